This design comes from an exercise in tuning for small area, a short achievable clock period and few clock cycles on the open sky130 flow, not from production work. Where RTL was checked, it was by simulation tests only, not by an equivalence proof against the original. Order is by start time. A run may have started before the one above it ended, and the first run may already hold edits. Some runs may be left out. An edit can pass the tests and still lose a function that they never use. No functional check of the RTL was part of runs 2 and 3.

===== flow/run.sh =====
#!/bin/bash
# synth_recipe.tcl (not shown) runs the flow's synth.tcl, then flattens the netlist and writes it again
# the make line also repeats each setting of config.mk as NAME=value (left out here)
make -C /OpenROAD-flow-scripts/flow DESIGN_CONFIG=/design/flow/config.mk WORK_HOME=/design/flow/orfs CLKGATE_MAP_FILE= SYNTH_SCRIPT=/design/flow/synth_recipe.tcl finish

===== flow/design.v =====
module bie_cksum (
    input  wire        clk,
    input  wire        rst_n,        
    input  wire        bus_valid,
    input  wire        bus_write,
    input  wire [1:0]  bus_size,     
    input  wire [15:0] bus_addr,
    input  wire [31:0] bus_wdata,
    output reg         bus_rvalid,
    output reg  [31:0] bus_rdata,
    output reg         bus_err,
    output wire        irq
);
    localparam BUF_BYTES = 256;
    localparam BUF_WORDS = BUF_BYTES / 4;
    localparam A_ID       = 16'h0000;
    localparam A_CFG_NR   = 16'h0004;
    localparam A_CFG_RB   = 16'h0008;
    localparam A_CFG_BB   = 16'h000C;
    localparam A_CTRL     = 16'h0010;
    localparam A_STATUS   = 16'h0014;
    localparam A_CMD      = 16'h0018;
    localparam A_ARG0     = 16'h0020;
    localparam A_ARG1     = 16'h0024;
    localparam A_ARG2     = 16'h0028;
    localparam A_ARG3     = 16'h002C;
    localparam A_ARG4     = 16'h0030;
    localparam A_RESULT0  = 16'h0040;
    localparam A_RESULT1  = 16'h0044;
    localparam A_BUF      = 16'h1000;
    localparam E_ILLEGAL  = 8'h01;
    localparam E_BUFRANGE = 8'h05;
    localparam S_IDLE   = 3'd0;
    localparam S_CHECK  = 3'd1;
    localparam S_LOAD   = 3'd2;
    localparam S_BIT    = 3'd3;
    localparam S_FINISH = 3'd4;
    reg        ctrl_ie;
    reg        st_done, st_err, st_werr;
    reg [7:0]  st_errcode;
    reg [31:0] cmd_r;
    reg [31:0] arg0, arg1, arg2, arg3, arg4;
    reg [31:0] result0, result1;
    reg [31:0] buf_mem [0:BUF_WORDS-1];    
    reg [2:0]  state;
    wire       busy = (state != S_IDLE);
    assign irq = st_done & ctrl_ie;
    wire acc_ok    = bus_valid && (bus_size == 2'd2) && (bus_addr[1:0] == 2'b00);
    wire is_buf    = (bus_addr >= A_BUF) && (bus_addr < A_BUF + BUF_BYTES);
    wire [5:0] buf_widx = bus_addr[7:2];
    reg mapped;
    always @(*) begin
        case (bus_addr)
            A_ID, A_CFG_NR, A_CFG_RB, A_CFG_BB, A_CTRL, A_STATUS, A_CMD,
            A_ARG0, A_ARG1, A_ARG2, A_ARG3, A_ARG4, A_RESULT0, A_RESULT1: mapped = 1'b1;
            default: mapped = is_buf;
        endcase
    end
    wire acc_good = acc_ok && mapped;
    wire wr       = acc_good && bus_write;
    wire rd       = acc_good && !bus_write;
    wire [31:0] status_word = {16'h0, st_errcode, 2'b00, irq, st_werr, 1'b0, st_err, st_done, busy};
    reg [31:0] rdata_mux;
    always @(*) begin
        case (bus_addr)
            A_ID:      rdata_mux = 32'h42490100;
            A_CFG_NR:  rdata_mux = 32'd0;
            A_CFG_RB:  rdata_mux = 32'd0;
            A_CFG_BB:  rdata_mux = BUF_BYTES;
            A_CTRL:    rdata_mux = {30'h0, ctrl_ie, 1'b0};
            A_STATUS:  rdata_mux = status_word;
            A_CMD:     rdata_mux = cmd_r;
            A_ARG0:    rdata_mux = arg0;
            A_ARG1:    rdata_mux = arg1;
            A_ARG2:    rdata_mux = arg2;
            A_ARG3:    rdata_mux = arg3;
            A_ARG4:    rdata_mux = arg4;
            A_RESULT0: rdata_mux = result0;
            A_RESULT1: rdata_mux = result1;
            default:   rdata_mux = is_buf ? buf_mem[buf_widx] : 32'h0;
        endcase
    end
    always @(posedge clk) begin
        if (!rst_n) begin
            bus_rvalid <= 1'b0;
            bus_rdata  <= 32'h0;
            bus_err    <= 1'b0;
        end else begin
            bus_rvalid <= bus_valid;
            bus_err    <= bus_valid && !acc_good;
            bus_rdata  <= rd ? rdata_mux : 32'h0;
        end
    end
    wire wr_cmd    = wr && (bus_addr == A_CMD);
    wire wr_arg    = wr && (bus_addr >= A_ARG0) && (bus_addr <= A_ARG4);
    wire wr_buf    = wr && is_buf;
    wire wr_ctrl   = wr && (bus_addr == A_CTRL);
    wire wr_status = wr && (bus_addr == A_STATUS);
    wire soft_rst  = wr_ctrl && bus_wdata[0];
    wire dropped   = busy && (wr_cmd || wr_arg || wr_buf);
    wire issue     = !busy && wr_cmd;
    always @(posedge clk) begin
        if (wr_buf && !busy)
            buf_mem[buf_widx] <= bus_wdata;
    end
    wire [7:0] opc = cmd_r[7:0];
    wire       is_nop   = (opc == 8'h00);
    wire       is_crc   = (opc[7:4] == 4'h1) && (opc[3:2] == 2'b00);
    wire       is_add   = (opc[7:4] == 4'h2) && (opc[3:2] == 2'b00);
    wire       is_xorb  = (opc == 8'h24);
    wire       is_par8  = (opc == 8'h25);
    wire       is_lfsr  = (opc[7:4] == 4'h3) && (opc[3:2] == 2'b00);
    wire       legal    = (cmd_r[31:8] == 24'h0) &&
                          (is_nop || is_crc || is_add || is_xorb || is_par8 || is_lfsr);
    wire       refl     = opc[0];    
    wire       w16      = opc[1];    
    wire       uses_buf = is_crc || is_add || is_xorb || is_lfsr;
    wire       range_bad = ({1'b0, arg0} + {1'b0, arg1}) > BUF_BYTES;
    wire [15:0] poly = w16 ? arg2[15:0] : {8'h00, arg2[7:0]};
    wire [15:0] seed = w16 ? arg3[15:0] : {8'h00, arg3[7:0]};
    wire [15:0] xo   = w16 ? arg4[15:0] : {8'h00, arg4[7:0]};
    reg [7:0]  ptr;        
    reg [8:0]  cnt;        
    reg [2:0]  bitn;       
    reg [15:0] crc;        
    reg [15:0] acc;        
    reg [7:0]  eac;        
    reg [15:0] sum;        
    reg [7:0]  sh;         
    wire [31:0] cur_word = buf_mem[ptr[7:2]];
    wire [7:0]  cur_byte = cur_word[8*ptr[1:0] +: 8];
    function [7:0] eac_add(input [7:0] c, input [7:0] v);
        reg [8:0] t;
        begin
            t = {1'b0, c} + {1'b0, v};
            eac_add = t[8] ? (t[7:0] + 8'd1) : t[7:0];
        end
    endfunction
    function [15:0] crc_step(input [15:0] c, input [15:0] p, input r, input w);
        begin
            if (r)
                crc_step = c[0] ? ((c >> 1) ^ p) : (c >> 1);
            else if (w)
                crc_step = c[15] ? ((c << 1) ^ p) : (c << 1);
            else
                crc_step = {8'h00, c[7] ? ({c[6:0], 1'b0} ^ p[7:0]) : {c[6:0], 1'b0}};
        end
    endfunction
    function [15:0] key_step(input [15:0] k, input [15:0] g, input r, input w);
        begin
            if (!r)
                key_step = k[0] ? ((k >> 1) ^ g) : (k >> 1);
            else if (w)
                key_step = k[15] ? ((k << 1) ^ g) : (k << 1);
            else
                key_step = {8'h00, k[7] ? ({k[6:0], 1'b0} ^ g[7:0]) : {k[6:0], 1'b0}};
        end
    endfunction
    wire data_bit = refl ? sh[0] : sh[7];
    always @(posedge clk) begin
        if (!rst_n || soft_rst) begin
            state      <= S_IDLE;
            ctrl_ie    <= 1'b0;
            st_done    <= 1'b0;
            st_err     <= 1'b0;
            st_errcode <= 8'h00;
            st_werr    <= 1'b0;
            cmd_r      <= 32'h0;
            arg0       <= 32'h0;
            arg1       <= 32'h0;
            arg2       <= 32'h0;
            arg3       <= 32'h0;
            arg4       <= 32'h0;
            result0    <= 32'h0;
            result1    <= 32'h0;
            ptr        <= 8'd0;
            cnt        <= 9'd0;
            bitn       <= 3'd0;
            crc        <= 16'h0;
            acc        <= 16'h0;
            eac        <= 8'h0;
            sum        <= 16'h0;
            sh         <= 8'h0;
        end else begin
            if (wr_ctrl)
                ctrl_ie <= bus_wdata[1];
            if (wr_status) begin
                if (bus_wdata[1]) st_done <= 1'b0;
                if (bus_wdata[2]) begin
                    st_err     <= 1'b0;
                    st_errcode <= 8'h00;
                end
                if (bus_wdata[4]) st_werr <= 1'b0;
            end
            if (dropped)
                st_werr <= 1'b1;
            if (!busy && wr_arg) begin
                case (bus_addr)
                    A_ARG0: arg0 <= bus_wdata;
                    A_ARG1: arg1 <= bus_wdata;
                    A_ARG2: arg2 <= bus_wdata;
                    A_ARG3: arg3 <= bus_wdata;
                    default: arg4 <= bus_wdata;
                endcase
            end
            if (issue) begin
                cmd_r      <= bus_wdata;
                st_done    <= 1'b0;
                st_err     <= 1'b0;
                st_errcode <= 8'h00;
                state      <= S_CHECK;
            end
            case (state)
                S_CHECK: begin
                    crc  <= seed;
                    acc  <= 16'h0;
                    eac  <= 8'h0;
                    sum  <= 16'h0;
                    bitn <= 3'd0;
                    cnt  <= arg1[8:0];
                    ptr  <= (is_lfsr && refl) ? (arg0[7:0] + arg1[7:0] - 8'd1) : arg0[7:0];
                    if (!legal) begin
                        st_err     <= 1'b1;
                        st_errcode <= E_ILLEGAL;
                        st_done    <= 1'b1;
                        state      <= S_IDLE;
                    end else if (uses_buf && range_bad) begin
                        st_err     <= 1'b1;
                        st_errcode <= E_BUFRANGE;
                        st_done    <= 1'b1;
                        state      <= S_IDLE;
                    end else if (is_nop) begin
                        st_done    <= 1'b1;
                        state      <= S_IDLE;
                    end else if (is_par8) begin
                        result0    <= {31'h0, ^arg0[7:0]};
                        result1    <= 32'h0;
                        st_done    <= 1'b1;
                        state      <= S_IDLE;
                    end else begin
                        state      <= S_LOAD;
                    end
                end
                S_LOAD: begin
                    if (cnt == 9'd0) begin
                        state <= S_FINISH;
                    end else if (is_crc) begin
                        if (w16 && !refl)
                            crc <= crc ^ {cur_byte, 8'h00};
                        else
                            crc <= crc ^ {8'h00, cur_byte};
                        bitn  <= 3'd0;
                        state <= S_BIT;
                    end else if (is_lfsr) begin
                        sh    <= cur_byte;
                        bitn  <= 3'd0;
                        state <= S_BIT;
                    end else begin
                        if (is_xorb) begin
                            acc <= acc ^ {8'h00, cur_byte};
                        end else if (w16) begin
                            sum <= sum + {12'h0, cur_byte[7:4]} + {12'h0, cur_byte[3:0]};
                            eac <= eac_add(eac_add(eac, {4'h0, cur_byte[7:4]}), {4'h0, cur_byte[3:0]});
                        end else begin
                            sum <= sum + {8'h0, cur_byte};
                            eac <= eac_add(eac, cur_byte);
                        end
                        ptr <= ptr + 8'd1;
                        cnt <= cnt - 9'd1;
                    end
                end
                S_BIT: begin
                    if (is_crc) begin
                        crc <= crc_step(crc, poly, refl, w16);
                    end else begin
                        if (data_bit)
                            acc <= acc ^ crc;
                        crc <= key_step(crc, poly, refl, w16);
                        sh  <= refl ? (sh >> 1) : (sh << 1);
                    end
                    bitn <= bitn + 3'd1;
                    if (bitn == 3'd7) begin
                        ptr   <= (is_lfsr && refl) ? (ptr - 8'd1) : (ptr + 8'd1);
                        cnt   <= cnt - 9'd1;
                        state <= S_LOAD;
                    end
                end
                S_FINISH: begin
                    if (is_crc) begin
                        result0 <= {16'h0, crc};
                        result1 <= 32'h0;
                    end else if (is_lfsr) begin
                        result0 <= {16'h0, acc ^ xo};
                        result1 <= 32'h0;
                    end else if (is_xorb) begin
                        result0 <= {24'h0, acc[7:0]};
                        result1 <= {31'h0, ^acc[7:0]};
                    end else begin
                        result0 <= {24'h0, refl ? eac : sum[7:0]};
                        result1 <= {16'h0, sum};
                    end
                    st_done <= 1'b1;
                    state   <= S_IDLE;
                end
                default: ;
            endcase
        end
    end
endmodule

===== flow/config.mk =====
export PLATFORM = sky130hd
export DESIGN_NAME = bie_cksum
export DESIGN_NICKNAME = bie_cksum
export VERILOG_FILES = /design/flow/design.v
export SDC_FILE = /design/flow/constraint.sdc
export NUM_CORES = 4
export LEC_CHECK = 0
export CAP_MARGIN = 20
export CORE_MARGIN = 2
export CORE_UTILIZATION = 40
export SLEW_MARGIN = 20

===== flow/constraint.sdc =====
create_clock -name core_clock -period 10.0 [get_ports {clk}]
set_input_delay 2.0000 -clock core_clock [delete_from_list [all_inputs] [get_ports {clk}]]
set_output_delay 2.0000 -clock core_clock [all_outputs]
set_load 0.01 [all_outputs]

==> results_dict.tcl, run 1 <==
set metrics [dict create \
    cap_violations 0 \
    fin_ws_ns 1.82 \
    fin_util 0.453 \
    required_ns 10.69 \
    cp_slowest_cell "dfxtp_4" \
    yosys_warnings 1 \
    postCtsSetupRepairBufs 0 \
    worst-path-buf-inv 2 \
    ys.flop_type "edfxtp_1" \
    cts_tree "done" \
    drive_gt1_frac 0.251 \
    synth_cell_types 86 \
    wire_per_inst_um 37.8 \
    period_share 0.818 \
    setup-tns-final_ns 0 \
    io_buffers 88 \
    num_io_pins 89 \
    worst-endpoint-arrival_ns 8.87 \
    tritoncts.num_buffers 271 \
    die-area_um2 291000 \
    grt.overflow.total 0 \
    async_flop_share 0 \
    hp-class "reg2reg" \
    cts_hold_buffers 0 \
    firstDrtPassIters 8 \
    worstSkewPairLatency_ns 0.88 \
    fin_nets 7389 \
    cts-root-buf "clkbuf_16" \
    multi_input_area_um2 43900 \
    grt_max_degree 111 \
    syn_to_final_growth_pct 12.6 \
    fmax_mhz 122 \
    status "finished clean" \
    start_util 0.402 \
    grt_util_all_layers 0.286 \
    rows 196 \
    die_h_um 540 \
    antenna_left 0 \
    layout_common_cells "edfxtp_1, mux4_2, nand2_1" \
    clk_path_buf_depth 4 \
    dr.first_iter.drc_count 12300 \
    drc 0 \
    dp_hpwl_um 260000 \
    crit_top_cell "a21o_1" \
    vias 75600 \
    skew_ns 0.0762 \
    first_global_vias 73500 \
    dp_slack_ns 2.00 \
    crit_path_max_incr_delay_ns 1.06 \
    synth_edf_count 2048 \
    rsz0062_at_grt "false" \
    synthCells 7183 \
    cts.reportedPaths.clkPinSlew_ns 0.06 \
    crit_chain "buf_12, mux4_2, a22o_1, a221oi_1, o22ai_1, nor4_1, mux2_2, inv_1, ha_1, fa_1, a21o_1, a21oi_1, nor3_1, xor2_1, ha_1, fa_1, a21o_1, a21o_1, and4_1, nand4_1, xnor2_1, a222oi_1, nor2_1" \
    ys_seq_area_frac 0.599 \
    tightest_slew_ns 1.32 \
    seqCellArea_um2 68800 \
    min_period_ns 8.18 \
    htree_levels 5 \
    slew_headroom 0.107 \
    grt_pass1_wl_um 585000 \
    synth_nets 7329 \
    cp_max_fo 42 \
    slew_violations 0 \
    post_cts_resized 0 \
    ys_ff_latch 2411 \
    clkSinkCount 2411 \
    synthesis.area_um2 115000 \
    layout_commonest_cell "edfxtp_1" \
    antenna_found_initial 17 \
    path_class "reg2reg" \
    drt-total-wl_um 424000 \
    crit_family "compound AO/OA/AOI/OAI gates" \
    fill_cells 24600 \
    die-width_um 540 \
    gp_congestion 0.935 \
    post_drt_via_cell_ratio 6.75 \
    core-area_um2 285000 \
    hold_viol 0 \
    setup_violations 0 \
    synth_area_per_cell_um2 16.0 \
    endpoint_kind "flop" \
    worstSetupStartpointType "flop" \
]
routing by layer:
metal  part of all wire  wire length, µm  track usage  up-vias
met5            0.00017               70            0        -
met4              0.055            23400        0.133        6
met1               0.36           154000        0.377    39600
met3               0.13            56800       0.0878     1034
met2               0.45           190000        0.431     5501
li1                   -                -            -    29500
final timing paths:
path / from / endpoint / slack, ns / cells past startpoint
worst min register to register: st_errcode[3] / st_errcode[3] / 0.43 / 2
worst max register to register: flop / eac[3] / 1.82 / 23
worst min-delay path: st_errcode[3] / st_errcode[3] / 0.43 / 2
worst max-delay path: flop / eac[3] / 1.82 / 23
cell type report:
cell class / count / area share
repair buffers: 347 / 0.0238
well taps: 3762 / 0.0364
diodes: 8 / 0.000155
multi-input cells: 4155 / 0.340
flip-flops and latches: 2411 / 0.532
clock inverters: 127 / 0.00945
clock buffers: 340 / 0.0564
inverters: 57 / 0.00166
sequential cells by signal (all words and copies together) (netlist names), 3 cells and up, named ones only:
register,flops
buf_mem,2048
arg0,32
arg1,32
arg2,32
arg3,32
arg4,32
bus_rdata,32
cmd_r,32
acc,16
crc,16
result0,16
result1,16
sum,16
cnt,9
eac,8
ptr,8
sh,8
st_errcode,8
bitn,3
state,3
Yosys cell counts (30+ instances only):
cell / n / share of area
xor2_1: 66 / 0.0050
mux4_2: 1041 / 0.20
buf_2: 114 / 0.0050
nand2_1: 690 / 0.023
edfxtp_1: 2048 / 0.54
mux2i_1: 310 / 0.027
a21o_1: 31 / 0.0020
inv_1: 51 / 0.0017
xnor2_1: 66 / 0.0050
o22ai_1: 86 / 0.0047
nor2_1: 275 / 0.0090
ha_1: 81 / 0.0088
a31oi_1: 36 / 0.0020
buf_1: 64 / 0.0021
a21oi_1: 405 / 0.018
a221oi_1: 84 / 0.0064
dfxtp_1: 363 / 0.063
a222oi_1: 30 / 0.0026
o21ai_0: 106 / 0.0046
nand3_1: 104 / 0.0045
a22oi_1: 176 / 0.012
nor3_1: 54 / 0.0024
buf_4: 42 / 0.0027
a22o_1: 89 / 0.0068
clkbuf_1: 312 / 0.010
worst register-to-register path: stages (launching register included):
cell and delay [ns]:
dfxtp_4 1.06, buf_12 0.40, mux4_2 0.63, a22o_1 0.25, a221oi_1 0.68, o22ai_1 0.28, nor4_1 0.57, mux2_2 0.50
inv_1 0.25, ha_1 0.27, fa_1 0.43, a21o_1 0.19, a21oi_1 0.30, nor3_1 0.17, xor2_1 0.17, ha_1 0.26
fa_1 0.46, a21o_1 0.17, a21o_1 0.20, and4_1 0.22, nand4_1 0.13, xnor2_1 0.07, a222oi_1 0.30, nor2_1 0.06
logic make-up (layout without fill, tap and decap cells):
group                      after synthesis  after routing  share of synthesized area
muxes                                 1370           1370                      0.233
and+or+nand+nor                       1319           1319                     0.0498
other                                    0              8                          0
buffers and inverters                  617            871                     0.0246
xor gates and xnor gates               132            132                     0.0101
adders and majority gates               92             92                     0.0107
AOI/OAI and AO/OA                     1242           1242                     0.0726
DFF                                   2411           2411                      0.599
metrics by stage:
stage	hold slack [ns]	std cells	cell area [µm²]
finish	0.432	11200	129000
detailed placement	0.421	10700	121000
CTS	0.429	11200	129000
global placement	0.415	10700	121000
floorplan	0.409	7183	115000
global route	0.449	11200	129000
Testbench counts, summed over its fixed seeds: cycles 131,311.
Power of run 1 is not shown: the default activity estimate is doubtful for this run.
==> inputs of run 2 (changes only) <==
==> flow/design.v (replaced) <==
module bie_cksum (
    input  wire        clk,
    input  wire        rst_n,        
    input  wire        bus_valid,
    input  wire        bus_write,
    input  wire [1:0]  bus_size,     
    input  wire [15:0] bus_addr,
    input  wire [31:0] bus_wdata,
    output reg         bus_rvalid,
    output reg  [31:0] bus_rdata,
    output reg         bus_err,
    output wire        irq
);
    localparam BUF_BYTES = 256;
    localparam BUF_WORDS = BUF_BYTES / 4;
    localparam A_ID       = 16'h0000;
    localparam A_CFG_NR   = 16'h0004;
    localparam A_CFG_RB   = 16'h0008;
    localparam A_CFG_BB   = 16'h000C;
    localparam A_CTRL     = 16'h0010;
    localparam A_STATUS   = 16'h0014;
    localparam A_CMD      = 16'h0018;
    localparam A_ARG0     = 16'h0020;
    localparam A_ARG1     = 16'h0024;
    localparam A_ARG2     = 16'h0028;
    localparam A_ARG3     = 16'h002C;
    localparam A_ARG4     = 16'h0030;
    localparam A_RESULT0  = 16'h0040;
    localparam A_RESULT1  = 16'h0044;
    localparam A_BUF      = 16'h1000;
    localparam S_IDLE  = 3'd0;
    localparam S_CHECK = 3'd1;    
    localparam S_PRE   = 3'd2;    
    localparam S_RUN   = 3'd3;    
    localparam S_PRODA = 3'd4;    
    localparam S_PRODB = 3'd5;    
    localparam R_PLAIN = 3'd0;
    localparam R_LOW8  = 3'd1;    
    localparam R_EAC   = 3'd2;    
    localparam R_MIR   = 3'd3;    
    localparam R_SH8   = 3'd4;    
    reg        ctrl_ie;
    reg        st_done, st_werr;
    reg        e_ill, e_rng;       
    reg [31:0] cmd_r;
    reg [31:0] arg0, arg1, arg2, arg3, arg4;
    reg [15:0] r0raw;
    reg [2:0]  r0fmt;
    reg [15:0] result1;
    reg [31:0] buf_mem [0:BUF_WORDS-1];    
    reg [2:0]  state;
    wire       busy = (state != S_IDLE);
    wire       st_err     = e_ill | e_rng;
    wire [7:0] st_errcode = {5'b0, e_rng, 1'b0, st_err};
    assign irq = st_done & ctrl_ie;
    wire acc_ok    = bus_valid && (bus_size == 2'd2) && (bus_addr[1:0] == 2'b00);
    wire is_buf    = (bus_addr[15:8] == 8'h10);
    reg mapped;
    always @(*) begin
        case (bus_addr)
            A_ID, A_CFG_NR, A_CFG_RB, A_CFG_BB, A_CTRL, A_STATUS, A_CMD,
            A_ARG0, A_ARG1, A_ARG2, A_ARG3, A_ARG4, A_RESULT0, A_RESULT1: mapped = 1'b1;
            default: mapped = is_buf;
        endcase
    end
    wire acc_good = acc_ok && mapped;
    wire wr       = acc_good && bus_write;
    wire rd       = acc_good && !bus_write;
    wire [31:0] status_word = {16'h0, st_errcode, 2'b00, irq, st_werr, 1'b0, st_err, st_done, busy};
    function [15:0] rev16(input [15:0] v);
        integer i;
        begin
            for (i = 0; i < 16; i = i + 1) rev16[i] = v[15-i];
        end
    endfunction
    wire [8:0] fold1 = {1'b0, r0raw[15:8]} + {1'b0, r0raw[7:0]};
    wire [7:0] fold2 = fold1[7:0] + {7'h0, fold1[8]};
    reg [15:0] result0_rd;
    always @(*) begin
        case (r0fmt)
            R_LOW8:  result0_rd = {8'h0, r0raw[7:0]};
            R_EAC:   result0_rd = {8'h0, fold2};
            R_MIR:   result0_rd = rev16(r0raw);
            R_SH8:   result0_rd = {8'h0, r0raw[15:8]};
            default: result0_rd = r0raw;
        endcase
    end
    reg  [5:0]  wp;                        
    wire [5:0]  rd_widx = busy ? wp : bus_addr[7:2];
    wire [31:0] buf_rd  = buf_mem[rd_widx];
    reg [31:0] rdata_mux;
    always @(*) begin
        case (bus_addr)
            A_ID:      rdata_mux = 32'h42490100;
            A_CFG_NR:  rdata_mux = 32'd0;
            A_CFG_RB:  rdata_mux = 32'd0;
            A_CFG_BB:  rdata_mux = BUF_BYTES;
            A_CTRL:    rdata_mux = {30'h0, ctrl_ie, 1'b0};
            A_STATUS:  rdata_mux = status_word;
            A_CMD:     rdata_mux = cmd_r;
            A_ARG0:    rdata_mux = arg0;
            A_ARG1:    rdata_mux = arg1;
            A_ARG2:    rdata_mux = arg2;
            A_ARG3:    rdata_mux = arg3;
            A_ARG4:    rdata_mux = arg4;
            A_RESULT0: rdata_mux = {16'h0, result0_rd};
            A_RESULT1: rdata_mux = {16'h0, result1};
            default:   rdata_mux = is_buf ? buf_rd : 32'h0;
        endcase
    end
    always @(posedge clk) begin
        if (!rst_n) begin
            bus_rvalid <= 1'b0;
            bus_rdata  <= 32'h0;
            bus_err    <= 1'b0;
        end else begin
            bus_rvalid <= bus_valid;
            bus_err    <= bus_valid && !acc_good;
            bus_rdata  <= rd ? rdata_mux : 32'h0;
        end
    end
    wire wr_cmd    = wr && (bus_addr == A_CMD);
    wire wr_arg    = wr && (bus_addr >= A_ARG0) && (bus_addr <= A_ARG4);
    wire wr_buf    = wr && is_buf;
    wire wr_ctrl   = wr && (bus_addr == A_CTRL);
    wire wr_status = wr && (bus_addr == A_STATUS);
    wire soft_rst  = wr_ctrl && bus_wdata[0];
    wire dropped   = busy && (wr_cmd || wr_arg || wr_buf);
    wire issue     = !busy && wr_cmd;
    always @(posedge clk) begin
        if (wr_buf && !busy)
            buf_mem[bus_addr[7:2]] <= bus_wdata;
    end
    wire [7:0] w_opc   = bus_wdata[7:0];
    wire       w_hi0   = (bus_wdata[31:8] == 24'h0);
    wire       w_crc   = w_hi0 && (w_opc[7:2] == 6'b000100);
    wire       w_add   = w_hi0 && (w_opc[7:2] == 6'b001000);
    wire       w_lfsr  = w_hi0 && (w_opc[7:2] == 6'b001100);
    wire       w_xor   = w_hi0 && (w_opc == 8'h24);
    wire       w_par   = w_hi0 && (w_opc == 8'h25);
    wire       w_nop   = w_hi0 && (w_opc == 8'h00);
    reg f_crc, f_add, f_lfsr, f_xor, f_par, f_nop;
    reg f_b0, f_b1;                
    reg f_dec;                     
    wire f_legal = f_crc | f_add | f_lfsr | f_xor | f_par | f_nop;
    wire f_poly  = f_crc | f_lfsr;
    wire f_w16   = f_b1;
    wire f_mir   = f_crc ? f_b0 : !f_b0;    
    function [15:0] to_dom(input [31:0] v, input mir, input w16);
        reg [15:0] z;
        begin
            z = w16 ? v[15:0] : {8'h00, v[7:0]};
            to_dom = mir ? rev16(z) : (w16 ? z : {z[7:0], 8'h00});
        end
    endfunction
    wire [15:0] Pd = to_dom(arg2, f_mir, f_w16);
    wire [15:0] Id = to_dom(arg3, f_mir, f_w16);
    wire [15:0] Kd = to_dom(arg3, f_mir, f_w16);
    wire [15:0] Xd = to_dom(arg4, f_mir, f_w16);
    wire [7:0] a8    = arg0[7:0];
    wire [8:0] n9    = arg1[8:0];
    wire [1:0] zpad  = 2'd0 - n9[1:0];                
    wire [6:0] nchk  = (n9 + 9'd3) >> 2;               
    wire [7:0] inc0  = a8 - {6'd0, zpad};              
    wire [5:0] inc_w = inc0[7:2];
    wire [5:0] dec_w = a8[7:2] + nchk[5:0];
    wire [1:0] foff  = f_dec ? a8[1:0] : inc0[1:0];    
    wire       range_bad = ({1'b0, arg0} + {1'b0, arg1}) > BUF_BYTES;
    wire       n_zero    = (arg1 == 32'd0);
    reg [31:0] prev;       
    reg [31:0] Dp;         
    reg [15:0] Ep;         
    reg [15:0] S;          
    reg [31:0] q;          
    reg [15:0] sum;
    reg [7:0]  xacc;
    reg [6:0]  kc;         
    wire [16:0] tp;
    genvar gk;
    generate
        for (gk = 1; gk <= 16; gk = gk + 1) begin : g_tp
            assign tp[gk] = Pd[16-gk];
        end
    endgenerate
    assign tp[0] = 1'b1;
    function [15:0] newton16(input [16:0] t);
        reg [15:0] a, b;
        integer len, n, k;
        begin
            a = 16'h0001;
            for (len = 2; len <= 16; len = len * 2) begin
                b = 16'h0;
                for (n = 0; n < len; n = n + 1)
                    for (k = 0; k <= n; k = k + 1)
                        if (((n - k) % 2) == 0 && k <= 16)
                            b[n] = b[n] ^ (t[k] & a[(n-k)/2]);
                a = b;
            end
            newton16 = a;
        end
    endfunction
    function [15:0] newton_hi(input [16:0] t, input [15:0] a);
        integer n, k;
        reg [15:0] b;
        begin
            b = 16'h0;
            for (n = 16; n < 32; n = n + 1)
                for (k = 0; k <= 16; k = k + 1)
                    if (((n - k) % 2) == 0)
                        b[n-16] = b[n-16] ^ (t[k] & a[(n-k)/2]);
            newton_hi = b;
        end
    endfunction
    reg [31:0] u, h;
    reg [15:0] Sn;
    integer i, j, r;
    always @(*) begin
        for (j = 0; j < 32; j = j + 1)
            u[j] = ((j < 16) ? S[15-j] : 1'b0) ^ Dp[j];
        for (j = 0; j < 32; j = j + 1) begin
            h[j] = u[j];
            for (i = 0; i < j; i = i + 1)
                h[j] = h[j] ^ (q[j-i] & u[i]);
        end
        for (r = 0; r < 16; r = r + 1) begin
            Sn[r] = Ep[r];
            for (j = 31 - r; j < 32; j = j + 1)
                Sn[r] = Sn[r] ^ (h[j] & Pd[r-31+j]);
        end
    end
    wire [31:0] lo_w = f_dec ? buf_rd : prev;
    wire [31:0] hi_w = f_dec ? prev : buf_rd;
    wire [63:0] pair = {hi_w, lo_w};
    wire [31:0] fun  = pair[8*foff +: 32];             
    wire        first = (state == S_PRE);
    reg  [7:0]  rb [0:3];
    reg  [31:0] bs;                                     
    always @(*) begin
        for (j = 0; j < 4; j = j + 1) begin
            rb[j] = f_dec ? fun[8*(3-j) +: 8] : fun[8*j +: 8];
            if (first && j < zpad) rb[j] = 8'h00;
        end
        for (j = 0; j < 4; j = j + 1)
            for (i = 0; i < 8; i = i + 1)
                bs[8*j+i] = f_mir ? rb[j][i] : rb[j][7-i];
    end
    wire [31:0] raw = {rb[3], rb[2], rb[1], rb[0]};
    reg [31:0] inj;
    reg [15:0] injE;
    always @(*) begin
        inj  = 32'h0;
        injE = 16'h0;
        if (first) begin
            for (j = 0; j < 32; j = j + 1)
                if (j >= 8*zpad && j < 8*zpad + 16)
                    inj[j] = Id[15-(j-8*zpad)];
            if (zpad == 2'd3)
                injE = {Id[7:0], 8'h00};
        end
    end
    reg [31:0] cl;
    always @(*) begin
        cl = 32'h0;
        for (i = 0; i < 16; i = i + 1)
            for (j = 0; j < 16; j = j + 1)
                cl[i+j] = cl[i+j] ^ (Kd[i] & S[j]);
    end
    reg [31:0] Dp_n;
    reg [15:0] Ep_n;
    always @(*) begin
        if (state == S_PRODA) begin
            for (j = 0; j < 32; j = j + 1)
                Dp_n[j] = (j >= 16) ? cl[47-j] : 1'b0;
            for (r = 0; r < 16; r = r + 1)
                Ep_n[r] = cl[r] ^ Xd[r];
        end else if (f_lfsr) begin
            for (j = 0; j < 32; j = j + 1)
                Dp_n[j] = (j >= 16) ? bs[j-16] : 1'b0;
            for (r = 0; r < 16; r = r + 1)
                Ep_n[r] = bs[31-r];
        end else if (f_crc) begin
            Dp_n = bs ^ inj;
            Ep_n = injE;
        end else begin
            Dp_n = raw;
            Ep_n = 16'h0;
        end
    end
    wire [9:0] bsum = {2'b0, Dp[7:0]} + {2'b0, Dp[15:8]} + {2'b0, Dp[23:16]} + {2'b0, Dp[31:24]};
    wire [6:0] nsum = {3'b0, Dp[3:0]}   + {3'b0, Dp[7:4]}   + {3'b0, Dp[11:8]}  + {3'b0, Dp[15:12]} +
                      {3'b0, Dp[19:16]} + {3'b0, Dp[23:20]} + {3'b0, Dp[27:24]} + {3'b0, Dp[31:28]};
    wire [15:0] sum_n  = sum + (f_b1 ? {9'h0, nsum} : {6'h0, bsum});
    wire [7:0]  xacc_n = xacc ^ Dp[7:0] ^ Dp[15:8] ^ Dp[23:16] ^ Dp[31:24];
    wire [2:0] poly_fmt = f_mir ? R_MIR : (f_w16 ? R_PLAIN : R_SH8);
    always @(posedge clk) begin
        prev <= buf_rd;
        Dp   <= Dp_n;
        Ep   <= Ep_n;
        if (state == S_CHECK)
            q[15:0] <= newton16(tp);
        if (state == S_PRE)
            q[31:16] <= newton_hi(tp, q[15:0]);
        if (state == S_PRE || state == S_PRODA)
            S <= 16'h0;
        else if (state == S_RUN || state == S_PRODB)
            S <= Sn;
        if (state == S_PRE) begin
            sum  <= 16'h0;
            xacc <= 8'h0;
        end else if (state == S_RUN) begin
            sum  <= sum_n;
            xacc <= xacc_n;
        end
    end
    always @(posedge clk) begin
        if (!rst_n || soft_rst) begin
            state      <= S_IDLE;
            ctrl_ie    <= 1'b0;
            st_done    <= 1'b0;
            e_ill      <= 1'b0;
            e_rng      <= 1'b0;
            st_werr    <= 1'b0;
            cmd_r      <= 32'h0;
            arg0       <= 32'h0;
            arg1       <= 32'h0;
            arg2       <= 32'h0;
            arg3       <= 32'h0;
            arg4       <= 32'h0;
            r0raw      <= 16'h0;
            r0fmt      <= R_PLAIN;
            result1    <= 16'h0;
            wp         <= 6'd0;
            kc         <= 7'd0;
            f_crc      <= 1'b0;
            f_add      <= 1'b0;
            f_lfsr     <= 1'b0;
            f_xor      <= 1'b0;
            f_par      <= 1'b0;
            f_nop      <= 1'b0;
            f_b0       <= 1'b0;
            f_b1       <= 1'b0;
            f_dec      <= 1'b0;
        end else begin
            if (wr_ctrl)
                ctrl_ie <= bus_wdata[1];
            if (wr_status) begin
                if (bus_wdata[1]) st_done <= 1'b0;
                if (bus_wdata[2]) begin
                    e_ill <= 1'b0;
                    e_rng <= 1'b0;
                end
                if (bus_wdata[4]) st_werr <= 1'b0;
            end
            if (dropped)
                st_werr <= 1'b1;
            if (!busy && wr_arg) begin
                case (bus_addr)
                    A_ARG0: arg0 <= bus_wdata;
                    A_ARG1: arg1 <= bus_wdata;
                    A_ARG2: arg2 <= bus_wdata;
                    A_ARG3: arg3 <= bus_wdata;
                    default: arg4 <= bus_wdata;
                endcase
            end
            if (issue) begin
                cmd_r   <= bus_wdata;
                st_done <= 1'b0;
                e_ill   <= 1'b0;
                e_rng   <= 1'b0;
                state   <= S_CHECK;
                f_crc   <= w_crc;
                f_add   <= w_add;
                f_lfsr  <= w_lfsr;
                f_xor   <= w_xor;
                f_par   <= w_par;
                f_nop   <= w_nop;
                f_b0    <= w_opc[0];
                f_b1    <= w_opc[1];
                f_dec   <= w_lfsr && !w_opc[0];
                wp      <= (w_lfsr && !w_opc[0]) ? dec_w : inc_w;
            end
            case (state)
                S_CHECK: begin
                    kc <= nchk;
                    wp <= f_dec ? wp - 6'd1 : wp + 6'd1;
                    if (!f_legal) begin
                        e_ill   <= 1'b1;
                        st_done <= 1'b1;
                        state   <= S_IDLE;
                    end else if (!f_nop && !f_par && range_bad) begin
                        e_rng   <= 1'b1;
                        st_done <= 1'b1;
                        state   <= S_IDLE;
                    end else if (f_nop) begin
                        st_done <= 1'b1;
                        state   <= S_IDLE;
                    end else if (f_par) begin
                        r0raw   <= {15'h0, ^arg0[7:0]};
                        r0fmt   <= R_PLAIN;
                        result1 <= 16'h0;
                        st_done <= 1'b1;
                        state   <= S_IDLE;
                    end else if (n_zero) begin
                        r0raw   <= f_crc  ? (f_w16 ? arg3[15:0] : {8'h0, arg3[7:0]}) :
                                   f_lfsr ? (f_w16 ? arg4[15:0] : {8'h0, arg4[7:0]}) : 16'h0;
                        r0fmt   <= R_PLAIN;
                        result1 <= 16'h0;
                        st_done <= 1'b1;
                        state   <= S_IDLE;
                    end else begin
                        state   <= S_PRE;
                    end
                end
                S_PRE: begin
                    wp    <= f_dec ? wp - 6'd1 : wp + 6'd1;
                    state <= S_RUN;
                end
                S_RUN: begin
                    wp <= f_dec ? wp - 6'd1 : wp + 6'd1;
                    kc <= kc - 7'd1;
                    if (kc == 7'd1) begin
                        if (f_lfsr) begin
                            state <= S_PRODA;
                        end else begin
                            if (f_crc) begin
                                r0raw   <= Sn;
                                r0fmt   <= poly_fmt;
                                result1 <= 16'h0;
                            end else if (f_xor) begin
                                r0raw   <= {8'h0, xacc_n};
                                r0fmt   <= R_PLAIN;
                                result1 <= {15'h0, ^xacc_n};
                            end else begin
                                r0raw   <= sum_n;
                                r0fmt   <= f_b0 ? R_EAC : R_LOW8;
                                result1 <= sum_n;
                            end
                            st_done <= 1'b1;
                            state   <= S_IDLE;
                        end
                    end
                end
                S_PRODA: begin
                    state <= S_PRODB;
                end
                S_PRODB: begin
                    r0raw   <= Sn;
                    r0fmt   <= poly_fmt;
                    result1 <= 16'h0;
                    st_done <= 1'b1;
                    state   <= S_IDLE;
                end
                default: ;
            endcase
        end
    end
endmodule
==> run 2 against run 1 <==
  * Still clean on timing, DRC and antenna
  * Clock skew grew 0.0021 ns
  * Final area grew 5.6%
  * Via count grew 9.7%
  * First-iteration DRC count grew 0.85%
  * Final cell count grew 23%
  * Critical path depth shrank 7
  * Critical endpoint is now Dp[25]
  * Largest cell class unchanged
==> results_dict.tcl, run 2 <==
set metrics [dict create \
    fmax_mhz 135 \
    worstSkewPairLatency_ns 0.92 \
    synthCells 9465 \
    tightest_slew_ns 1.33 \
    htree_levels 5 \
    hold_viol 0 \
    post_cts_resized 0 \
    path_class "in2reg" \
    required_ns 10.75 \
    ys_seq_area_frac 0.584 \
    vias 83000 \
    setup-tns-final_ns 0 \
    ys_ff_latch 2488 \
    postCtsSetupRepairBufs 0 \
    cts.reportedPaths.clkPinSlew_ns 0.06 \
    crit_path_max_incr_delay_ns 1.01 \
    io_buffers 88 \
    fin_nets 9763 \
    cp_max_fo 39 \
    synth_cell_types 115 \
    rows 201 \
    holdPathStages 2 \
    grt_pass1_wl_um 606000 \
    min_period_ns 7.38 \
    drive_gt1_frac 0.142 \
    synthTopCellsByArea "edfxtp_1, mux4_2, dfxtp_1" \
    hp-start "f_add" \
    first_global_vias 79700 \
    reg2reg_to "result1[14]" \
    drc 0 \
    worst-endpoint-arrival_ns 8.13 \
    synthesis.area_um2 121000 \
    synth_edf_count 2079 \
    cts-root-buf "clkbuf_16" \
    die_h_um 554 \
    hp-class "reg2reg" \
    endpoint_kind "flop" \
    gp_congestion 0.990 \
    core-area_um2 301000 \
    synth_top_cell_area_share 0.516 \
    skew_ns 0.0784 \
    crit_top_cell "mux2i_1" \
    cp_slowest_cell "mux2i_1" \
    yosys_warnings 2 \
    worstSetupStartpointType "input pin" \
    num_io_pins 89 \
    syn_to_final_growth_pct 12.8 \
    cts_hold_buffers 0 \
    worst-path-buf-inv 3 \
    holdPathEnd "f_add" \
    place_inst 13200 \
    cts_tree "done" \
    antenna_found_initial 22 \
    crit_family "multiplexers" \
    layout_commonest_cell "edfxtp_1" \
    multi_input_area_um2 47600 \
    synth_area_per_cell_um2 12.8 \
    synth_common_cells "edfxtp_1, nand2_1, xnor2_1" \
    synth_nets 9657 \
    layout_common_cells "edfxtp_1, nand2_1, xnor2_1" \
    grt_util_all_layers 0.274 \
    die-width_um 554 \
    rr_worst_depth 19 \
    ys.flop_type "edfxtp_1" \
    seqCellArea_um2 70600 \
    cap_violations 0 \
    wire_per_inst_um 31.3 \
    tritoncts.num_buffers 279 \
    whs_ns 0.450 \
    die-area_um2 307000 \
    async_flop_share 0 \
    setup_violations 0 \
    rsz0062_at_grt "false" \
    drt-total-wl_um 431000 \
    r2r-start "Dp[22]" \
    yosys.cell_count.top_type "edfxtp_1" \
    antenna_left 0 \
    post_drt_via_cell_ratio 6.03 \
    start_util 0.403 \
    synth_top_area_cell "edfxtp_1" \
    slew_headroom 0.0890 \
    fin_util 0.454 \
    fill_cells 26600 \
    layout.cells.non_filler 13800 \
    crit_chain "clkdlybuf4s50_1, nor4b_4, nor2_4, buf_12, buf_4, mux4_2, mux2i_1, mux2i_1, a22oi_1, o2111ai_1, o21ai_1, a211oi_1, mux2i_1, and3_1, a211oi_1, o21ai_1" \
    firstDrtPassIters 6 \
    grt_max_degree 167 \
    dr.first_iter.drc_count 12400 \
    status "finished clean" \
    period_share 0.738 \
    largest_reg_flops 2048 \
    clkSinkCount 2488 \
    r2r_setup_slack_ns 2.62 \
    slew_violations 0 \
    clk_path_buf_depth 4 \
    grt.overflow.total 0 \
    dp_hpwl_um 286000 \
]
## run 2: cell types whose count changed in the layout (fill, tap and decap cells not counted), moves of 98 or more
cell | before | now
nand2_1 | 687 | 1901
nor2_1 | 203 | 387
mux4_2 | 1041 | 416
mux2i_1 | 309 | 440
xor2_1 | 66 | 251
xnor2_1 | 65 | 777
a22oi_1 | 176 | 78
## run 2: layer usage
metal / global-route usage / part of all wire / routed length (µm)
met3: 0.0485 / 0.098 / 42400
met4: 0.147 / 0.062 / 26700
met5: 0 / 0.000033 / 14
met1: 0.367 / 0.39 / 167000
met2: 0.425 / 0.45 / 194000
## run 2: how the worst max path moves through the flow
stage	slack, ns	from	cells past startpoint	end
after floorplan	3.59	bus_addr[11]	14	buf_mem[27][0]
after global placement	1.50	bus_addr[2]	15	Dp[24]
after detailed placement	1.98	bus_addr[2]	16	Dp[21]
after global routing	2.13	Dp[21]	25	r0raw[12]
after CTS	2.63	Dp[21]	25	r0raw[12]
final	2.62	bus_addr[2]	16	Dp[25]
## run 2: kinds of logic after synthesis
logic type | share of synthesized area
compound gates | 0.0740
xor+xnor | 0.0785
fa+ha+maj | 0.0171
buf+inv | 0.0293
flops | 0.584
mux | 0.121
simple gates | 0.0964
## run 2: area by class of cell
type,count,share of cell area
timing repair buffer,443,0.0284
sequential,2488,0.517
multi-input combinational,6255,0.349
clock inverter,152,0.0122
clock buffer,345,0.0541
inverter,104,0.00286
tap,3958,0.0363
antenna,11,0.000202
## run 2: through the flow
stage | setup WS, ns | area, µm²
final | 2.62 | 136000
after global routing | 2.13 | 136000
after CTS | 2.63 | 136000
after detailed placement | 1.98 | 127000
after global placement | 1.50 | 127000
after floorplan | 3.59 | 121000
## run 2: worst reg2reg max path, stage by stage (launching register included)
cell       delay (ns)
dfxtp_1          1.01
fa_1             0.59
fa_1             0.48
fa_1             0.52
fa_1             0.49
ha_1             0.24
fa_1             0.41
a21oi_1          0.18
nor2b_1          0.07
o21ai_0          0.25
o21ai_0          0.32
ha_1             0.44
a21boi_0         0.21
o21ai_0          0.22
a21boi_0         0.30
o21ai_0          0.20
a2111oi_0        0.54
xnor2_1          0.24
or3_1            0.42
a21oi_1          0.14
Power of run 2 is not shown: the default activity estimate is doubtful for this run.
==> inputs of run 3 (changes only) <==
--- a/flow/config.mk
+++ b/flow/config.mk
@@ -9,3 +9,4 @@
 export CORE_MARGIN = 2
 export CORE_UTILIZATION = 40
+export SETUP_SLACK_MARGIN = 5
 export SLEW_MARGIN = 20
==> run 3 against run 2 <==
  * Setup slack better by 1.6 ns
  * Clock-buffer cell count is 8 lower
  * Non-clock buffer count increased by 378
  * Sequential share of layout area fell by 3.4 points
  * Final cell count grew 2.8%
  * Critical path depth rose by 6
  * Via count rose by 4.6%
  * Sequential cell count stayed put
  * Maximum frequency up 28%
  * Clock skew up 0.0061 ns
  * Critical endpoint is now result1[14]
==> results_dict.tcl, run 3 <==
set metrics [dict create \
    cts-root-buf "clkbuf_16" \
    async_flop_share 0 \
    worst-path-buf-inv 4 \
    crit_family "adder cells" \
    synthesis.area_um2 121000 \
    start_util 0.403 \
    multi_input_area_um2 51800 \
    vias 86800 \
    grt_pass1_wl_um 629000 \
    use_met2 0.438 \
    path_class "reg2reg" \
    antenna_found_initial 12 \
    cts_tree "done" \
    fin_nets 10200 \
    hp-class "reg2reg" \
    synth_top_cell_area_share 0.516 \
    dp_hpwl_um 273000 \
    die-width_um 554 \
    die-area_um2 307000 \
    rows 201 \
    min_period_ns 5.78 \
    drt-total-wl_um 457000 \
    layout_common_cells "edfxtp_1, nand2_1, xnor2_1" \
    synthTopCellsByArea "edfxtp_1, mux4_2, dfxtp_1" \
    syn_to_final_growth_pct 20.9 \
    use_met3 0.0511 \
    setup_violations 0 \
    yosys_warnings 2 \
    synth_top_area_cell "edfxtp_1" \
    io_buffers 88 \
    dr.first_iter.drc_count 12700 \
    antenna_left 0 \
    grt.busiest_layer "met2" \
    rsz0062_at_grt "true" \
    seqCellArea_um2 70700 \
    first_global_vias 81600 \
    cp_max_fo 3 \
    largest_reg_flops 2048 \
    yosys.cell_count.top_type "edfxtp_1" \
    fill_cells 25600 \
    firstDrtPassIters 9 \
    wire_per_inst_um 32.3 \
    hp-start "f_add" \
    slew_headroom 0.146 \
    synth_nets 9657 \
    endpoint_kind "flop" \
    worst-endpoint-arrival_ns 6.55 \
    required_ns 10.77 \
    synth_area_per_cell_um2 12.8 \
    hold_viol 0 \
    fmax_mhz 173 \
    die_h_um 554 \
    globalRouteMet1Util 0.382 \
    synth_cell_types 115 \
    worstSetupStartpointType "flop" \
    drive_gt1_frac 0.228 \
    skew_ns 0.0845 \
    ys.flop_type "edfxtp_1" \
    drc 0 \
    crit_top_cell "fa_2" \
    synth_edf_count 2079 \
    grt_util_all_layers 0.285 \
    cp_slowest_cell "fa_2" \
    ys_seq_area_frac 0.584 \
    crit_start "Dp[13]" \
    clk_path_buf_depth 4 \
    synth_common_cells "edfxtp_1, nand2_1, xnor2_1" \
    ys_ff_latch 2488 \
    tightest_slew_ns 1.28 \
    htree_levels 5 \
    grt_max_degree 234 \
    core-area_um2 301000 \
    num_io_pins 89 \
    worstSkewPairLatency_ns 0.93 \
    grt.overflow.total 0 \
    post_drt_via_cell_ratio 6.14 \
    crit_path_max_incr_delay_ns 0.57 \
    r2r-start "Dp[13]" \
    slew_violations 0 \
    status "finished clean" \
    gp_congestion 0.988 \
    clkSinkCount 2488 \
    crit_chain "inv_1, fa_2, inv_2, fa_2, inv_2, fa_2, fa_2, a21oi_2, inv_1, fa_1, nor2b_1, o21ai_2, a21boi_4, o21ai_2, a21boi_2, o21ai_2, a21boi_2, o21ai_4, a2111oi_4, xnor2_2, or3_4, a21oi_1" \
    period_share 0.578 \
    synthCells 9465 \
    cap_violations 0 \
    setup-tns-final_ns 0 \
    layout_commonest_cell "edfxtp_1" \
    tritoncts.num_buffers 275 \
    cts.reportedPaths.clkPinSlew_ns 0.06 \
]
run 3: cell families (layout without fill, tap and decap cells):
kind of cell,after synthesis,in the layout,synth area share
AOI/OAI and AO/OA,1329,1329,0.0740
xor gates and xnor gates,1052,1052,0.0785
adders and majority gates,138,138,0.0171
buffers and inverters,722,1418,0.0293
DFF,2488,2488,0.584
muxes,915,919,0.121
other,0,6,0
and+or+nand+nor,2821,2831,0.0964
run 3: worst min-delay path: stages, from the launching register on:
cell and delay (ns):
dfxtp_1 0.31, nand2_1 0.05, a21oi_1 0.05
run 3: layer usage:
metal,routed length (µm),vias up
met2,206000,5541
met5,32,-
li1,-,35900
met1,173000,44200
met3,47800,1130
met4,29500,4
run 3: worst paths after layout:
| path | endpoint | slack (ns) | cells past startpoint |
|---|---|---|---|
| setup / recovery | result1[14] | 4.22 | 22 |
| hold / removal | f_add | 0.45 | 2 |
| setup reg to reg | result1[14] | 4.22 | 22 |
| hold reg to reg | f_add | 0.45 | 2 |
run 3: layout make-up:
class | instances | share of cell area
diodes | 6 | 0.000103
clock buffers | 337 | 0.0494
clock inverters | 156 | 0.0118
inverters | 104 | 0.00275
multi-input cells | 6269 | 0.354
flip-flops and latches | 2488 | 0.483
well taps | 3958 | 0.0339
repair buffers | 821 | 0.0649
run 3: through the flow:
| step | worst slack [ns] | instances | utilization | instance area, µm² | hold slack [ns] |
|---|---|---|---|---|---|
| 2_1_floorplan | 4.39 | 9465 | - | 122000 | 0.429 |
| 3_3_place_gp | 1.82 | 13200 | 0.423 | 127000 | 0.441 |
| 3_5_place_dp | 1.83 | 13200 | 0.424 | 127000 | 0.443 |
| 4_1_cts | 4.28 | 14000 | 0.474 | 142000 | 0.450 |
| 5_1_grt | 4.05 | 14100 | 0.487 | 146000 | 0.474 |
| 6_report | 4.22 | 14100 | 0.487 | 146000 | 0.452 |
run 3: repair_timing:
action | CTS | global route
setup endpoints to repair | 2422 | 2154
setup buffers | 222 | 145
gates cloned | 41 | 28
resized for setup | 665 | 381
pin swaps | 158 | 171
hold buffers | 0 | 0
Power of run 3 is not shown: the default activity estimate is doubtful for this run.
==> inputs of run 4 (changes only) <==
--- a/flow/design.v
+++ b/flow/design.v
@@ -32,7 +32,9 @@
     localparam S_CHECK = 3'd1;    
     localparam S_PRE   = 3'd2;    
+    localparam S_PRE0  = 3'd7;    
     localparam S_RUN   = 3'd3;    
     localparam S_PRODA = 3'd4;    
     localparam S_PRODB = 3'd5;    
+    localparam S_FIN   = 3'd6;    
     localparam R_PLAIN = 3'd0;
     localparam R_LOW8  = 3'd1;    
@@ -48,5 +50,4 @@
     reg [2:0]  r0fmt;
     reg [15:0] result1;
-    reg [31:0] buf_mem [0:BUF_WORDS-1];    
     reg [2:0]  state;
     wire       busy = (state != S_IDLE);
@@ -86,7 +87,24 @@
         endcase
     end
-    reg  [5:0]  wp;                        
-    wire [5:0]  rd_widx = busy ? wp : bus_addr[7:2];
-    wire [31:0] buf_rd  = buf_mem[rd_widx];
+    reg  [5:0]  wp;
+    reg  [31:0] cur;        
+    reg  [31:0] prev;       
+    wire        buf_we = wr && is_buf && !busy;
+    wire [5:0]  rdw    = (busy || bus_write) ? wp : bus_addr[7:2];
+    wire [31:0] orc [0:BUF_WORDS];
+    assign orc[0] = 32'h0;
+    genvar gw;
+    generate
+        for (gw = 0; gw < BUF_WORDS; gw = gw + 1) begin : g_buf
+            reg [31:0] w;
+            wire hit = (bus_addr[7:2] == gw);
+            always @(posedge clk)
+                if (buf_we && hit)
+                    w <= bus_wdata;
+            wire rs = (rdw == gw);
+            assign orc[gw+1] = orc[gw] | ({32{rs}} & w);
+        end
+    endgenerate
+    wire [31:0] buf_rd = orc[BUF_WORDS];
     reg [31:0] rdata_mux;
     always @(*) begin
@@ -128,8 +146,4 @@
     wire dropped   = busy && (wr_cmd || wr_arg || wr_buf);
     wire issue     = !busy && wr_cmd;
-    always @(posedge clk) begin
-        if (wr_buf && !busy)
-            buf_mem[bus_addr[7:2]] <= bus_wdata;
-    end
     wire [7:0] w_opc   = bus_wdata[7:0];
     wire       w_hi0   = (bus_wdata[31:8] == 24'h0);
@@ -141,4 +155,6 @@
     wire       w_nop   = w_hi0 && (w_opc == 8'h00);
     reg f_crc, f_add, f_lfsr, f_xor, f_par, f_nop;
+    reg f_sp;                      
+    reg spec_ok;                   
     reg f_b0, f_b1;                
     reg f_dec;                     
@@ -147,4 +163,6 @@
     wire f_w16   = f_b1;
     wire f_mir   = f_crc ? f_b0 : !f_b0;    
+    wire w_dec   = (w_opc[7:2] == 6'b001100) && !w_opc[0];    
+    wire w_mir   = w_opc[0] ^ w_opc[5];        
     function [15:0] to_dom(input [31:0] v, input mir, input w16);
         reg [15:0] z;
@@ -154,5 +172,5 @@
         end
     endfunction
-    wire [15:0] Pd = to_dom(arg2, f_mir, f_w16);
+    reg  [15:0] Pd;         
     wire [15:0] Id = to_dom(arg3, f_mir, f_w16);
     wire [15:0] Kd = to_dom(arg3, f_mir, f_w16);
@@ -165,8 +183,9 @@
     wire [5:0] inc_w = inc0[7:2];
     wire [5:0] dec_w = a8[7:2] + nchk[5:0];
+    wire [5:0] start_w = w_dec ? dec_w : inc_w;
+    wire       spec_w  = spec_ok && !w_dec;
     wire [1:0] foff  = f_dec ? a8[1:0] : inc0[1:0];    
     wire       range_bad = ({1'b0, arg0} + {1'b0, arg1}) > BUF_BYTES;
     wire       n_zero    = (arg1 == 32'd0);
-    reg [31:0] prev;       
     reg [31:0] Dp;         
     reg [15:0] Ep;         
@@ -174,14 +193,16 @@
     reg [31:0] q;          
     reg [15:0] sum;
-    reg [7:0]  xacc;
     reg [6:0]  kc;         
-    wire [16:0] tp;
+    wire [15:0] Pd_d = to_dom(arg2, w_mir, w_opc[1]);    
+    wire [16:0] tp, tp_d;
     genvar gk;
     generate
         for (gk = 1; gk <= 16; gk = gk + 1) begin : g_tp
-            assign tp[gk] = Pd[16-gk];
+            assign tp[gk]   = Pd[16-gk];
+            assign tp_d[gk] = Pd_d[16-gk];
         end
     endgenerate
-    assign tp[0] = 1'b1;
+    assign tp[0]   = 1'b1;
+    assign tp_d[0] = 1'b1;
     function [15:0] newton16(input [16:0] t);
         reg [15:0] a, b;
@@ -212,4 +233,6 @@
         end
     endfunction
+    wire        prod_a = (state == S_PRODA);
+    reg  [31:0] qe;
     reg [31:0] u, h;
     reg [15:0] Sn;
@@ -217,9 +240,11 @@
     always @(*) begin
         for (j = 0; j < 32; j = j + 1)
+            qe[j] = prod_a ? ((j < 16) ? Kd[15-j] : 1'b0) : q[j];
+        for (j = 0; j < 32; j = j + 1)
             u[j] = ((j < 16) ? S[15-j] : 1'b0) ^ Dp[j];
         for (j = 0; j < 32; j = j + 1) begin
-            h[j] = u[j];
+            h[j] = prod_a ? (qe[0] & u[j]) : u[j];
             for (i = 0; i < j; i = i + 1)
-                h[j] = h[j] ^ (q[j-i] & u[i]);
+                h[j] = h[j] ^ (qe[j-i] & u[i]);
         end
         for (r = 0; r < 16; r = r + 1) begin
@@ -229,6 +254,6 @@
         end
     end
-    wire [31:0] lo_w = f_dec ? buf_rd : prev;
-    wire [31:0] hi_w = f_dec ? prev : buf_rd;
+    wire [31:0] lo_w = f_dec ? cur : prev;
+    wire [31:0] hi_w = f_dec ? prev : cur;
     wire [63:0] pair = {hi_w, lo_w};
     wire [31:0] fun  = pair[8*foff +: 32];             
@@ -261,13 +286,21 @@
     reg [31:0] cl;
     always @(*) begin
-        cl = 32'h0;
-        for (i = 0; i < 16; i = i + 1)
-            for (j = 0; j < 16; j = j + 1)
-                cl[i+j] = cl[i+j] ^ (Kd[i] & S[j]);
+        for (j = 0; j < 32; j = j + 1)
+            cl[j] = (j <= 30) ? h[30-j] : 1'b0;
     end
+    wire [9:0] bsum = {2'b0, Dp[7:0]} + {2'b0, Dp[15:8]} + {2'b0, Dp[23:16]} + {2'b0, Dp[31:24]};
+    wire [6:0] nsum = {3'b0, Dp[3:0]}   + {3'b0, Dp[7:4]}   + {3'b0, Dp[11:8]}  + {3'b0, Dp[15:12]} +
+                      {3'b0, Dp[19:16]} + {3'b0, Dp[23:20]} + {3'b0, Dp[27:24]} + {3'b0, Dp[31:28]};
+    wire [9:0] csum = f_b1 ? {3'h0, nsum} : bsum;
+    wire [7:0] cxor = Dp[7:0] ^ Dp[15:8] ^ Dp[23:16] ^ Dp[31:24];
+    reg  [9:0] psum;                                    
+    wire [15:0] sum_n  = f_xor ? {8'h0, sum[7:0] ^ psum[7:0]} : sum + {6'h0, psum};
     reg [31:0] Dp_n;
     reg [15:0] Ep_n;
     always @(*) begin
-        if (state == S_PRODA) begin
+        if (state == S_RUN && kc == 7'd1 && f_lfsr) begin
+            Dp_n = 32'h0;                  
+            Ep_n = 16'h0;
+        end else if (state == S_PRODA) begin
             for (j = 0; j < 32; j = j + 1)
                 Dp_n[j] = (j >= 16) ? cl[47-j] : 1'b0;
@@ -287,28 +320,32 @@
         end
     end
-    wire [9:0] bsum = {2'b0, Dp[7:0]} + {2'b0, Dp[15:8]} + {2'b0, Dp[23:16]} + {2'b0, Dp[31:24]};
-    wire [6:0] nsum = {3'b0, Dp[3:0]}   + {3'b0, Dp[7:4]}   + {3'b0, Dp[11:8]}  + {3'b0, Dp[15:12]} +
-                      {3'b0, Dp[19:16]} + {3'b0, Dp[23:20]} + {3'b0, Dp[27:24]} + {3'b0, Dp[31:28]};
-    wire [15:0] sum_n  = sum + (f_b1 ? {9'h0, nsum} : {6'h0, bsum});
-    wire [7:0]  xacc_n = xacc ^ Dp[7:0] ^ Dp[15:8] ^ Dp[23:16] ^ Dp[31:24];
     wire [2:0] poly_fmt = f_mir ? R_MIR : (f_w16 ? R_PLAIN : R_SH8);
     always @(posedge clk) begin
-        prev <= buf_rd;
+        cur  <= buf_rd;
+        prev <= cur;
+        if (issue)
+            wp <= spec_w ? wp + 6'd1 : start_w;
+        else if (busy)
+            wp <= f_dec ? wp - 6'd1 : wp + 6'd1;
+        else
+            wp <= inc_w;
+        if (issue) begin
+            Pd      <= Pd_d;
+            q[15:0] <= newton16(tp_d);
+        end
         Dp   <= Dp_n;
         Ep   <= Ep_n;
         if (state == S_CHECK)
-            q[15:0] <= newton16(tp);
-        if (state == S_PRE)
             q[31:16] <= newton_hi(tp, q[15:0]);
-        if (state == S_PRE || state == S_PRODA)
+        if (first || state == S_PRODA)
             S <= 16'h0;
         else if (state == S_RUN || state == S_PRODB)
             S <= Sn;
-        if (state == S_PRE) begin
+        if (first) begin
             sum  <= 16'h0;
-            xacc <= 8'h0;
+            psum <= 10'h0;
         end else if (state == S_RUN) begin
             sum  <= sum_n;
-            xacc <= xacc_n;
+            psum <= f_xor ? {2'b0, cxor} : csum;
         end
     end
@@ -330,5 +367,4 @@
             r0fmt      <= R_PLAIN;
             result1    <= 16'h0;
-            wp         <= 6'd0;
             kc         <= 7'd0;
             f_crc      <= 1'b0;
@@ -341,5 +377,8 @@
             f_b1       <= 1'b0;
             f_dec      <= 1'b0;
+            f_sp       <= 1'b0;
+            spec_ok    <= 1'b0;
         end else begin
+            spec_ok <= !busy && !(wr && (bus_addr == A_ARG0 || bus_addr == A_ARG1));
             if (wr_ctrl)
                 ctrl_ie <= bus_wdata[1];
@@ -377,11 +416,10 @@
                 f_b0    <= w_opc[0];
                 f_b1    <= w_opc[1];
-                f_dec   <= w_lfsr && !w_opc[0];
-                wp      <= (w_lfsr && !w_opc[0]) ? dec_w : inc_w;
+                f_dec   <= w_dec;
+                f_sp    <= spec_w;
             end
             case (state)
                 S_CHECK: begin
                     kc <= nchk;
-                    wp <= f_dec ? wp - 6'd1 : wp + 6'd1;
                     if (!f_legal) begin
                         e_ill   <= 1'b1;
@@ -409,36 +447,42 @@
                         state   <= S_IDLE;
                     end else begin
-                        state   <= S_PRE;
+                        state   <= f_sp ? S_PRE : S_PRE0;
                     end
                 end
+                S_PRE0: begin
+                    state <= S_PRE;
+                end
                 S_PRE: begin
-                    wp    <= f_dec ? wp - 6'd1 : wp + 6'd1;
                     state <= S_RUN;
                 end
                 S_RUN: begin
-                    wp <= f_dec ? wp - 6'd1 : wp + 6'd1;
                     kc <= kc - 7'd1;
                     if (kc == 7'd1) begin
                         if (f_lfsr) begin
                             state <= S_PRODA;
-                        end else begin
-                            if (f_crc) begin
-                                r0raw   <= Sn;
-                                r0fmt   <= poly_fmt;
-                                result1 <= 16'h0;
-                            end else if (f_xor) begin
-                                r0raw   <= {8'h0, xacc_n};
-                                r0fmt   <= R_PLAIN;
-                                result1 <= {15'h0, ^xacc_n};
-                            end else begin
-                                r0raw   <= sum_n;
-                                r0fmt   <= f_b0 ? R_EAC : R_LOW8;
-                                result1 <= sum_n;
-                            end
+                        end else if (f_crc) begin
+                            r0raw   <= Sn;
+                            r0fmt   <= poly_fmt;
+                            result1 <= 16'h0;
                             st_done <= 1'b1;
                             state   <= S_IDLE;
+                        end else begin
+                            state   <= S_FIN;
                         end
                     end
                 end
+                S_FIN: begin
+                    if (f_xor) begin
+                        r0raw   <= sum_n;
+                        r0fmt   <= R_PLAIN;
+                        result1 <= {15'h0, ^sum_n[7:0]};
+                    end else begin
+                        r0raw   <= sum_n;
+                        r0fmt   <= f_b0 ? R_EAC : R_LOW8;
+                        result1 <= sum_n;
+                    end
+                    st_done <= 1'b1;
+                    state   <= S_IDLE;
+                end
                 S_PRODA: begin
                     state <= S_PRODB;
--- a/flow/config.mk
+++ b/flow/config.mk
@@ -9,4 +9,5 @@
 export CORE_MARGIN = 2
 export CORE_UTILIZATION = 40
+export CTS_BUF_LIST = sky130_fd_sc_hd__clkbuf_8
 export SETUP_SLACK_MARGIN = 5
 export SLEW_MARGIN = 20
==> run 4 against run 3 <==
  * Largest cell class unchanged
  * Register-to-register slack better by 0.74 ns
  * Sequential cell count rose by 51
  * Synthesized cell count is 3.1% lower
  * Highest routed layer unchanged
  * Still clean on timing, DRC and antenna
==> results_dict.tcl, run 4 <==
set metrics [dict create \
    drt-total-wl_um 551000 \
    holdPathStages 0 \
    core-area_um2 284000 \
    htree_levels 5 \
    num_io_pins 89 \
    ys_seq_area_frac 0.630 \
    vias 93300 \
    start_util 0.401 \
    required_ns 10.88 \
    yosys.cell_count.top_type "edfxtp_1" \
    layout_common_cells "edfxtp_1, nand2_1, xnor2_1" \
    synth_top_cell_area_share 0.552 \
    worst-endpoint-arrival_ns 6.07 \
    fmax_mhz 193 \
    cts-root-buf "clkbuf_8" \
    rows 196 \
    setup-tns-final_ns 0 \
    slew_violations 0 \
    setup_violations 0 \
    rr_worst_depth 16 \
    post_drt_via_cell_ratio 6.75 \
    reg2reg_to "r0raw[9]" \
    min_period_ns 5.19 \
    fin_nets 9896 \
    tightest_slew_ns 1.31 \
    dp_slack_ns 2.02 \
    synthTopCellsByArea "edfxtp_1, dfxtp_1, xnor2_1" \
    drive_gt1_frac 0.166 \
    status "finished clean" \
    synth_nets 9357 \
    fin_ws_ns 4.81 \
    die-area_um2 289000 \
    grt_pass1_wl_um 733000 \
    gp_congestion 1.00 \
    tritoncts.num_buffers 396 \
    ys.flop_type "edfxtp_1" \
    cts_hold_buffers 0 \
    synthCells 9168 \
    fin_util 0.472 \
    endpoint_kind "flop" \
    rsz0062_at_grt "true" \
    antenna_left 0 \
    dr.first_iter.drc_count 17700 \
    r2r_setup_slack_ns 4.96 \
    synth_cell_types 90 \
    wire_per_inst_um 39.9 \
    hp-class "reg2reg" \
    io_buffers 88 \
    syn_to_final_growth_pct 17.8 \
    die_h_um 538 \
    path_class "in2reg" \
    cts_tree "done" \
    r2r-start "state[0]" \
    die-width_um 538 \
    largest_reg_flops 2048 \
    antenna_found_initial 49 \
    drc 0 \
    slew_headroom 0.124 \
    grt_max_degree 156 \
    synth_top_area_cell "edfxtp_1" \
    skew_ns 0.170 \
    ys_ff_latch 2539 \
    dp_hpwl_um 328000 \
    period_share 0.519 \
    clk_path_buf_depth 4 \
    cts.reportedPaths.clkPinSlew_ns 0.06 \
    synth_common_cells "edfxtp_1, nand2_1, nor2_1" \
    grt.overflow.total 0 \
    yosys_warnings 2 \
    firstDrtPassIters 7 \
    cap_violations 0 \
    layout_commonest_cell "edfxtp_1" \
    async_flop_share 0 \
    clkSinkCount 2539 \
    worstSkewPairLatency_ns 1.11 \
    grt_util_all_layers 0.370 \
    first_global_vias 85600 \
    hp-start "cur[4]" \
    whs_ns 0.360 \
    synth_area_per_cell_um2 12.4 \
    synth_edf_count 2094 \
    worstSetupStartpointType "input pin" \
    cp_max_fo 22 \
    holdPathEnd "prev[4]" \
    hold_viol 0 \
    synthesis.area_um2 114000 \
]
## run 4: worst max path at each step
stage                     slack [ns]         endpoint          from  depth (start not counted)
after detailed placement        2.02    bus_rdata[29]     bus_write                         14
after global placement          2.03  g_buf[48].w[21]  bus_addr[10]                         13
final                           4.81    bus_rdata[12]   bus_addr[2]                         15
after floorplan                 4.51   g_buf[32].w[0]  bus_addr[10]                         11
after global routing            4.94    bus_rdata[15]   bus_addr[5]                         15
after CTS                       4.97     bus_rdata[4]   bus_addr[6]                         13
## run 4: worst max-delay path, cell delays in order
cell     delay, ns
buf_2         0.29
nor2b_2       0.47
nand3_2       0.38
nor2_1        0.32
a31oi_4       0.06
buf_12        0.19
nor2_4        0.17
buf_4         0.64
buf_4         0.43
a22oi_1       0.16
nand4_1       0.16
nor4_1        0.07
nand2_1       0.34
nand2_1       0.11
a31oi_1       0.23
## run 4: cell type report
class                           instances  area, µm²
Clock buffer                          417       5740
Multi-Input combinational cell       5908      42100
Tap cell                             3762       4710
Timing Repair Buffer                  750       7770
Sequential cell                      2539      71800
Fill cell                           24800     150000
Antenna cell                           42        105
Inverter                              112        458
Clock inverter                        290       1540
## run 4: what timing repair did
item	4_1_cts	5_1_grt
hold endpoints to repair	0	0
endpoints found under the setup margin	2428	2228
resized for setup	428	133
setup buffers	191	69
pin swaps	90	37
gates cloned	18	6
## run 4: kinds of logic (layout without fill, tap and decap cells)
family	after synthesis	count (layout)	synth area share
AND/OR/NAND/NOR	2437	2442	0.0913
adder cells (fa/ha/maj)	135	135	0.0177
other	0	42	0
multiplexers	176	176	0.0160
buffers and inverters	727	1569	0.0245
flip-flops	2539	2539	0.630
XOR/XNOR	839	840	0.0726
AO/OA/AOI/OAI	2315	2315	0.148
## run 4: metal layers
metal	global-route usage	share of wire	vias up
met4	0.265	0.092	43
met1	0.439	0.33	45600
met5	0.0145	0.0016	-
met3	0.152	0.16	2435
li1	-	-	36000
met2	0.539	0.42	9134
## run 4: per-stage QoR
step | cells | instance area (µm²)
after CTS | 13700 | 133000
after global placement | 12800 | 121000
after detailed placement | 12800 | 122000
after floorplan | 9168 | 115000
after global routing | 13800 | 134000
final | 13800 | 134000
Testbench counts for the RTL of run 4, summed over its fixed seeds: cycles 8,995.
Power of run 4 is not shown: the default activity estimate is doubtful for this run.
==> inputs of run 5 (changes only) <==
--- a/flow/config.mk
+++ b/flow/config.mk
@@ -9,5 +9,4 @@
 export CORE_MARGIN = 2
 export CORE_UTILIZATION = 40
-export CTS_BUF_LIST = sky130_fd_sc_hd__clkbuf_8
 export SETUP_SLACK_MARGIN = 5
 export SLEW_MARGIN = 20
==> run 5 against run 4 <==
  * Hold slack about the same
  * Still clean on timing, DRC and antenna
  * Final cell count shrank 1.5%
  * Maximum frequency barely moved
  * Die area unchanged
  * Highest routed layer unchanged
  * Register-to-register slack got worse by 0.11 ns
==> results_dict.tcl, run 5 <==
set metrics [dict create \
    status "finished clean" \
    hp-class "reg2reg" \
    layout_common_cells "edfxtp_1, nand2_1, xnor2_1" \
    gp_congestion 1.00 \
    worst-endpoint-arrival_ns 5.94 \
    drc 0 \
    clk_path_buf_depth 4 \
    drt-total-wl_um 553000 \
    cts-root-buf "clkbuf_16" \
    setup-tns-final_ns 0 \
    vias 93400 \
    slew_violations 0 \
    die-width_um 538 \
    post_drt_via_cell_ratio 6.86 \
    rr_worst_depth 16 \
    io_buffers 88 \
    synth_cell_types 90 \
    fmax_mhz 193 \
    firstDrtPassIters 9 \
    core-area_um2 284000 \
    hold_viol 0 \
    die_h_um 538 \
    antenna_left 0 \
    num_io_pins 89 \
    setup_violations 0 \
    tritoncts.num_buffers 267 \
    skew_ns 0.102 \
    dr.first_iter.drc_count 18000 \
    holdPathEnd "prev[6]" \
    synth_top_area_cell "edfxtp_1" \
    tightest_slew_ns 1.42 \
    drive_gt1_frac 0.161 \
    synthesis.area_um2 114000 \
    wire_per_inst_um 40.6 \
    cts.reportedPaths.clkPinSlew_ns 0.06 \
    endpoint_kind "flop" \
    period_share 0.519 \
    async_flop_share 0 \
    synth_nets 9357 \
    worstSetupStartpointType "input pin" \
    holdPathStages 0 \
    r2r_setup_slack_ns 4.85 \
    synth_top_cell_area_share 0.552 \
    grt_util_all_layers 0.370 \
    cap_violations 0 \
    required_ns 10.75 \
    yosys_warnings 2 \
    rows 196 \
    crit_start "bus_addr[2]" \
    antenna_found_initial 47 \
    htree_levels 5 \
    worstSkewPairLatency_ns 0.93 \
    grt.overflow.total 0 \
    dp_hpwl_um 328000 \
    r2r-start "cmd_r[0]" \
    largest_reg_flops 2048 \
    cp_max_fo 22 \
    synthTopCellsByArea "edfxtp_1, dfxtp_1, xnor2_1" \
    slew_headroom 0.0490 \
    yosys.cell_count.top_type "edfxtp_1" \
    ys.flop_type "edfxtp_1" \
    ys_ff_latch 2539 \
    synthCells 9168 \
    synth_area_per_cell_um2 12.4 \
    hp-start "cur[6]" \
    layout_commonest_cell "edfxtp_1" \
    cts_tree "done" \
    first_global_vias 85100 \
    syn_to_final_growth_pct 19.3 \
    die-area_um2 289000 \
    grt_max_degree 156 \
    min_period_ns 5.19 \
    synth_common_cells "edfxtp_1, nand2_1, nor2_1" \
    ys_seq_area_frac 0.630 \
    fill_cells 24500 \
    grt_pass1_wl_um 733000 \
    rsz0062_at_grt "true" \
    path_class "in2reg" \
    synth_edf_count 2094 \
    clkSinkCount 2539 \
    start_util 0.401 \
    reg2reg_to "r0raw[9]" \
    fin_nets 9803 \
]
## run 5: cell counts after synthesis
Identical to the previous run, type by type.
## run 5: worst max path at each step
stage	end	slack (ns)	depth (start not counted)
after floorplan	g_buf[32].w[0]	4.51	11
after global placement	g_buf[48].w[21]	2.03	13
after detailed placement	bus_rdata[29]	2.02	14
after CTS	bus_rdata[10]	4.91	14
after global routing	r0raw[12]	4.83	18
final	bus_rdata[12]	4.81	15
## run 5: metrics by stage
| step | util | hold slack (ns) | worst slack, ns | instance area [µm²] | cells |
|---|---|---|---|---|---|
| after global placement | 0.427 | 0.355 | 2.03 | 121000 | 12800 |
| final | 0.479 | 0.360 | 4.81 | 136000 | 13600 |
| after CTS | 0.474 | 0.356 | 4.91 | 135000 | 13500 |
| after global routing | 0.478 | 0.364 | 4.83 | 136000 | 13600 |
| after floorplan | - | 0.347 | 4.51 | 115000 | 9168 |
| after detailed placement | 0.428 | 0.360 | 2.02 | 122000 | 12800 |
## run 5: kinds of logic (layout without fill, tap and decap cells)
group	after synthesis	after routing	synth area share
AO/OA/AOI/OAI	2315	2315	0.148
XOR/XNOR	839	840	0.0726
flip-flops	2539	2539	0.630
other	0	40	0
AND/OR/NAND/NOR	2437	2442	0.0913
buffers and inverters	727	1364	0.0245
multiplexers	176	176	0.0160
adder cells (fa/ha/maj)	135	135	0.0177
## run 5: repair_timing
item | in CTS | in global routing
gates resized for setup | 471 | 118
hold buffers | 0 | 0
pin swaps | 100 | 29
cloned | 30 | 5
setup buffers | 226 | 59
setup endpoints to repair | 2432 | 2229
## run 5: worst max-delay path, stage by stage
cell      delay (ns)
clkbuf_4        0.26
nor2b_2         0.53
nand3_4         0.27
nor2_1          0.34
a31oi_4         0.12
buf_4           0.23
nor2_4          0.17
buf_6           0.44
buf_4           0.41
a22oi_1         0.15
nand4_1         0.17
nor4_1          0.07
nand2_1         0.36
nand2_1         0.14
a31oi_2         0.24
## run 5: per-layer routing
layer | vias up | part of all wire | track usage
met5 | - | 0.0017 | 0.0234
met4 | 42 | 0.094 | 0.271
met3 | 2511 | 0.16 | 0.150
met2 | 9106 | 0.42 | 0.540
met1 | 45900 | 0.33 | 0.439
li1 | 35800 | - | -
## run 5: area by class of cell
cell class              count  area [µm²]  share of cell area
clock buffers             335        7130              0.0524
multi-input cells        5908       42300               0.311
flip-flops and latches   2539       71800               0.528
diodes                     40         100            0.000736
inverters                 112         453             0.00333
well taps                3762        4710              0.0346
clock inverters           131        1150             0.00847
repair buffers            786        8390              0.0617
Power of run 5 is not shown: the default activity estimate is doubtful for this run.
==> inputs of run 6 (changes only) <==
--- a/flow/config.mk
+++ b/flow/config.mk
@@ -8,5 +8,6 @@
 export CAP_MARGIN = 20
 export CORE_MARGIN = 2
-export CORE_UTILIZATION = 40
+export CORE_UTILIZATION = 50
+export CTS_BUF_LIST = sky130_fd_sc_hd__clkbuf_8
 export SETUP_SLACK_MARGIN = 5
 export SLEW_MARGIN = 20
==> run 6 against run 5 <==
  * The layout now fails its checks (max-capacitance violations, max-slew violations)
  * Final cell count shrank 4.3%
  * Via count shrank 0.30%
  * Clock-buffer cell count up 112
  * Utilization up 11 points
  * Sequential cell count unchanged
  * Area after synthesis unchanged
  * First-iteration DRC count grew 0.11%
  * Register-to-register slack improved by 0.16 ns
  * Wire length decreased by 0.79%
  * Sequential share of layout area is 1.2 points higher
  * Die area fell by 20%
==> results_dict.tcl, run 6 <==
set metrics [dict create \
    synth_nets 9357 \
    slew_headroom -0.0640 \
    antenna_left 0 \
    fmax_mhz 191 \
    synth_area_per_cell_um2 12.4 \
    worst-path-buf-inv 2 \
    synth_fa_ha_area_frac 0.0177 \
    syn_to_final_growth_pct 16.6 \
    synth_common_cells "edfxtp_1, nand2_1, nor2_1" \
    ys_ff_latch 2539 \
    synthesis.area_um2 114000 \
    vias 93100 \
    die-width_um 482 \
    die-area_um2 232000 \
    core-area_um2 227000 \
    crit_family "simple AND/OR/NAND/NOR gates" \
    synth_top_cell_area_share 0.552 \
    drt-total-wl_um 549000 \
    grt_pass1_wl_um 731000 \
    tightest_slew_ns 1.57 \
    clkSinkCount 2539 \
    start_util 0.502 \
    grt_max_degree 135 \
    dp_slack_ns 2.21 \
    synth_comb_area_leader "compound AO/OA/AOI/OAI gates" \
    hold_viol 0 \
    crit_chain "clkdlybuf4s18_2, nor2_2, nand3_2, nor2_1, a31oi_4, nor2_4, buf_4, a22o_1, a221oi_1, nand4_1, or4_4, nand2_1, a31oi_1" \
    rsz0062_at_grt "true" \
    ys.flop_type "edfxtp_1" \
    die_h_um 482 \
    cts.reportedPaths.clkPinSlew_ns 0.06 \
    drive_gt1_frac 0.167 \
    synth_compound_area_frac 0.148 \
    slew_violations 4 \
    worst-endpoint-arrival_ns 6.12 \
    layout_commonest_cell "edfxtp_1" \
    synth_xor_area_frac 0.0726 \
    r2r_setup_slack_ns 5.01 \
    dp_hpwl_um 332000 \
    synth_top_area_cell "edfxtp_1" \
    yosys_warnings 2 \
    io_buffers 88 \
    layout.cells.non_filler 13000 \
    yosys.cell_count.top_type "edfxtp_1" \
    cts_tree "done" \
    required_ns 10.90 \
    endpoint_kind "flop" \
    rows 175 \
    synth_edf_count 2094 \
    synthCells 9168 \
    layout_common_cells "edfxtp_1, nand2_1, xnor2_1" \
    seqCellArea_um2 71800 \
    synthTopCellsByArea "edfxtp_1, dfxtp_1, xnor2_1" \
    grt.overflow.total 0 \
    setup_violations 0 \
    grt_util_all_layers 0.464 \
    skew_ns 0.144 \
    wire_per_inst_um 42.1 \
    yosys.area_share.simple 0.0913 \
    largest_reg_flops 2048 \
    worstSkewPairLatency_ns 1.17 \
    clk_path_buf_depth 4 \
    firstDrtPassIters 14 \
    ys_seq_area_frac 0.630 \
    fill_cells 18000 \
    hp-class "reg2reg" \
    fin_util 0.585 \
    cp_slowest_cell "or4_4" \
    worstSetupStartpointType "input pin" \
    path_class "in2reg" \
    drc 0 \
    first_global_vias 85300 \
    min_period_ns 5.22 \
    period_share 0.522 \
    dr.first_iter.drc_count 18000 \
    so_faults "max-capacitance violations, max-slew violations" \
    status "complete, but fails checks" \
    cap_violations 1 \
    place_inst 12000 \
    setup-tns-final_ns 0 \
    antenna_found_initial 38 \
    gp_congestion 1.02 \
    multi_input_area_um2 42200 \
    synth_cell_types 90 \
    crit_path_max_incr_delay_ns 0.65 \
    cp_max_fo 31 \
    cts-root-buf "clkbuf_8" \
    fin_nets 9878 \
    post_drt_via_cell_ratio 7.14 \
    tritoncts.num_buffers 414 \
    synth.mux.area_fraction 0.0160 \
    fin_ws_ns 4.78 \
    htree_levels 5 \
    async_flop_share 0 \
    num_io_pins 89 \
]
-- run 6: cell types whose count changed in the layout (fill, tap and decap cells not counted), sizes merged, moves of 4 or more --
cell           delta
clkinv           +37
inv             +113
clkbuf          +110
dlymetal6s2s      -4
bufbuf           -11
bufinv            -8
clkdlybuf4s50     +4
buf              -61
diode             -8
-- run 6: path summary, 6_finish.rpt --
path,cells past startpoint,end,from
max,13,bus_rdata[21],bus_addr[5]
min,0,prev[14],cur[14]
max reg2reg,19,r0raw[8],cmd_r[0]
min reg2reg,0,prev[14],cur[14]
-- run 6: kinds of logic (layout without fill, tap and decap cells) --
kind of cell             count (synthesis)  after routing
other                                    0             32
AND/OR/NAND/NOR                       2437           2442
multiplexers                           176            176
XOR/XNOR                               839            839
AO/OA/AOI/OAI                         2315           2315
buffers and inverters                  727           1547
adder cells (fa/ha/maj)                135            135
flip-flops                            2539           2539
-- run 6: cell type report --
type                       count  share of cell area
inverter                     112             0.00339
clock buffer                 447              0.0463
multi-input combinational   5907               0.317
antenna                       32            0.000602
clock inverter               273              0.0101
timing repair buffer         715              0.0535
sequential                  2539               0.540
tap                         3009              0.0283
-- run 6: metrics by stage --
step | hold WS (ns) | cell area [µm²]
after floorplan | 0.347 | 115000
after global placement | 0.360 | 120000
after detailed placement | 0.359 | 121000
after CTS | 0.315 | 132000
after global routing | 0.331 | 133000
final | 0.322 | 133000
-- run 6: metal layers --
layer | up-vias | share of wire | wire length (µm) | global-route usage
li1 | 36000 | - | - | -
met1 | 45600 | 0.33 | 182000 | 0.566
met2 | 9232 | 0.42 | 229000 | 0.666
met3 | 2295 | 0.17 | 91000 | 0.203
met4 | 30 | 0.084 | 46200 | 0.300
met5 | - | 0.0014 | 760 | 0.0118
-- run 6: what timing repair did --
item,4_1_cts,5_1_grt
pin swaps,87,36
setup buffers,168,48
gates resized for setup,300,157
endpoints found under the setup margin,2434,1577
gates cloned,12,4
hold buffers,0,0
Power of run 6 is not shown: the default activity estimate is doubtful for this run.

[afterwards: timing with drivers on the ports]
Ports are ideal in the flow. The routed layouts listed here were re-timed in OpenROAD. Step 1 assumes that a clkbuf_16 drives the clock port and a buf_2 every other input. Step 2 also shifts input and output timing later by t, the mid clock arrival at the registers, as if the neighbouring blocks saw the same clock. Three values: no drivers, after step 1, after step 2; two values: the first two.
run | shift t [ns] | slack for setup (ns) | slew at the worst register clock pin (ns) | cell pins on the clock port's net
run 1 | 0.938 | 1.819 / 1.819 / 1.819 | 0.07 / 0.07 | 1
run 2 | 0.975 | 2.618 / 2.623 / 1.658 | 0.07 / 0.07 | 1
run 3 | 0.980 | 4.220 / 4.220 / 3.675 | 0.07 / 0.07 | 1
run 4 | 1.125 | 4.812 / 4.800 / 3.674 | 0.07 / 0.07 | 1
run 5 | 0.974 | 4.808 / 4.794 / 3.820 | 0.07 / 0.07 | 1
run 6 | 1.208 | 4.778 / 4.806 / 3.598 | 0.08 / 0.08 | 1
For run 6, which loses most, drivers alone change the setup slack by +0.028 ns; drivers and shift together by -1.180 ns.
